This is an optimization exercise on Yosys and OpenROAD, whose aim is small area, a short achievable clock period and few clock cycles, not a production implementation. Where RTL was checked, it was by simulation tests only, not by an equivalence proof against the original. Order is by start time. A run may have started before the one above it ended, and the first run may already hold edits. The series may have gaps, and a smaller design here may also do less where the tests do not look. Only the layout flow was run in run 3; the RTL was not checked for function there. Power and IR drop assume default switching activity.

==> flow/config.mk <==
export PLATFORM = sky130hd
export DESIGN_NAME = modbus_frame_engine
export DESIGN_NICKNAME = modbus_frame_engine
export VERILOG_FILES = /design/flow/design.v
export SDC_FILE = /design/flow/constraint.sdc
export NUM_CORES = 4
export LEC_CHECK = 0
export CAP_MARGIN = 20
export CORE_MARGIN = 2
export CORE_UTILIZATION = 55
export PLACE_DENSITY = 0.65
export SETUP_SLACK_MARGIN = 5
export SLEW_MARGIN = 20
==> flow/constraint.sdc <==
create_clock -name core_clock -period 10.0 [get_ports {clk}]
set_input_delay 2.0000 -clock core_clock [delete_from_list [all_inputs] [get_ports {clk}]]
set_output_delay 2.0000 -clock core_clock [all_outputs]
set_load 0.01 [all_outputs]
==> flow/design.v <==
module crc16_step1 (
    input  wire [15:0] c_in,     
    input  wire [7:0]  b,
    output wire [15:0] c_out
);
    function [15:0] step;
        input [15:0] c;
        input [7:0]  d;
        reg   [15:0] s;
        integer k;
        begin
            s = {c[7:0], c[15:8]} ^ {8'h00, d};
            for (k = 0; k < 8; k = k + 1)
                s = (s >> 1) ^ ({16{s[0]}} & 16'hA001);
            step = {s[7:0], s[15:8]};
        end
    endfunction
    assign c_out = step(c_in, b);
endmodule
module crc16_step2 (
    input  wire [15:0] c_in,
    input  wire [7:0]  b0,
    input  wire [7:0]  b1,
    output wire [15:0] c_out
);
    wire [15:0] c_mid;
    crc16_step1 u0 (.c_in(c_in),  .b(b0), .c_out(c_mid));
    crc16_step1 u1 (.c_in(c_mid), .b(b1), .c_out(c_out));
endmodule
module modbus_frame_engine (
    input  wire        clk,
    input  wire        rst,
    input  wire        cmd_we,
    input  wire [31:0] cmd,
    input  wire [2:0]  arg_we,
    input  wire [31:0] arg0,
    input  wire [31:0] arg1,
    input  wire [31:0] arg2,
    output wire [31:0] result,
    output wire [31:0] status
);
    localparam [7:0] OPC_NOP       = 8'h00;
    localparam [7:0] OPC_CRC16     = 8'h01;
    localparam [7:0] OPC_VERIFY    = 8'h02;
    localparam [7:0] OPC_BUILDREQ  = 8'h03;
    localparam [7:0] OPC_BUILDRSP  = 8'h04;
    localparam [7:0] OPC_APPENDCRC = 8'h05;
    localparam [7:0] OPC_STRIPCRC  = 8'h06;
    localparam [7:0] OPC_FBRD      = 8'h07;
    localparam [7:0] OPC_FBWR      = 8'h08;
    localparam [7:0] OPC_CHKCONF   = 8'h09;
    localparam [7:0] OPC_START     = 8'h20;
    localparam [7:0] OPC_STOP      = 8'h21;
    localparam [3:0] C_OK               = 4'd0;
    localparam [3:0] C_INVALID_ARGUMENT = 4'd1;
    localparam [3:0] C_BAD_CRC          = 4'd4;
    localparam [3:0] C_UNEXPECTED_SLAVE = 4'd5;
    localparam [3:0] C_SHORT_FRAME      = 4'd7;
    localparam [3:0] C_NOT_STARTED      = 4'd10;
    localparam [3:0] C_ILLEGAL_COMMAND  = 4'd11;
    localparam [2:0] M_CRC16  = 3'd0;
    localparam [2:0] M_VERIFY = 3'd1;
    localparam [2:0] M_APPEND = 3'd2;
    localparam [2:0] M_BREQ   = 3'd3;
    localparam [2:0] M_READ   = 3'd4;
    reg [8:0]  a0_q;
    reg        a0hi_q;
    reg [15:0] a1_q, a2_q;
    reg [15:0] result_q;    
    reg [3:0]  code_q;
    reg        busy_q;
    reg        run_q;
    reg [7:0]  slave_q;
    reg        pw1_q, pw2_q;
    reg [7:0]  pa_q;
    reg [7:0]  pd0_q, pd1_q;
    reg [8:0]  p_q;
    reg [15:0] crc_q;
    reg [2:0]  mode_q;
    reg [8:0]  len_q;       
    reg        init_q;      
    reg        bseq_q;      
    reg        rd_q;        
    reg [15:0] rrow_q;      
    reg [15:0] rcol_q;      
    assign result = {16'h0000, result_q};
    assign status = {16'h0000, slave_q, 1'b0  , run_q, busy_q, 1'b0  , code_q};
    wire [8:0]  a0   = arg_we[0] ? arg0[8:0] : a0_q;
    wire        a0hi = arg_we[0] ? (|arg0[31:9]) : a0hi_q;
    wire [15:0] a1   = arg_we[1] ? arg1[15:0] : a1_q;
    wire [15:0] a2   = arg_we[2] ? arg2[15:0] : a2_q;
    wire a0_gt256 = a0hi | (a0[8] & (|a0[7:0]));
    wire a0_gt255 = a0hi | a0[8];
    wire a0_gt254 = a0_gt255 | (&a0[7:0]);
    wire a0_lt4   = !a0hi && (a0[8:2] == 7'd0);
    wire a0_lt2   = !a0hi && (a0[8:1] == 8'd0);
    wire a0_slave = !a0hi && !a0[8] && (a0[7:0] != 8'd0) && (a0[7:0] <= 8'd247);
    wire [7:0] opc = cmd[7:0];
    wire       rsvd_zero = (cmd[31:8] == 24'd0);
    reg        opc_known;
    always @(*) begin
        case (opc)
            OPC_NOP, OPC_CRC16, OPC_VERIFY, OPC_BUILDREQ, OPC_BUILDRSP,
            OPC_APPENDCRC, OPC_STRIPCRC, OPC_FBRD, OPC_FBWR, OPC_CHKCONF,
            OPC_START, OPC_STOP: opc_known = 1'b1;
            default:             opc_known = 1'b0;
        endcase
    end
    wire legal  = rsvd_zero && opc_known;
    wire accept = cmd_we && !busy_q && !rst;
    wire go     = accept && legal;
    wire       breq_wr = go && (opc == OPC_BUILDREQ) && run_q;
    wire [7:0] fb_raw;
    wire [7:0] fb0, fb2, fb3, fb4, fb5;
    frame_buffer u_fb (
        .clk   (clk),
        .pw1   (pw1_q),
        .pw2   (pw2_q),
        .pa    (pa_q),
        .pd0   (pd0_q),
        .pd1   (pd1_q),
        .hw    (breq_wr),
        .hd    ({a1, a2}),
        .rrow  (rrow_q),
        .rcol  (rcol_q),
        .rdata (fb_raw),
        .b0    (fb0),
        .b2    (fb2),
        .b3    (fb3),
        .b4    (fb4),
        .b5    (fb5)
    );
    wire [7:0] fb_first = ((pw1_q | pw2_q) && pa_q == 8'd0) ? pd0_q : fb0;
    wire for_me = (fb_first == slave_q) || (fb_first == 8'h00);
    wire        pa_zero = (pa_q == 8'd0);
    wire [15:0] base    = pa_zero ? 16'hFFFF : crc_q;
    wire [15:0] crc_one, crc_two;
    crc16_step1 u_s1 (.c_in(base), .b(pd0_q), .c_out(crc_one));
    crc16_step2 u_s2 (.c_in(base), .b0(pd0_q), .b1(pd1_q), .c_out(crc_two));
    reg  [8:0]  p_e;
    reg  [15:0] crc_e;
    always @(*) begin
        p_e   = p_q;
        crc_e = crc_q;
        if (pw1_q || pw2_q) begin
            if (pa_zero || {1'b0, pa_q} == p_q) begin
                p_e   = {1'b0, pa_q} + (pw2_q ? 9'd2 : 9'd1);
                crc_e = pw2_q ? crc_two : crc_one;
            end else if ({1'b0, pa_q} < p_q) begin
                p_e   = 9'd0;
                crc_e = 16'hFFFF;
            end
        end
    end
    wire walk_end = (p_q == len_q) && !pw1_q && !init_q;
    wire walk_rd  = (p_q != len_q) && !pw1_q && !init_q;
    wire hit = ({a0hi, a0} == {1'b0, p_e});
    wire       restart = busy_q && mode_q != M_READ && mode_q != M_BREQ &&
                         init_q && (len_q < p_q);
    wire [8:0] p_nx    = restart ? 9'd0 : p_e;
    wire       rd_go = go && (opc == OPC_FBRD) && !a0_gt255;
    wire [7:0] ra_nx = rd_go ? a0[7:0] : p_nx[7:0];
    function [15:0] onehot16;
        input [3:0] v;
        begin
            onehot16 = 16'd0;
            onehot16[v] = 1'b1;
        end
    endfunction
    reg        nw1, nw2;
    reg  [7:0] na;
    reg  [7:0] nd0, nd1;
    always @(*) begin
        nw1 = 1'b0;
        nw2 = 1'b0;
        na  = 8'd0;
        nd0 = 8'd0;
        nd1 = 8'd0;
        if (go) begin
            case (opc)
                OPC_FBWR: begin
                    nw1 = !a0_gt255;
                    na  = a0[7:0];
                    nd0 = a1[7:0];
                end
                OPC_BUILDREQ: begin
                    nw2 = run_q;
                    na  = 8'd0;
                    nd0 = slave_q;
                    nd1 = a0[7:0];
                end
                OPC_BUILDRSP: begin
                    nw2 = 1'b1;
                    na  = 8'd0;
                    nd0 = a0[7:0];
                    nd1 = a1[7:0];
                end
                OPC_APPENDCRC: begin
                    nw2 = !a0_gt254 && hit;
                    na  = a0[7:0];
                    nd0 = crc_e[15:8];
                    nd1 = crc_e[7:0];
                end
                default: ;
            endcase
        end else if (busy_q && !rst) begin
            case (mode_q)
                M_BREQ: begin
                    nw2 = 1'b1;
                    na  = bseq_q ? 8'd4 : 8'd2;
                    nd0 = bseq_q ? fb4 : fb2;
                    nd1 = bseq_q ? fb5 : fb3;
                end
                M_READ: ;
                default: begin
                    if (walk_rd) begin
                        nw1 = 1'b1;
                        na  = p_q[7:0];
                        nd0 = fb_raw;
                    end else if (mode_q == M_APPEND) begin
                        nw2 = walk_end;
                        na  = len_q[7:0];
                        nd0 = crc_q[15:8];
                        nd1 = crc_q[7:0];
                    end
                end
            endcase
        end
    end
    always @(posedge clk) begin
        rrow_q <= onehot16(ra_nx[7:4]);
        rcol_q <= onehot16(ra_nx[3:0]);
        rd_q   <= rd_go;
        pw1_q <= nw1;
        pw2_q <= nw2;
        pa_q  <= na;
        pd0_q <= nd0;
        pd1_q <= nd1;
        if (rst) begin
            a0_q     <= 9'd0;
            a0hi_q   <= 1'b0;
            a1_q     <= 16'd0;
            a2_q     <= 16'd0;
            result_q <= 16'd0;
            code_q   <= C_OK;
            busy_q   <= 1'b0;
            run_q    <= 1'b0;
            slave_q  <= 8'd0;
            p_q      <= 9'd0;
            crc_q    <= 16'hFFFF;
            mode_q   <= M_CRC16;
            len_q    <= 9'd0;
            init_q   <= 1'b0;
            bseq_q   <= 1'b0;
        end else begin
            if (arg_we[0]) begin
                a0_q   <= arg0[8:0];
                a0hi_q <= |arg0[31:9];
            end
            if (arg_we[1]) a1_q <= arg1[15:0];
            if (arg_we[2]) a2_q <= arg2[15:0];
            p_q   <= p_nx;
            crc_q <= restart ? 16'hFFFF : crc_e;
            if (accept) begin
                if (!legal) begin
                    code_q <= C_ILLEGAL_COMMAND;
                end else begin
                    case (opc)
                        OPC_NOP: code_q <= C_OK;
                        OPC_CRC16: begin
                            if (a0_gt256) begin
                                code_q   <= C_INVALID_ARGUMENT;
                                result_q <= 16'd0;
                            end else if (hit) begin
                                code_q   <= C_OK;
                                result_q <= crc_e;
                            end else begin
                                busy_q <= 1'b1;
                                mode_q <= M_CRC16;
                                len_q  <= a0;
                                init_q <= 1'b1;
                            end
                        end
                        OPC_VERIFY: begin
                            if (!run_q) begin
                                code_q   <= C_NOT_STARTED;
                                result_q <= 16'd0;
                            end else if (a0_gt256) begin
                                code_q   <= C_INVALID_ARGUMENT;
                                result_q <= 16'd0;
                            end else if (a0_lt4) begin
                                code_q   <= C_SHORT_FRAME;
                                result_q <= 16'd0;
                            end else if (!for_me) begin
                                code_q   <= C_OK;
                                result_q <= 16'd0;
                            end else if (hit) begin
                                if (crc_e == 16'd0) begin
                                    code_q   <= C_OK;
                                    result_q <= {7'd0, a0};
                                end else begin
                                    code_q   <= C_BAD_CRC;
                                    result_q <= 16'd0;
                                end
                            end else begin
                                busy_q <= 1'b1;
                                mode_q <= M_VERIFY;
                                len_q  <= a0;
                                init_q <= 1'b1;
                            end
                        end
                        OPC_BUILDREQ: begin
                            if (!run_q) begin
                                code_q <= C_NOT_STARTED;
                            end else begin
                                busy_q <= 1'b1;
                                mode_q <= M_BREQ;
                                bseq_q <= 1'b0;
                            end
                        end
                        OPC_BUILDRSP: code_q <= C_OK;
                        OPC_APPENDCRC: begin
                            if (a0_gt254) begin
                                code_q   <= C_INVALID_ARGUMENT;
                                result_q <= 16'd0;
                            end else if (hit) begin
                                code_q   <= C_OK;
                                result_q <= {7'd0, a0} + 16'd2;
                            end else begin
                                busy_q <= 1'b1;
                                mode_q <= M_APPEND;
                                len_q  <= a0;
                                init_q <= 1'b1;
                            end
                        end
                        OPC_STRIPCRC: begin
                            if (a0_lt2 || a0_gt256) begin
                                code_q   <= C_INVALID_ARGUMENT;
                                result_q <= 16'd0;
                            end else begin
                                code_q   <= C_OK;
                                result_q <= {7'd0, a0} - 16'd2;
                            end
                        end
                        OPC_FBRD: begin
                            if (a0_gt255) begin
                                code_q   <= C_INVALID_ARGUMENT;
                                result_q <= 16'd0;
                            end else begin
                                busy_q <= 1'b1;
                                mode_q <= M_READ;
                            end
                        end
                        OPC_FBWR: begin
                            if (a0_gt255)
                                code_q <= C_INVALID_ARGUMENT;
                            else
                                code_q <= C_OK;
                        end
                        OPC_CHKCONF: begin
                            if (a0[7:0] != fb_first && a0[7:0] != 8'h00)
                                code_q <= C_UNEXPECTED_SLAVE;
                            else
                                code_q <= C_OK;
                        end
                        OPC_START: begin
                            if (run_q || !a0_slave) begin
                                code_q <= C_INVALID_ARGUMENT;
                            end else begin
                                slave_q <= a0[7:0];
                                run_q   <= 1'b1;
                                code_q  <= C_OK;
                            end
                        end
                        OPC_STOP: begin
                            slave_q <= 8'd0;
                            run_q   <= 1'b0;
                            code_q  <= C_OK;
                        end
                        default: code_q <= C_ILLEGAL_COMMAND;
                    endcase
                end
            end else if (busy_q) begin
                case (mode_q)
                    M_READ: begin
                        busy_q   <= 1'b0;
                        code_q   <= C_OK;
                    end
                    M_BREQ: begin
                        bseq_q <= 1'b1;
                        if (bseq_q) begin
                            busy_q <= 1'b0;
                            code_q <= C_OK;
                        end
                    end
                    default: begin
                        init_q <= 1'b0;
                        if (walk_end) begin
                            busy_q <= 1'b0;
                            case (mode_q)
                                M_CRC16: begin
                                    code_q   <= C_OK;
                                    result_q <= crc_q;
                                end
                                M_VERIFY: begin
                                    if (crc_q == 16'd0) begin
                                        code_q   <= C_OK;
                                        result_q <= {7'd0, len_q};
                                    end else begin
                                        code_q   <= C_BAD_CRC;
                                        result_q <= 16'd0;
                                    end
                                end
                                default: begin
                                    code_q   <= C_OK;
                                    result_q <= {7'd0, len_q} + 16'd2;
                                end
                            endcase
                        end
                    end
                endcase
            end
            if (rd_q) result_q <= {8'd0, fb_raw};
        end
    end
endmodule
module frame_buffer (
    input  wire        clk,
    input  wire        pw1,
    input  wire        pw2,
    input  wire [7:0]  pa,
    input  wire [7:0]  pd0,
    input  wire [7:0]  pd1,
    input  wire        hw,
    input  wire [31:0] hd,
    input  wire [15:0] rrow,
    input  wire [15:0] rcol,
    output reg  [7:0]  rdata,
    output wire [7:0]  b0,
    output wire [7:0]  b2,
    output wire [7:0]  b3,
    output wire [7:0]  b4,
    output wire [7:0]  b5
);
    wire       we_e = pw2 | (pw1 & !pa[0]);
    wire       we_o = pw2 | (pw1 &  pa[0]);
    wire [6:0] wa_e = (pw2 & pa[0]) ? pa[7:1] + 7'd1 : pa[7:1];
    wire [6:0] wa_o = pa[7:1];
    wire [7:0] wd_e = pa[0] ? pd1 : pd0;
    wire [7:0] wd_o = (pw2 & !pa[0]) ? pd1 : pd0;
    wire [2047:0] flat;    
    genvar g;
    generate
        for (g = 0; g < 128; g = g + 1) begin : g_fbuf
            reg [7:0] ev_q, od_q;
            if (g == 1 || g == 2) begin : g_hw
                always @(posedge clk) begin
                    if (hw)
                        ev_q <= hd[31 - 16*(g-1) -: 8];
                    else if (we_e && wa_e == g)
                        ev_q <= wd_e;
                    if (hw)
                        od_q <= hd[23 - 16*(g-1) -: 8];
                    else if (we_o && wa_o == g)
                        od_q <= wd_o;
                end
            end else begin : g_pw
                always @(posedge clk) begin
                    if (we_e && wa_e == g) ev_q <= wd_e;
                    if (we_o && wa_o == g) od_q <= wd_o;
                end
            end
            assign flat[16*g+7:16*g]    = ev_q;
            assign flat[16*g+15:16*g+8] = od_q;
        end
    endgenerate
    assign b0 = flat[7:0];
    assign b2 = flat[23:16];
    assign b3 = flat[31:24];
    assign b4 = flat[39:32];
    assign b5 = flat[47:40];
    reg [7:0] rowv;
    integer i, j;
    always @(*) begin
        rdata = 8'd0;
        for (j = 0; j < 16; j = j + 1) begin
            rowv = 8'd0;
            for (i = 0; i < 16; i = i + 1)
                rowv = rowv | ({8{rcol[i]}} & flat[8*(16*j+i) +: 8]);
            rdata = rdata | ({8{rrow[j]}} & rowv);
        end
    end
endmodule
==> flow/flow/run.sh <==
#!/bin/bash
set -euo pipefail
bash standard.sh SETUP_SLACK_MARGIN=7 MATCH_CELL_FOOTPRINT=0 \
    "BUFFER_PORTS_ARGS=-buffer_cell sky130_fd_sc_hd__buf_4" finish > layout.log 2>&1
==> flow/standard.sh <==
#!/bin/bash
# synth_recipe.tcl (not shown) runs the flow's synth.tcl, then flattens the netlist and writes it again
# the make line also repeats each setting of config.mk as NAME=value (left out here)
make -C /OpenROAD-flow-scripts/flow DESIGN_CONFIG=/design/flow/config.mk WORK_HOME=/design/flow/orfs CLKGATE_MAP_FILE= SYNTH_SCRIPT=/design/flow/synth_recipe.tcl "${@:-finish}"
==> metrics.md, run 1 <==
| Metric | Value |
|---|---|
| Drt first-iter violations | 10.7k |
| Die height | 400 um |
| Hold endpoint | result_q[10] |
| Ys flop type | edfxtp_1 |
| Clock sink total | 2218 |
| Num CTS Buffers | 216 |
| Synthesized cell area | 86200 um2 |
| Yosys warnings | 3 |
| CTS tree | built |
| CTS root buffer | clkbuf_16 |
| Req. time, crit path | 10750 ps |
| CP peak stage delay | 410 ps |
| P&R area growth vs syn | 26.0% |
| FF-to-FF End | result_q[2] |
| Nets | 6230 |
| GP Congestion | 0.948 |
| Worst Path Arrival | 4690 ps |
| Kind of critical path | in2reg |
| Row cnt | 145 |
| HPWL after DPL | 171 mm |
| Routed len/inst | 40.5 um |
| Final instance area | 109000 um2 |
| Die extent in x | 400 um |
| DIE AREA | 160000 um2 |
| Post-Syn Instances | 5485 |
| H-tree levels | 4 |
| Area post-placement | 90100 um2 |
| Vias in the first global route | 56.7k |
| Post-layout min period | 3950 ps |
| Endpoint class of the critical path | register |
| Setup slack, reg-to-reg | 6170 ps |
| Hold path cells | 2 |
| Rel. slew slack | 0.149 |
| HP Class | reg2reg |
| Starting density of the core | 0.553 |
| Max cap viols | 0 |
| Largest delay share family, worst path | compound AO/OA/AOI/OAI gates |
| Slowest CP cell | a2111oi_4 |
| Syn Area/Cell | 15.7 um2 |
| Post-Route WL | 336 mm |
| #FFs+latches synth | 2218 |
| Antenna Violating Nets Remaining | 0 |
| Max Freq | 253 MHz |
| Final max-slew violation count | 0 |
| Most common cell after layout, fill and taps aside | edfxtp_1 |
| Vias | 61.2k |
| Worst Skew | 94.1 ps |
| Grt ovf | 0 |
| Filler cells | 9870 |
| CP startpoint | arg_we[0] |
| R2r startpoint | pw2_q |
| Initial antenna violation count | 11 |
| Most frequent cells in the layout | 2048 x edfxtp_1, 405 x buf_4, 367 x a22o_1 |
| Buf+Inv Stages, Crit Path | 7 |
| Fin crit share | 0.395 |
| Async S/R FF share, synth | 0 |
| Final Hold Violating Endpoints | 0 |
| Clock transition at path regs | 60 ps |
| Synth cell types | 86 |
| First-pass GRT wire length | 453 mm |
| Setup TNS | 0 ps |
| Pre-Repair DR Iteration Count | 9 |
| Core area | 156000 um2 |
| Sequential fraction of the synthesis area | 0.753 |
| Max FO, Critical Path | 6 |
| Layout cell share with drive strength beyond 1 | 0.302 |
| Most frequent CP cell | buf_4 |
| Pin count of the biggest net entering global routing | 128 |
| Startpoint types | input port |
| GRT Util Overall | 0.410 |
| EDFF count, synth | 2048 |
| IO Port Bufs | 131 |
| Setup violation total in the final timing report | 0 |
| Outcome | timing/DRC/antenna clean |
| RSZ-0062 raised after global routing | yes |
| Worst slew pin tran | 1270 ps |
| Drt drc | 0 |
| Io pins | 198 |
| Start point of the worst hold path | result_q[10] |
| Worst-Skew Late Latency | 920 ps |
| CP Cell Sequence | buf_16, or3_4, a222oi_1, buf_4, and3_4, buf_4, buf_6, a311oi_4, a2111oi_4, nor4_1, buf_4, o211ai_1, buf_4, buf_6, o21ai_1 |
| Vias/cell | 7.37 |
| FF-to-FF path depth | 15 |
| Clk buf depth | 3 |
state kept, by name, summed over array words and instances, names as in the netlist, 9 cells and up:
name,flops
a0_q,9
a1_q,16
a2_q,16
crc_q,16
len_q,9
p_q,9
rcol_q,16
result_q,16
rrow_q,16
u_fb.g_fbuf.ev_q,1024
u_fb.g_fbuf.od_q,1024
final cells by class:
class | instances | area, um2 | area share
Timing Repair Buffer | 714 | 8600 | 0.0791
Inverter | 28 | 125 | 0.00115
Tap cell | 2058 | 2570 | 0.0237
Sequential cell | 2218 | 65100 | 0.599
Multi-Input combinational cell | 2886 | 25400 | 0.234
Clock inverter | 112 | 1180 | 0.0108
Timing Repair inverter | 1 | 8.76 | 0.0000806
Antenna cell | 5 | 12.5 | 0.000115
Clock buffer | 273 | 5700 | 0.0525
worst max-delay path by stage:
| stage | to | cells past startpoint |
|---|---|---|
| 2_1_floorplan | len_q[7] | 10 |
| 3_3_place_gp | rcol_q[8] | 12 |
| 3_5_place_dp | rcol_q[8] | 12 |
| 4_1_cts | result_q[2] | 12 |
| 5_1_grt | result_q[4] | 14 |
| 6_report | slave_q[6] | 15 |
kinds of logic after synthesis:
group                      share of synthesized area
AOI/OAI and AO/OA                              0.138
adders and majority gates                    0.00458
and+or+nand+nor                               0.0613
xor gates and xnor gates                      0.0134
buffers and inverters                         0.0202
DFF                                            0.753
muxes                                         0.0101
other                                      0.0000435
synth_stat cells, drive strengths merged (6+ instances only):
| library cell | instances | area (um2) |
|---|---|---|
| nand4 | 156 | 991 |
| ha | 30 | 375 |
| nand2 | 160 | 601 |
| a311oi | 6 | 52.6 |
| a22oi | 325 | 2440 |
| and2 | 9 | 56.3 |
| a211oi | 55 | 418 |
| dfxtp | 170 | 3400 |
| edfxtp | 2048 | 61500 |
| nand3 | 103 | 515 |
| a22o | 369 | 3230 |
| nor3 | 48 | 255 |
| a31oi | 19 | 125 |
| or2 | 11 | 68.8 |
| and3 | 35 | 219 |
| o22ai | 33 | 206 |
| xnor3 | 10 | 225 |
| inv | 28 | 105 |
| or3 | 18 | 113 |
| o211ai | 6 | 45.0 |
| nor2 | 454 | 1740 |
| xor2 | 35 | 314 |
| xnor2 | 64 | 568 |
| o31ai | 9 | 67.6 |
| buf | 155 | 757 |
| a221oi | 384 | 3360 |
| mux2 | 18 | 203 |
| nor4 | 22 | 138 |
| nand2b | 21 | 131 |
| o21ai | 123 | 627 |
| clkbuf | 233 | 878 |
| a21oi | 105 | 526 |
| nor2b | 31 | 194 |
| nor3b | 7 | 52.6 |
| o21a | 12 | 90.1 |
| o2111ai | 6 | 52.6 |
| a21o | 8 | 60.1 |
| mux2i | 67 | 671 |
| nand3b | 6 | 45.0 |
| o32ai | 24 | 218 |
layer usage:
layer | global-route usage | vias to the layer above | routed length [um]
li1 | - | 23600 | -
met1 | 0.532 | 30600 | 113000
met2 | 0.597 | 5707 | 145000
met3 | 0.137 | 1301 | 50700
met4 | 0.254 | 16 | 26500
met5 | 0.000908 | - | 177
what timing repair did:
item | CTS | global route
pin swaps | 292 | 153
endpoints found under the setup margin | 3253 | 1520
setup buffers | 343 | 92
gates resized for setup | 1147 | 263
cloned | 45 | 6
hold buffers | 0 | 0
worst min-delay path, cell delays in order, from the launching register on:
cell	delay (ps)
dfxtp_2	330
mux2i_1	60
nor2_1	70
metrics by stage:
step	hold slack [ps]	setup WS, ps	util	instances
final	500	6050	0.697	8295
after global routing	521	5970	0.696	8292
after CTS	500	6170	0.681	8185
after detailed placement	472	4140	0.578	7412
after global placement	461	4230	0.577	7412
after floorplan	456	5400	-	5518
Testbench counts, summed over its fixed seeds: cycles 65,908.
Power of run 1 is not shown: the default activity estimate is doubtful for this run.
==> run 2: changes to the inputs <==
==> flow/run.sh (new file) <==
#!/bin/bash
# synth_recipe.tcl (not shown) runs the flow's synth.tcl, then flattens the netlist and writes it again
# the make line also repeats each setting of config.mk as NAME=value (left out here)
make -C /OpenROAD-flow-scripts/flow DESIGN_CONFIG=/design/flow/config.mk WORK_HOME=/design/flow/orfs CLKGATE_MAP_FILE= SYNTH_SCRIPT=/design/flow/synth_recipe.tcl finish
removed: flow/flow/run.sh
removed: flow/standard.sh
==> run 2 against run 1 <==
Effect of this change: still clean; first-iteration DRC count decreased by 14%; via count fell by 7.5%; register-to-register slack got worse by 1300 ps; maximum frequency shrank 22%; synthesized area unchanged.
==> metrics.md, run 2 <==
| Metric | Value |
|---|---|
| HPWL after DPL | 173 mm (was 171 mm) |
| Outcome | timing/DRC/antenna clean (unchanged) |
| Most common cell after layout, fill and taps aside | edfxtp_1 (unchanged) |
| Sequential fraction of the synthesis area | 0.753 (unchanged) |
| CTS tree | built (unchanged) |
| Most frequent cells after synthesis | 2048 x edfxtp_1, 448 x nor2_1, 384 x a221oi_1, 369 x a22o_1, 324 x a22oi_1 (unchanged) |
| Setup slack, reg-to-reg | 4920 ps (was 6170 ps) |
| EDFF count, synth | 2048 (unchanged) |
| Post-layout min period | 5080 ps (was 3950 ps) |
| Die extent in x | 400 um (unchanged) |
| Starting density of the core | 0.553 (unchanged) |
| Antenna Violating Nets Remaining | 0 (unchanged) |
| #FFs+latches synth | 2218 (unchanged) |
| Endpoint class of the critical path | register (unchanged) |
| Clk buf depth | 3 (unchanged) |
| Core area | 156000 um2 (unchanged) |
| Final max-slew violation count | 0 (unchanged) |
| IO Port Bufs | 131 (unchanged) |
| Worst Skew | 31.6 ps (was 94.1 ps) |
| Setup violation total in the final timing report | 0 (unchanged) |
| Setup TNS | 0 ps (unchanged) |
| CTS root buffer | clkbuf_16 (unchanged) |
| Vias/cell | 7.19 (was 7.37) |
| Vias in the first global route | 53.4k (was 56.7k) |
| Die height | 400 um (unchanged) |
| H-tree levels | 4 (unchanged) |
| Worst slew pin tran | 1250 ps (was 1270 ps) |
| Routed len/inst | 37.6 um (was 40.5 um) |
| Startpoint types | register (was input port) |
| Max cap viols | 0 (unchanged) |
| GP Congestion | 0.950 (was 0.948) |
| First-pass GRT wire length | 410 mm (was 453 mm) |
| Rel. slew slack | 0.159 (was 0.149) |
| P&R area growth vs syn | 12.8% (was 26.0%) |
| Synth cell types | 86 (unchanged) |
| Row cnt | 145 (unchanged) |
| RSZ-0062 raised after global routing | no (was yes) |
| Post-Route WL | 296 mm (was 336 mm) |
| Clock transition at path regs | 60 ps (about the same) |
| Layout cell share with drive strength beyond 1 | 0.101 (was 0.302) |
| HP Class | reg2reg (unchanged) |
| Nets | 5781 (was 6230) |
| Worst Path Arrival | 5770 ps (was 4690 ps) |
| Largest registers | u_fb.g_fbuf.ev_q (1024), u_fb.g_fbuf.od_q (1024) (unchanged) |
| Vias | 56.5k (was 61.2k) |
| Drt first-iter violations | 9234 (was 10.7k) |
| Ys flop type | edfxtp_1 (unchanged) |
| DIE AREA | 160000 um2 (unchanged) |
| Io pins | 198 (unchanged) |
| Final Hold Violating Endpoints | 0 (unchanged) |
| Num CTS Buffers | 216 (unchanged) |
| Worst-Skew Late Latency | 870 ps (was 920 ps) |
| Clock sink total | 2218 (unchanged) |
| Async S/R FF share, synth | 0 (unchanged) |
| Req. time, crit path | 10690 ps (was 10750 ps) |
| Top-count cell post-synth | edfxtp_1 (unchanged) |
| Fin crit share | 0.508 (was 0.395) |
| Grt ovf | 0 (unchanged) |
| GRT Util Overall | 0.366 (was 0.410) |
| Pre-Repair DR Iteration Count | 6 (was 9) |
| Max Freq | 197 MHz (was 253 MHz) |
| Initial antenna violation count | 13 (was 11) |
| Drt drc | 0 (unchanged) |
| Pin count of the biggest net entering global routing | 128 (unchanged) |
| Max FO, Critical Path | 75 (was 6) |
| Top-area cell type share of the netlist area | 0.713 (unchanged) |
| Post-Syn Instances | 5485 (unchanged) |
| Area contributors post-synth | edfxtp_1 71%, dfxtp_1 3.9%, a221oi_1 3.9% (unchanged) |
| Largest area contributor in the netlist | edfxtp_1 (unchanged) |
| Yosys warnings | 3 (unchanged) |
| Syn Area/Cell | 15.7 um2 (unchanged) |
| Synthesized cell area | 86200 um2 (unchanged) |
| Most frequent cells in the layout | 2048 x edfxtp_1, 426 x nor2_1, 383 x a221oi_1 (was 2048 x edfxtp_1, 405 x buf_4, 367 x a22o_1) |
| Kind of critical path | reg2reg (was in2reg) |
run 2: cell counts after synthesis:
Identical to the previous run, type by type.
run 2: per-stage QoR:
step	worst slack (ps)	utilization	instances	hold slack (ps)	instance area [um2]
after floorplan	5110	-	5518	456	86400
after global placement	2970	0.576	7437	458	89800
after detailed placement	2890	0.576	7440	465	89900
after CTS	5010	0.621	7844	473	97000
after global routing	5000	0.623	7858	507	97200
final	4920	0.623	7865	473	97300
run 2: kinds of logic after synthesis:
| family | after synthesis | share of synthesized area |
|---|---|---|
| other | 1 | 0.0000435 |
| AND/OR/NAND/NOR | 1099 | 0.0613 |
| flip-flops | 2218 | 0.753 |
| XOR/XNOR | 111 | 0.0134 |
| buffers and inverters | 416 | 0.0202 |
| AO/OA/AOI/OAI | 1524 | 0.138 |
| adder cells (fa/ha/maj) | 31 | 0.00458 |
| multiplexers | 85 | 0.0101 |
run 2: worst paths after layout:
path / endpoint / start / cells after the start
worst max-delay path: pd0_q[4] / rcol_q[10] / 10
worst min-delay path: code_q[1] / code_q[1] / 2
worst max register to register: pd0_q[4] / rcol_q[10] / 10
worst min register to register: code_q[1] / code_q[1] / 2
run 2: metal layers:
| layer | global-route usage | part of all wire | wire (um) |
|---|---|---|---|
| met1 | 0.501 | 0.37 | 108000 |
| met2 | 0.547 | 0.45 | 132000 |
| met3 | 0.101 | 0.13 | 39300 |
| met4 | 0.173 | 0.054 | 16000 |
| met5 | 0 | 0.00032 | 94 |
run 2: timing repair:
| action | CTS | global route |
|---|---|---|
| pin swaps | 0 | 5 |
| endpoints found under the hold margin | 0 | 0 |
| cloned | 0 | 0 |
| endpoints found under the setup margin | 75 | 64 |
| setup buffers | 2 | 9 |
| hold buffers | 0 | 0 |
| resized for setup | 21 | 18 |
run 2: worst max-delay path, cell delays in order, from the launching register on:
cell and delay, ps:
dfxtp_4 490, buf_12 330, a22o_1 280, a221oi_1 450, nand3_1 160, o21ai_0 410, nand2_1 220, a221oi_1 880
nand4_1 960, a211oi_1 520, o32ai_1 130
run 2: layout make-up:
type | count | area, um2
flip-flops and latches | 2218 | 65000
fillers | 11400 | 58800
multi-input cells | 2884 | 20100
well taps | 2058 | 2570
inverters | 28 | 109
clock buffers | 265 | 5660
clock inverters | 137 | 1320
diodes | 7 | 17.5
repair buffers | 268 | 2510
Power of run 2 is not shown: the default activity estimate is doubtful for this run.
==> run 3: changes to the inputs <==
==> flow/design.v (replaced) <==
module crc16_step1 (
    input  wire [15:0] c_in,     
    input  wire [7:0]  b,
    output wire [15:0] c_out
);
    function [15:0] step;
        input [15:0] c;
        input [7:0]  d;
        reg   [15:0] s;
        integer k;
        begin
            s = {c[7:0], c[15:8]} ^ {8'h00, d};
            for (k = 0; k < 8; k = k + 1)
                s = (s >> 1) ^ ({16{s[0]}} & 16'hA001);
            step = {s[7:0], s[15:8]};
        end
    endfunction
    assign c_out = step(c_in, b);
endmodule
module crc16_step2 (
    input  wire [15:0] c_in,
    input  wire [7:0]  b0,
    input  wire [7:0]  b1,
    output wire [15:0] c_out
);
    wire [15:0] c_mid;
    crc16_step1 u0 (.c_in(c_in),  .b(b0), .c_out(c_mid));
    crc16_step1 u1 (.c_in(c_mid), .b(b1), .c_out(c_out));
endmodule
module modbus_frame_engine (
    input  wire        clk,
    input  wire        rst,
    input  wire        cmd_we,
    input  wire [31:0] cmd,
    input  wire [2:0]  arg_we,
    input  wire [31:0] arg0,
    input  wire [31:0] arg1,
    input  wire [31:0] arg2,
    output wire [31:0] result,
    output wire [31:0] status
);
    localparam [3:0] C_OK               = 4'd0;
    localparam [3:0] C_INVALID_ARGUMENT = 4'd1;
    localparam [3:0] C_BAD_CRC          = 4'd4;
    localparam [3:0] C_UNEXPECTED_SLAVE = 4'd5;
    localparam [3:0] C_SHORT_FRAME      = 4'd7;
    localparam [3:0] C_NOT_STARTED      = 4'd10;
    localparam [3:0] C_ILLEGAL_COMMAND  = 4'd11;
    localparam [2:0] M_CRC16  = 3'd0;
    localparam [2:0] M_VERIFY = 3'd1;
    localparam [2:0] M_APPEND = 3'd2;
    localparam [2:0] M_BREQ   = 3'd3;
    localparam [2:0] M_READ   = 3'd4;
    reg [8:0]  a0_q;
    reg        a0hi_q;
    reg [15:0] a1_q, a2_q;
    reg [15:0] result_q;    
    reg [3:0]  code_q;
    reg        busy_q;
    reg        run_q;
    reg [7:0]  slave_q;
    reg        pw1_q, pw2_q;
    reg [7:0]  pa_q;
    reg [7:0]  pd0_q, pd1_q;
    reg [8:0]  p_q;
    reg [15:0] crc_q;
    reg [2:0]  mode_q;
    reg [8:0]  len_q;       
    reg        init_q;      
    reg        bseq_q;      
    reg        rd_q;        
    reg [15:0] rrow_q;      
    reg [15:0] rcol_q;      
    assign result = {16'h0000, result_q};
    assign status = {16'h0000, slave_q, 1'b0  , run_q, busy_q, 1'b0  , code_q};
    wire        we0  = arg_we[0];
    wire [8:0]  a0   = we0 ? arg0[8:0] : a0_q;
    wire [15:0] a1   = arg_we[1] ? arg1[15:0] : a1_q;
    wire [15:0] a2   = arg_we[2] ? arg2[15:0] : a2_q;
    wire        in_hi = |arg0[31:9];
    function [5:0] a0_tests;    
        input       hi;
        input [8:0] v;
        begin
            a0_tests[5] = hi | (v[8] & (|v[7:0]));
            a0_tests[4] = hi | v[8];
            a0_tests[3] = hi | v[8] | (&v[7:0]);
            a0_tests[2] = !hi && (v[8:2] == 7'd0);
            a0_tests[1] = !hi && (v[8:1] == 8'd0);
            a0_tests[0] = !hi && !v[8] && (v[7:0] != 8'd0) && (v[7:0] <= 8'd247);
        end
    endfunction
    wire [5:0] tst = we0 ? a0_tests(in_hi, arg0[8:0]) : a0_tests(a0hi_q, a0_q);
    wire a0_gt256 = tst[5];
    wire a0_gt255 = tst[4];
    wire a0_gt254 = tst[3];
    wire a0_lt4   = tst[2];
    wire a0_lt2   = tst[1];
    wire a0_slave = tst[0];
    wire [8:0] a0p2 = we0 ? arg0[8:0] + 9'd2 : a0_q + 9'd2;
    wire [8:0] a0m2 = we0 ? arg0[8:0] - 9'd2 : a0_q - 9'd2;
    wire acc = cmd_we && !busy_q;
    wire is_nop   = (cmd == 32'h00);
    wire is_crc   = (cmd == 32'h01);
    wire is_ver   = (cmd == 32'h02);
    wire is_breq  = (cmd == 32'h03);
    wire is_rsp   = (cmd == 32'h04);
    wire is_app   = (cmd == 32'h05);
    wire is_str   = (cmd == 32'h06);
    wire is_rd    = (cmd == 32'h07);
    wire is_wr    = (cmd == 32'h08);
    wire is_chk   = (cmd == 32'h09);
    wire is_start = (cmd == 32'h20);
    wire is_stop  = (cmd == 32'h21);
    wire legal = is_nop | is_crc | is_ver | is_breq | is_rsp | is_app | is_str |
                 is_rd | is_wr | is_chk | is_start | is_stop;
    wire       breq_wr = acc && is_breq && run_q && !rst;
    wire [7:0] fb_raw;
    wire [7:0] fb0, fb2, fb3, fb4, fb5;
    frame_buffer u_fb (
        .clk   (clk),
        .pw1   (pw1_q),
        .pw2   (pw2_q),
        .pa    (pa_q),
        .pd0   (pd0_q),
        .pd1   (pd1_q),
        .hw    (breq_wr),
        .hd    ({a1, a2}),
        .rrow  (rrow_q),
        .rcol  (rcol_q),
        .rdata (fb_raw),
        .b0    (fb0),
        .b2    (fb2),
        .b3    (fb3),
        .b4    (fb4),
        .b5    (fb5)
    );
    wire [7:0] fb_first = ((pw1_q | pw2_q) && pa_q == 8'd0) ? pd0_q : fb0;
    wire for_me = (fb_first == slave_q) || (fb_first == 8'h00);
    wire chk_ok = (a0[7:0] == fb_first) || (a0[7:0] == 8'h00);
    wire        pa_zero = (pa_q == 8'd0);
    wire [15:0] base    = pa_zero ? 16'hFFFF : crc_q;
    wire [15:0] crc_one, crc_two;
    crc16_step1 u_s1 (.c_in(base), .b(pd0_q), .c_out(crc_one));
    crc16_step2 u_s2 (.c_in(base), .b0(pd0_q), .b1(pd1_q), .c_out(crc_two));
    reg  [8:0]  p_e;
    reg  [15:0] crc_e;
    always @(*) begin
        p_e   = p_q;
        crc_e = crc_q;
        if (pw1_q || pw2_q) begin
            if (pa_zero || {1'b0, pa_q} == p_q) begin
                p_e   = {1'b0, pa_q} + (pw2_q ? 9'd2 : 9'd1);
                crc_e = pw2_q ? crc_two : crc_one;
            end else if ({1'b0, pa_q} < p_q) begin
                p_e   = 9'd0;
                crc_e = 16'hFFFF;
            end
        end
    end
    wire crc_zero = (crc_e == 16'd0);
    wire hit = we0 ? ({in_hi, arg0[8:0]} == {1'b0, p_e})
                   : ({a0hi_q, a0_q} == {1'b0, p_e});
    wire walking  = busy_q && (mode_q == M_CRC16 || mode_q == M_VERIFY ||
                               mode_q == M_APPEND);
    wire walk_end = walking && (p_q == len_q) && !pw1_q && !init_q;
    wire walk_rd  = walking && (p_q != len_q) && !pw1_q && !init_q;
    wire restart  = walking && init_q && (len_q < p_q);
    wire [8:0] p_nx = restart ? 9'd0 : p_e;
    wire t_crc_inv   = is_crc & a0_gt256;
    wire t_crc_hit   = is_crc & !a0_gt256 & hit;
    wire t_crc_miss  = is_crc & !a0_gt256 & !hit;
    wire ver_run     = is_ver & run_q;
    wire t_ver_ns    = is_ver & !run_q;
    wire t_ver_inv   = ver_run & a0_gt256;
    wire t_ver_short = ver_run & !a0_gt256 & a0_lt4;
    wire ver_go      = ver_run & !a0_gt256 & !a0_lt4;
    wire t_ver_skip  = ver_go & !for_me;
    wire t_ver_hit   = ver_go & for_me & hit;
    wire t_ver_miss  = ver_go & for_me & !hit;
    wire t_ver_ok    = t_ver_hit & crc_zero;
    wire t_ver_bad   = t_ver_hit & !crc_zero;
    wire t_breq_ns   = is_breq & !run_q;
    wire t_breq      = is_breq & run_q;
    wire t_app_inv   = is_app & a0_gt254;
    wire t_app_hit   = is_app & !a0_gt254 & hit;
    wire t_app_miss  = is_app & !a0_gt254 & !hit;
    wire t_str_inv   = is_str & (a0_lt2 | a0_gt256);
    wire t_str_ok    = is_str & !(a0_lt2 | a0_gt256);
    wire t_rd_inv    = is_rd & a0_gt255;
    wire t_rd        = is_rd & !a0_gt255;
    wire t_wr_inv    = is_wr & a0_gt255;
    wire t_wr        = is_wr & !a0_gt255;
    wire t_chk_bad   = is_chk & !chk_ok;
    wire t_start_inv = is_start & (run_q | !a0_slave);
    wire t_start     = is_start & !run_q & a0_slave;
    wire res_zero = t_crc_inv | t_ver_ns | t_ver_inv | t_ver_short | t_ver_skip |
                    t_ver_bad | t_app_inv | t_str_inv | t_rd_inv;
    wire res_we   = acc & (res_zero | t_crc_hit | t_ver_ok | t_app_hit | t_str_ok);
    wire [15:0] res_val = ({16{t_crc_hit}} & crc_e) |
                          ({16{t_ver_ok}}  & {7'd0, a0}) |
                          ({16{t_app_hit}} & {7'd0, a0p2}) |
                          ({16{t_str_ok}}  & {7'd0, a0m2});
    wire code_we = acc & !(legal & (t_crc_miss | t_ver_miss | t_breq | t_app_miss | t_rd));
    wire c_inv   = t_crc_inv | t_ver_inv | t_app_inv | t_str_inv | t_rd_inv |
                   t_wr_inv | t_start_inv;
    wire c_bad   = t_ver_bad;
    wire c_short = t_ver_short;
    wire c_ns    = t_ver_ns | t_breq_ns;
    wire c_unexp = t_chk_bad;
    wire c_ill   = !legal;
    wire [3:0] code_val = {c_ns | c_ill,
                           c_bad | c_unexp | c_short,
                           c_short | c_ns | c_ill,
                           c_inv | c_unexp | c_short | c_ill};
    wire go_busy = acc & (t_crc_miss | t_ver_miss | t_breq | t_app_miss | t_rd);
    reg  [15:0] walk_res;
    reg  [3:0]  walk_code;
    always @(*) begin
        walk_code = C_OK;
        case (mode_q)
            M_CRC16:  walk_res = crc_q;
            M_VERIFY: begin
                walk_res  = (crc_q == 16'd0) ? {7'd0, len_q} : 16'd0;
                walk_code = (crc_q == 16'd0) ? C_OK : C_BAD_CRC;
            end
            default:  walk_res = {7'd0, len_q} + 16'd2;
        endcase
    end
    wire breq_end = busy_q && (mode_q == M_BREQ) && bseq_q;
    wire fin_we   = walk_end | breq_end | rd_q;
    reg        nw1, nw2;
    reg  [7:0] na;
    reg  [7:0] nd0, nd1;
    always @(*) begin
        nw1 = 1'b0;
        nw2 = 1'b0;
        na  = 8'd0;
        nd0 = 8'd0;
        nd1 = 8'd0;
        if (rst) begin
        end else if (acc) begin
            nw1 = t_wr;
            nw2 = t_breq | is_rsp | t_app_hit;
            na  = (t_wr | t_app_hit) ? a0[7:0] : 8'd0;
            nd0 = ({8{t_wr}} & a1[7:0]) | ({8{t_breq}} & slave_q) |
                  ({8{is_rsp}} & a0[7:0]) | ({8{t_app_hit}} & crc_e[15:8]);
            nd1 = ({8{t_breq}} & a0[7:0]) | ({8{is_rsp}} & a1[7:0]) |
                  ({8{t_app_hit}} & crc_e[7:0]);
        end else if (busy_q) begin
            if (mode_q == M_BREQ) begin
                nw2 = 1'b1;
                na  = bseq_q ? 8'd4 : 8'd2;
                nd0 = bseq_q ? fb4 : fb2;
                nd1 = bseq_q ? fb5 : fb3;
            end else if (walk_rd) begin
                nw1 = 1'b1;
                na  = p_q[7:0];
                nd0 = fb_raw;
            end else if (walk_end && mode_q == M_APPEND) begin
                nw2 = 1'b1;
                na  = len_q[7:0];
                nd0 = crc_q[15:8];
                nd1 = crc_q[7:0];
            end
        end
    end
    wire       rd_go = acc & t_rd;
    function [15:0] onehot16;
        input [3:0] v;
        begin
            onehot16 = 16'd0;
            onehot16[v] = 1'b1;
        end
    endfunction
    always @(posedge clk) begin
        rrow_q <= rd_go ? onehot16(a0[7:4]) : onehot16(p_nx[7:4]);
        rcol_q <= rd_go ? onehot16(a0[3:0]) : onehot16(p_nx[3:0]);
        pw1_q  <= nw1;
        pw2_q  <= nw2;
        pa_q   <= na;
        pd0_q  <= nd0;
        pd1_q  <= nd1;
        if (rst) begin
            a0_q     <= 9'd0;
            a0hi_q   <= 1'b0;
            a1_q     <= 16'd0;
            a2_q     <= 16'd0;
            result_q <= 16'd0;
            code_q   <= C_OK;
            busy_q   <= 1'b0;
            run_q    <= 1'b0;
            slave_q  <= 8'd0;
            p_q      <= 9'd0;
            crc_q    <= 16'hFFFF;
            mode_q   <= M_CRC16;
            len_q    <= 9'd0;
            init_q   <= 1'b0;
            bseq_q   <= 1'b0;
            rd_q     <= 1'b0;
        end else begin
            if (arg_we[0]) begin
                a0_q   <= arg0[8:0];
                a0hi_q <= in_hi;
            end
            if (arg_we[1]) a1_q <= arg1[15:0];
            if (arg_we[2]) a2_q <= arg2[15:0];
            p_q   <= p_nx;
            crc_q <= restart ? 16'hFFFF : crc_e;
            rd_q <= rd_go;
            if (res_we)
                result_q <= res_val;
            else if (rd_q)
                result_q <= {8'd0, fb_raw};
            else if (walk_end)
                result_q <= walk_res;
            if (code_we)
                code_q <= code_val;
            else if (fin_we)
                code_q <= walk_end ? walk_code : C_OK;
            if (go_busy)
                busy_q <= 1'b1;
            else if (fin_we)
                busy_q <= 1'b0;
            if (acc) begin
                mode_q <= is_rd  ? M_READ :
                          is_breq ? M_BREQ :
                          is_ver ? M_VERIFY :
                          is_app ? M_APPEND : M_CRC16;
                len_q  <= a0;
                init_q <= 1'b1;
                bseq_q <= 1'b0;
            end else begin
                init_q <= 1'b0;
                if (busy_q) bseq_q <= 1'b1;
            end
            if (acc & t_start) begin
                slave_q <= a0[7:0];
                run_q   <= 1'b1;
            end else if (acc & is_stop) begin
                slave_q <= 8'd0;
                run_q   <= 1'b0;
            end
        end
    end
endmodule
module frame_buffer (
    input  wire        clk,
    input  wire        pw1,
    input  wire        pw2,
    input  wire [7:0]  pa,
    input  wire [7:0]  pd0,
    input  wire [7:0]  pd1,
    input  wire        hw,
    input  wire [31:0] hd,
    input  wire [15:0] rrow,
    input  wire [15:0] rcol,
    output reg  [7:0]  rdata,
    output wire [7:0]  b0,
    output wire [7:0]  b2,
    output wire [7:0]  b3,
    output wire [7:0]  b4,
    output wire [7:0]  b5
);
    wire       we_e = pw2 | (pw1 & !pa[0]);
    wire       we_o = pw2 | (pw1 &  pa[0]);
    wire [6:0] wa_e = (pw2 & pa[0]) ? pa[7:1] + 7'd1 : pa[7:1];
    wire [6:0] wa_o = pa[7:1];
    wire [7:0] wd_e = pa[0] ? pd1 : pd0;
    wire [7:0] wd_o = (pw2 & !pa[0]) ? pd1 : pd0;
    wire [2047:0] flat;    
    genvar g;
    generate
        for (g = 0; g < 128; g = g + 1) begin : g_fbuf
            reg [7:0] ev_q, od_q;
            if (g == 1 || g == 2) begin : g_hw
                always @(posedge clk) begin
                    if (hw)
                        ev_q <= hd[31 - 16*(g-1) -: 8];
                    else if (we_e && wa_e == g)
                        ev_q <= wd_e;
                    if (hw)
                        od_q <= hd[23 - 16*(g-1) -: 8];
                    else if (we_o && wa_o == g)
                        od_q <= wd_o;
                end
            end else begin : g_pw
                always @(posedge clk) begin
                    if (we_e && wa_e == g) ev_q <= wd_e;
                    if (we_o && wa_o == g) od_q <= wd_o;
                end
            end
            assign flat[16*g+7:16*g]    = ev_q;
            assign flat[16*g+15:16*g+8] = od_q;
        end
    endgenerate
    assign b0 = flat[7:0];
    assign b2 = flat[23:16];
    assign b3 = flat[31:24];
    assign b4 = flat[39:32];
    assign b5 = flat[47:40];
    reg [7:0] rowv;
    integer i, j;
    always @(*) begin
        rdata = 8'd0;
        for (j = 0; j < 16; j = j + 1) begin
            rowv = 8'd0;
            for (i = 0; i < 16; i = i + 1)
                rowv = rowv | ({8{rcol[i]}} & flat[8*(16*j+i) +: 8]);
            rdata = rdata | ({8{rrow[j]}} & rowv);
        end
    end
endmodule
==> flow/flow/run.sh (new file) <==
#!/bin/bash
set -euo pipefail
bash standard.sh SETUP_SLACK_MARGIN=7 TNS_END_PERCENT=10 MATCH_CELL_FOOTPRINT=0 \
    "BUFFER_PORTS_ARGS=-buffer_cell sky130_fd_sc_hd__buf_2" finish > layout.log 2>&1
==> flow/standard.sh (new file) <==
#!/bin/bash
# synth_recipe.tcl (not shown) runs the flow's synth.tcl, then flattens the netlist and writes it again
# the make line also repeats each setting of config.mk as NAME=value (left out here)
make -C /OpenROAD-flow-scripts/flow DESIGN_CONFIG=/design/flow/config.mk WORK_HOME=/design/flow/orfs CLKGATE_MAP_FILE= SYNTH_SCRIPT=/design/flow/synth_recipe.tcl "${@:-finish}"
--- a/flow/config.mk
+++ b/flow/config.mk
@@ -7,7 +7,8 @@
 export LEC_CHECK = 0
 export CAP_MARGIN = 20
 export CORE_MARGIN = 2
-export CORE_UTILIZATION = 55
-export PLACE_DENSITY = 0.65
+export CORE_UTILIZATION = 65
+export CTS_BUF_LIST = sky130_fd_sc_hd__clkbuf_4 sky130_fd_sc_hd__clkbuf_8
+export PLACE_DENSITY = 0.75
 export SETUP_SLACK_MARGIN = 5
 export SLEW_MARGIN = 20
removed: flow/run.sh
==> run 3 against run 2 <==
Effect of this change: synthesized cell count grew 1.4%; clock skew increased by 63 ps; die area decreased by 15%; register-to-register slack improved by 1200 ps; setup slack improved by 1200 ps; global-route usage up 8.0 points; worst hold slack improved by 19 ps; first-iteration DRC count up 27%; critical path type unchanged; largest cell class unchanged.
==> metrics.md, run 3 <==
| Metric | Value |
|---|---|
| Outcome | timing/DRC/antenna clean (unchanged) |
| GRT Util Overall | 0.446 (was 0.366) |
| Final max-slew violation count | 0 (unchanged) |
| Nets | 6209 (was 5781) |
| Pwr/cell area | 174 nW/um2 |
| Post-Syn Instances | 5564 (was 5485) |
| Final Hold Violating Endpoints | 0 (unchanged) |
| Rel. slew slack | 0.178 (was 0.159) |
| Startpoint types | register (unchanged) |
| Endpoint class of the critical path | register (unchanged) |
| CTS root buffer | clkbuf_8 (was clkbuf_16) |
| Kind of critical path | reg2reg (unchanged) |
| P&R area growth vs syn | 17.0% (was 12.8%) |
| GP Congestion | 0.986 (was 0.950) |
| Vias in the first global route | 57.7k (was 53.4k) |
| Worst Path Arrival | 4780 ps (was 5770 ps) |
| EDFF count, synth | 2048 (unchanged) |
| Sequential fraction of the synthesis area | 0.751 (was 0.753) |
| Num CTS Buffers | 350 (was 216) |
| Io pins | 198 (unchanged) |
| Routed len/inst | 38.7 um (was 37.6 um) |
| Vias/cell | 7.57 (was 7.19) |
| CTS tree | built (unchanged) |
| H-tree levels | 5 (was 4) |
| Post-Route WL | 311 mm (was 296 mm) |
| DR top layer | met5 (unchanged) |
| CP startpoint | rcol_q[9] (was rcol_q[10]) |
| Dpl ws | 3850 ps (was 2890 ps) |
| Drt drc | 0 (unchanged) |
| Worst-Skew Late Latency | 1070 ps (was 870 ps) |
| #FFs+latches synth | 2218 (unchanged) |
| Sequential Area | 65000 um2 (about the same) |
| P_leak | 28.1 nW |
| Initial antenna violation count | 10 (was 13) |
| IO Port Bufs | 131 (unchanged) |
| Top-area cell type share of the netlist area | 0.712 (was 0.713) |
| Max FO, Critical Path | 61 (was 75) |
| Pre-Repair DR Iteration Count | 9 (was 6) |
| Largest registers | u_fb.g_fbuf.ev_q (1024), u_fb.g_fbuf.od_q (1024) (unchanged) |
| First-pass GRT wire length | 425 mm (was 410 mm) |
| Multi-input gate area | 22700 um2 (was 20100 um2) |
| Synthesized cell area | 86400 um2 (was 86200 um2) |
| Async S/R FF share, synth | 0 (unchanged) |
| Hold Buf Count CTS | 0 (unchanged) |
| Met2 wire len | 134 mm (was 132 mm) |
| Row cnt | 133 (was 145) |
| HPWL after DPL | 174 mm (was 173 mm) |
| Worst slew pin tran | 1230 ps (was 1250 ps) |
| Setup violation total in the final timing report | 0 (unchanged) |
| Non-Filler Instances | 8035 (was 7865) |
| Syn Area/Cell | 15.5 um2 (was 15.7 um2) |
| Max cap viols | 0 (unchanged) |
| Core area | 132000 um2 (was 156000 um2) |
| R2r startpoint | rcol_q[9] (was rcol_q[10]) |
| RSZ-0062 raised after global routing | yes (was no) |
| Pin count of the biggest net entering global routing | 89 (was 128) |
| Synth cell types | 86 (unchanged) |
| Die extent in x | 369 um (was 400 um) |
| Most frequent cells in the layout | 2048 x edfxtp_1, 417 x a22oi_1, 369 x clkbuf_8 (was 2048 x edfxtp_1, 426 x nor2_1, 383 x a221oi_1) |
| Clk buf depth | 4 (was 3) |
| HP Class | reg2reg (unchanged) |
| Area contributors post-synth | edfxtp_1 71%, dfxtp_1 3.9%, a22oi_1 3.7% (was edfxtp_1 71%, dfxtp_1 3.9%, a221oi_1 3.9%) |
| DIE AREA | 136000 um2 (was 160000 um2) |
| Vias | 60.8k (was 56.5k) |
| Antenna Violating Nets Remaining | 0 (unchanged) |
| Grt ovf | 0 (unchanged) |
| Largest area contributor in the netlist | edfxtp_1 (unchanged) |
| Ys flop type | edfxtp_1 (unchanged) |
| Layout cell share with drive strength beyond 1 | 0.237 (was 0.101) |
| Clock transition at path regs | 60 ps (about the same) |
| Dpl cells | 7206 (was 7440) |
| Most frequent cells after synthesis | 2048 x edfxtp_1, 475 x nor2_1, 426 x a22oi_1, 340 x a221oi_1, 329 x a22o_1 (was 2048 x edfxtp_1, 448 x nor2_1, 384 x a221oi_1, 369 x a22o_1, 324 x a22oi_1) |
| Worst Slack Setup Final | 6090 ps (was 4920 ps) |
| Clock sink total | 2218 (unchanged) |
| Met3 wire len | 54.1 mm (was 39.3 mm) |
| Worst Skew | 95.0 ps (was 31.6 ps) |
| Yosys warnings | 3 (unchanged) |
| Setup TNS | 0 ps (unchanged) |
| Drt first-iter violations | 11.7k (was 9234) |
| WL met1 | 99.5 mm (was 108 mm) |
| Die height | 369 um (was 400 um) |
| Filler cells | 7326 (was 11.4k) |
| Most common cell after layout, fill and taps aside | edfxtp_1 (unchanged) |
| Start point of the worst hold path | a1_q[12] (was code_q[1]) |
| IR drop worst, VDD | 179 uV |
| Req. time, crit path | 10870 ps (was 10690 ps) |
| Max Freq | 256 MHz (was 197 MHz) |
| Fin crit share | 0.391 (was 0.508) |
| Post-layout min period | 3910 ps (was 5080 ps) |
| Top-count cell post-synth | edfxtp_1 (unchanged) |
| Starting density of the core | 0.656 (was 0.553) |
-- run 3: critical path: stages, from the launching register on --
cell and delay [ps]:
dfxtp_4 460, buf_12 260, buf_4 430, a22oi_1 260, nand4_1 310, o21ai_1 460
nand4_1 360, nor4_1 360, buf_4 280, o221ai_1 170, nand2_1 100, o21ai_1 70
-- run 3: report_power, final --
| part | switching [W] | internal (W) |
|---|---|---|
| clock | 0.00350 | 0.00390 |
| sequential | 0.0000118 | 0.00998 |
| combinational | 0.000143 | 0.0000728 |
| total | 0.00365 | 0.0140 |
-- run 3: worst paths after layout --
| check | to | slack (ps) | depth (start not counted) |
|---|---|---|---|
| setup / recovery | pd0_q[1] | 6090 | 11 |
| hold / removal | a1_q[12] | 490 | 2 |
| setup reg to reg | pd0_q[1] | 6090 | 11 |
| hold reg to reg | a1_q[12] | 490 | 2 |
-- run 3: cell type report --
class | count | share of cell area
sequential | 2218 | 0.643
multi-input combinational | 2953 | 0.224
clock buffer | 467 | 0.0575
timing repair buffer | 480 | 0.0449
tap | 1755 | 0.0217
clock inverter | 120 | 0.00679
inverter | 37 | 0.00167
antenna | 5 | 0.000124
-- run 3: routing by layer --
| layer | track usage | vias to the layer above |
|---|---|---|
| met5 | 0.00499 | - |
| met1 | 0.575 | 29600 |
| met4 | 0.272 | 10 |
| met3 | 0.173 | 1258 |
| li1 | - | 23600 |
| met2 | 0.645 | 6342 |
-- run 3: kinds of logic after synthesis --
kind of cell / after synthesis / share of synthesized area
and+or+nand+nor: 1126 / 0.0619
adders and majority gates: 35 / 0.00516
DFF: 2218 / 0.751
muxes: 87 / 0.0104
other: 1 / 0.0000434
xor gates and xnor gates: 119 / 0.0130
buffers and inverters: 430 / 0.0206
AOI/OAI and AO/OA: 1548 / 0.138
-- run 3: metrics by stage --
stage | instance area (um2) | hold slack [ps] | utilization | power [W]
finish | 101000 | 492 | 0.768 | 0.0176
global route | 101000 | 539 | 0.768 | 0.0180
CTS | 98900 | 495 | 0.752 | 0.0175
detailed placement | 88900 | 481 | 0.676 | 0.0104
global placement | 88900 | 472 | 0.676 | 0.0104
floorplan | 86700 | 456 | - | 0.0103
-- run 3: repair_timing --
action / in CTS / in global routing
pin swaps: 102 / 87
cloned: 11 / 3
gates resized for setup: 573 / 226
setup endpoints to repair: 2971 / 2713
setup buffers: 118 / 103
==> run 4: changes to the inputs <==
--- a/flow/design.v
+++ b/flow/design.v
@@ -152,7 +152,7 @@
             if (pa_zero || {1'b0, pa_q} == p_q) begin
                 p_e   = {1'b0, pa_q} + (pw2_q ? 9'd2 : 9'd1);
                 crc_e = pw2_q ? crc_two : crc_one;
-            end else if ({1'b0, pa_q} < p_q) begin
+            end else begin
                 p_e   = 9'd0;
                 crc_e = 16'hFFFF;
             end
==> run 4 against run 3 <==
Effect of this change: non-clock buffer count down 14; via count rose by 0.43%; routed wire length shrank 1.0%; synthesized area is 0.19% lower; sequential share of layout area decreased by 0.11 points; die area shrank 0.18%; worst hold slack worse by 9.1 ps; first-iteration DRC count increased by 5.5%; critical endpoint is now result_q[8]; largest power group unchanged.
==> metrics.md, run 4 <==
| Metric | Value |
|---|---|
| Die height | 368 um (was 369 um) |
| Core area | 132000 um2 (unchanged) |
| CTS root buffer | clkbuf_8 (unchanged) |
| Dpl ws | 3640 ps (was 3850 ps) |
| Post-Route WL | 307 mm (was 311 mm) |
| Antenna Violating Nets Remaining | 0 (unchanged) |
| Largest area contributor in the netlist | edfxtp_1 (unchanged) |
| Rel. slew slack | 0.128 (was 0.178) |
| GP Congestion | 0.977 (was 0.986) |
| Internal power | 0.0141 W (was 0.0140 W) |
| Synthesized cell area | 86200 um2 (was 86400 um2) |
| Clock transition at path regs | 60 ps (about the same) |
| GRT Util Overall | 0.431 (was 0.446) |
| Endpoint class of the critical path | register (unchanged) |
| Post-Syn Instances | 5540 (was 5564) |
| Grt ovf | 0 (unchanged) |
| Kind of critical path | reg2reg (unchanged) |
| Max Freq | 247 MHz (was 256 MHz) |
| Async S/R FF share, synth | 0 (unchanged) |
| Pin count of the biggest net entering global routing | 128 (was 89) |
| Most common cell after layout, fill and taps aside | edfxtp_1 (unchanged) |
| DIE AREA | 136000 um2 (about the same) |
| Setup violation total in the final timing report | 0 (unchanged) |
| Worst slew pin tran | 1300 ps (was 1230 ps) |
| Worst Skew | 82.6 ps (was 95.0 ps) |
| Layout cell share with drive strength beyond 1 | 0.242 (was 0.237) |
| Switching share of power | 0.206 (was 0.207) |
| Vias in the first global route | 57.0k (was 57.7k) |
| Clk pwr share | 0.424 (was 0.420) |
| Hold path cells | 2 (unchanged) |
| Setup TNS | 0 ps (unchanged) |
| P_leak | 29.5 nW (was 28.1 nW) |
| Top-area cell type share of the netlist area | 0.713 (was 0.712) |
| H-tree levels | 5 (unchanged) |
| Io pins | 198 (unchanged) |
| Yosys warnings | 3 (unchanged) |
| Syn Area/Cell | 15.6 um2 (was 15.5 um2) |
| Ys flop type | edfxtp_1 (unchanged) |
| Worst Slack Setup Final | 5950 ps (was 6090 ps) |
| RSZ-0062 raised after global routing | yes (unchanged) |
| Worst-Skew Late Latency | 1080 ps (was 1070 ps) |
| Clk buf depth | 4 (unchanged) |
| Vias | 61.0k (was 60.8k) |
| First-pass GRT wire length | 410 mm (was 425 mm) |
| Most frequent cells in the layout | 2048 x edfxtp_1, 402 x a22oi_1, 360 x clkbuf_8 (was 2048 x edfxtp_1, 417 x a22oi_1, 369 x clkbuf_8) |
| Hold Buf Count CTS | 0 (unchanged) |
| Post-layout min period | 4050 ps (was 3910 ps) |
| Final Hold Violating Endpoints | 0 (unchanged) |
| IO Port Bufs | 131 (unchanged) |
| Max FO, Critical Path | 10 (was 61) |
| EDFF count, synth | 2048 (unchanged) |
| FF-to-FF path depth | 16 (was 11) |
| Startpoint types | register (unchanged) |
| Nets | 6164 (was 6209) |
| Starting density of the core | 0.655 (was 0.656) |
| Max cap viols | 0 (unchanged) |
| Sw power | 0.00365 W (about the same) |
| Area contributors post-synth | edfxtp_1 71%, dfxtp_1 3.9%, a22oi_1 3.6% (was edfxtp_1 71%, dfxtp_1 3.9%, a22oi_1 3.7%) |
| Clock sink total | 2218 (unchanged) |
| Num CTS Buffers | 350 (unchanged) |
| Die extent in x | 368 um (was 369 um) |
| HPWL after DPL | 167 mm (was 174 mm) |
| Drt first-iter violations | 12.3k (was 11.7k) |
| IR drop worst, VDD | 141 uV (was 179 uV) |
| Comb pwr share | 0.012 (about the same) |
| P&R area growth vs syn | 17.5% (was 17.0%) |
| Pwr/cell area | 175 nW/um2 (was 174 nW/um2) |
| Synth cell types | 96 (was 86) |
| Drt drc | 0 (unchanged) |
| Final max-slew violation count | 0 (unchanged) |
| Row cnt | 133 (unchanged) |
| Flop pwr share | 0.564 (was 0.567) |
| Outcome | timing/DRC/antenna clean (unchanged) |
| #FFs+latches synth | 2218 (unchanged) |
| Most frequent cells after synthesis | 2048 x edfxtp_1, 503 x nor2_1, 408 x a22oi_1, 345 x a221oi_1, 334 x a22o_1 (was 2048 x edfxtp_1, 475 x nor2_1, 426 x a22oi_1, 340 x a221oi_1, 329 x a22o_1) |
| Finished Core Util | 0.770 (was 0.768) |
| CTS tree | built (unchanged) |
| Sequential fraction of the synthesis area | 0.753 (was 0.751) |
| Vias/cell | 7.61 (was 7.57) |
| Routed len/inst | 38.3 um (was 38.7 um) |
| Req. time, crit path | 10880 ps (was 10870 ps) |
| Power Total | 0.0177 W (was 0.0176 W) |
| Pre-Repair DR Iteration Count | 9 (unchanged) |
| HP Class | reg2reg (unchanged) |
| Initial antenna violation count | 14 (was 10) |
| Top-count cell post-synth | edfxtp_1 (unchanged) |
| Largest registers | u_fb.g_fbuf.ev_q (1024), u_fb.g_fbuf.od_q (1024) (unchanged) |
| Worst Path Arrival | 4930 ps (was 4780 ps) |
| Fin crit share | 0.405 (was 0.391) |
run 4: logic make-up after synthesis:
kind of cell / count (synthesis) / synth area share
other: 1 / 0.0000435
multiplexers: 79 / 0.00934
buffers and inverters: 430 / 0.0208
flip-flops: 2218 / 0.753
AO/OA/AOI/OAI: 1513 / 0.136
AND/OR/NAND/NOR: 1156 / 0.0634
adder cells (fa/ha/maj): 27 / 0.00400
XOR/XNOR: 116 / 0.0136
run 4: repair_timing:
item	4_1_cts	5_1_grt
cloned	6	16
setup endpoints to repair	2717	2360
pin swaps	85	123
setup buffers	100	105
gates resized for setup	445	384
run 4: metal layers:
metal	up-vias	wire length (um)	GRT usage
met4	16	22600	0.264
li1	23500	-	-
met5	-	290	0.00783
met1	29600	98600	0.561
met3	1425	54400	0.161
met2	6479	132000	0.619
run 4: path summary, 6_finish.rpt:
| kind | start | to | slack [ps] |
|---|---|---|---|
| max | pw2_q | result_q[8] | 5950 |
| min | a1_q[12] | a1_q[12] | 480 |
| max reg2reg | pw2_q | result_q[8] | 5950 |
| min reg2reg | a1_q[12] | a1_q[12] | 480 |
run 4: cell type report:
class                      instances  area, um2
timing repair buffer             466       4710
antenna                           19       47.5
fill                            7234      30300
sequential                      2218      65000
inverter                          36        153
multi-input combinational       2931      22500
clock inverter                   128        837
tap                             1755       2200
clock buffer                     472       5800
run 4: power by group through the flow:
| stage | logic (W) | registers [W] | clock network [W] |
|---|---|---|---|
| after floorplan | 0.000105 | 0.0102 | 0 |
| after CTS | 0.000179 | 0.0100 | 0.00747 |
| final | 0.000214 | 0.00999 | 0.00753 |
| after global placement | 0.000159 | 0.0102 | 0 |
| after detailed placement | 0.000161 | 0.0102 | 0 |
| after global routing | 0.000223 | 0.00999 | 0.00785 |
run 4: worst max-delay path, cell delays in order, from the launching register on:
cell	delay, ps
dfxtp_2	360
buf_12	150
buf_4	170
or2_0	310
nand4_4	250
o41ai_4	140
buf_4	170
a22oi_2	320
xnor2_1	210
or4_4	590
o311a_4	420
nor2_4	120
buf_12	160
buf_8	110
o21ai_2	50
a211oi_2	270
nor3_1	80
run 4: stage by stage:
step	hold slack (ps)	std cells	area, um2
after floorplan	456	5573	86500
after global placement	454	7175	88800
after detailed placement	478	7175	88800
after CTS	492	7881	98200
after global routing	513	8011	101000
final	483	8025	101000
Testbench counts for the RTL of run 4, summed over its fixed seeds: cycles 65,908.
==> run 5: changes to the inputs <==
==> flow/flow/run.sh (replaced) <==
#!/bin/bash
set -euo pipefail
bash standard.sh SETUP_SLACK_MARGIN=7 MATCH_CELL_FOOTPRINT=0 \
    "BUFFER_PORTS_ARGS=-buffer_cell sky130_fd_sc_hd__buf_2" finish > layout.log 2>&1
--- a/flow/config.mk
+++ b/flow/config.mk
@@ -9,6 +9,9 @@
 export CORE_MARGIN = 2
 export CORE_UTILIZATION = 65
 export CTS_BUF_LIST = sky130_fd_sc_hd__clkbuf_4 sky130_fd_sc_hd__clkbuf_8
+export CTS_CLUSTER_DIAMETER = 50
+export CTS_CLUSTER_SIZE = 14
 export PLACE_DENSITY = 0.75
 export SETUP_SLACK_MARGIN = 5
 export SLEW_MARGIN = 20
+export TNS_END_PERCENT = 0
==> run 5 against run 4 <==
Effect of this change: clock skew shrank 30 ps; non-clock buffer count shrank 166; largest cell class unchanged; cell count shrank 6.5%; worst hold slack lost 7.0 ps; synthesized cell count is the same; via count shrank 6.3%; sequential cell count is the same; die area is the same; design area shrank 7.5%; core utilization shrank 5.8 points; global-route usage shrank 2.0 points; count of clock-buffer cells in the layout shrank 251.
==> metrics.md, run 5 <==
| Metric | Value |
|---|---|
| Pre-Repair DR Iteration Count | 9 (unchanged) |
| Row cnt | 133 (unchanged) |
| DIE AREA | 136000 um2 (unchanged) |
| Area contributors post-synth | edfxtp_1 71%, dfxtp_1 3.9%, a22oi_1 3.6% (unchanged) |
| Final Hold Violating Endpoints | 0 (unchanged) |
| Finished Core Util | 0.712 (was 0.770) |
| Die extent in x | 368 um (unchanged) |
| IO Port Bufs | 131 (unchanged) |
| Syn Area/Cell | 15.6 um2 (unchanged) |
| Layout cell share with drive strength beyond 1 | 0.149 (was 0.242) |
| Ys flop type | edfxtp_1 (unchanged) |
| Hold endpoint | code_q[3] (was a1_q[12]) |
| Setup slack, reg-to-reg | 5880 ps (was 5950 ps) |
| Setup TNS | 0 ps (unchanged) |
| HPWL after DPL | 164 mm (was 167 mm) |
| Rel. slew slack | 0.172 (was 0.128) |
| Most common cell after layout, fill and taps aside | edfxtp_1 (unchanged) |
| EDFF count, synth | 2048 (unchanged) |
| H-tree levels | 4 (was 5) |
| Start point of the worst hold path | code_q[3] (was a1_q[12]) |
| Top-area cell type share of the netlist area | 0.713 (unchanged) |
| Clock sink total | 2218 (unchanged) |
| Clk buf depth | 3 (was 4) |
| First-pass GRT wire length | 393 mm (was 410 mm) |
| Io pins | 198 (unchanged) |
| Clock transition at path regs | 90 ps (was 60 ps) |
| Drt drc | 0 (unchanged) |
| Vias | 57.2k (was 61.0k) |
| Top-count cell post-synth | edfxtp_1 (unchanged) |
| Final max-slew violation count | 0 (unchanged) |
| Startpoint types | register (unchanged) |
| Setup violation total in the final timing report | 0 (unchanged) |
| Async S/R FF share, synth | 0 (unchanged) |
| CTS tree | built (unchanged) |
| Post-Syn Instances | 5540 (unchanged) |
| FF-to-FF End | result_q[2] (was result_q[8]) |
| Die height | 368 um (unchanged) |
| Post-layout min period | 4120 ps (was 4050 ps) |
| RSZ-0062 raised after global routing | yes (unchanged) |
| Worst Skew | 52.3 ps (was 82.6 ps) |
| R2r startpoint | rcol_q[3] (was pw2_q) |
| Synthesized cell area | 86200 um2 (unchanged) |
| Core area | 132000 um2 (unchanged) |
| Num CTS Buffers | 188 (was 350) |
| CTS root buffer | clkbuf_8 (unchanged) |
| Post-Route WL | 282 mm (was 307 mm) |
| Req. time, crit path | 10840 ps (was 10880 ps) |
| Yosys warnings | 3 (unchanged) |
| Starting density of the core | 0.655 (unchanged) |
| Initial antenna violation count | 7 (was 14) |
| #FFs+latches synth | 2218 (unchanged) |
| GP Congestion | 0.969 (was 0.977) |
| Worst Path Arrival | 4960 ps (was 4930 ps) |
| Area post-placement | 88800 um2 (about the same) |
| Max Freq | 243 MHz (was 247 MHz) |
| Antenna Violating Nets Remaining | 0 (unchanged) |
| Most frequent cells in the layout | 2048 x edfxtp_1, 406 x a22oi_1, 375 x nor2_1 (was 2048 x edfxtp_1, 402 x a22oi_1, 360 x clkbuf_8) |
| Final instance area | 93700 um2 (was 101000 um2) |
| Drt first-iter violations | 10.0k (was 12.3k) |
| Routed len/inst | 37.5 um (was 38.3 um) |
| Max cap viols | 0 (unchanged) |
| Pin count of the biggest net entering global routing | 96 (was 128) |
| Nets | 5832 (was 6164) |
| HP Class | reg2reg (unchanged) |
| Vias/cell | 7.62 (was 7.61) |
| FF-to-FF path depth | 11 (was 16) |
| Dpl cells | 7167 (was 7175) |
| Largest area contributor in the netlist | edfxtp_1 (unchanged) |
| GRT Util Overall | 0.411 (was 0.431) |
| Largest registers | u_fb.g_fbuf.ev_q (1024), u_fb.g_fbuf.od_q (1024) (unchanged) |
| P&R area growth vs syn | 8.63% (was 17.5%) |
| Max FO, Critical Path | 75 (was 10) |
| Kind of critical path | reg2reg (unchanged) |
| Worst-Skew Late Latency | 990 ps (was 1080 ps) |
| Hold Buf Count CTS | 0 (unchanged) |
| Most frequent cells after synthesis | 2048 x edfxtp_1, 503 x nor2_1, 408 x a22oi_1, 345 x a221oi_1, 334 x a22o_1 (unchanged) |
| Non-Filler Instances | 7502 (was 8025) |
| Grt ovf | 0 (unchanged) |
| Hold path cells | 2 (unchanged) |
| Sequential fraction of the synthesis area | 0.753 (unchanged) |
| Outcome | timing/DRC/antenna clean (unchanged) |
| Worst slew pin tran | 1240 ps (was 1300 ps) |
| Endpoint class of the critical path | register (unchanged) |
| Vias in the first global route | 53.5k (was 57.0k) |
| Synth cell types | 96 (unchanged) |
| Fin crit share | 0.412 (was 0.405) |
## run 5: changes by cell type in the layout (fill, tap and decap cells not counted), sizes merged
| cell | change |
|---|---|
| nand2 | -2 |
| diode | -14 |
| inv | +11 |
| buf | -155 |
| clkbuf | -262 |
| nand3 | -2 |
| clkinvlp | +3 |
| bufinv | -6 |
| clkinv | -96 |
## run 5: worst max-delay path by stage
stage	start	end	slack [ps]
after detailed placement	arg_we[0]	pa_q[3]	3610
final	rcol_q[3]	result_q[2]	5880
after floorplan	cmd[4]	result_q[7]	5290
after global placement	arg_we[0]	pa_q[2]	3630
after CTS	arg0[27]	result_q[1]	6120
after global routing	cmd[4]	result_q[1]	5890
## run 5: worst max-delay path: stages, from the launching register on
cell and delay (ps):
dfxtp_4 560, buf_12 360, a22oi_1 320, nand4_1 150, o21ai_1 640, nand4_1 480, or4_1 680, clkinvlp_4 260
nand2_1 80, o22a_1 240, nor2_1 80, nor3_1 60
## run 5: cell type report
| class | count | area (um2) |
|---|---|---|
| clock buffers | 221 | 2870 |
| diodes | 5 | 12.5 |
| repair buffers | 300 | 2300 |
| flip-flops and latches | 2218 | 65000 |
| inverters | 36 | 146 |
| multi-input cells | 2927 | 20800 |
| clock inverters | 40 | 408 |
| well taps | 1755 | 2200 |
| fillers | 8334 | 37900 |
## run 5: timing repair
| action | CTS | global route |
|---|---|---|
| gates resized for setup | 247 | 48 |
| setup buffers | 53 | 7 |
| gates cloned | 3 | 0 |
| pin swaps | 46 | 7 |
| setup endpoints to repair | 3078 | 2876 |
## run 5: cell families (layout without fill, tap and decap cells)
logic type | after synthesis | after routing | share of synthesized area
DFF | 2218 | 2218 | 0.753
adders and majority gates | 27 | 27 | 0.00400
muxes | 79 | 79 | 0.00934
and+or+nand+nor | 1156 | 1157 | 0.0634
other | 1 | 39 | 0.0000435
xor gates and xnor gates | 116 | 116 | 0.0136
AOI/OAI and AO/OA | 1513 | 1514 | 0.136
buffers and inverters | 430 | 597 | 0.0208
## run 5: routing by layer
layer	vias to the layer above	GRT usage	wire length, um
li1	22600	-	-
met1	28100	0.557	95400
met2	5534	0.594	123000
met3	955	0.137	46300
met4	6	0.224	17400
met5	-	0.00321	77
## run 5: through the flow
stage,setup slack (ps),hold slack (ps)
after floorplan,5290,456
after global placement,3630,456
after detailed placement,3610,471
after CTS,6120,481
after global routing,5890,489
final,5880,476
Power of run 5 is not shown: the default activity estimate is doubtful for this run.

## port drivers added, routing unchanged
The results above use ideal ports. As a check the final layouts listed here were re-extracted and re-timed, cells and wires unchanged.
Step 1 sets driving cells, clkbuf_16 on the clock port and buf_2 on the other inputs (assumed; they add their load-dependent delay and slew).
Step 2, shift: input delay + t, output delay - t, t = (earliest + latest rising clock arrival at the registers) / 2. This alone moves slack from input paths to output paths.
Three values: ideal ports, drivers, drivers and shift; two values: the first two.
| run | shift t [ns] | setup WS [ns] | latest minus earliest clock arrival (ns) |
|---|---|---|---|
| run 1 | 0.951 | 6.055 / 5.971 / 5.020 | 0.096 / 0.096 |
| run 2 | 0.930 | 4.918 / 4.918 / 4.285 | 0.045 / 0.045 |
| run 3 | 1.095 | 6.091 / 6.091 / 5.029 | 0.095 / 0.095 |
| run 4 | 1.119 | 5.948 / 5.948 / 4.849 | 0.087 / 0.086 |
| run 5 | 1.042 | 5.878 / 5.878 / 4.927 | 0.067 / 0.067 |
After both steps every run listed still meets setup and hold. The setup slack of run 4, which loses most, moves by 0.000 ns with the drivers and by -1.099 ns with both steps.
